Source: an optimization exercise on an open RTL-to-GDS flow (aim: a short achievable clock period and few clock cycles). Production flows keep margins and buffers that such runs may drop. Only simulation tests tie the RTL to the original design; equivalence was not proved. Runs are listed by start time; runs that overlapped did not see each other's results, and the first one shown may already differ from the original design. Not every run is shown, and edits may drop behaviour that the tests do not exercise. Power and IR drop assume default switching activity.

**design.v**
```verilog
module goemu_core #(
    parameter [31:0] MEM_SIZE = 32'd46416
) (
    input  wire        clk,
    input  wire        rst,           
    output reg         mem_valid,
    output reg         mem_we,
    output reg  [13:0] mem_addr,      
    output reg  [3:0]  mem_wstrb,
    output reg  [31:0] mem_wdata,
    input  wire        mem_ready,
    input  wire [31:0] mem_rdata,
    output wire        halted,
    output wire        faulted,
    output wire [1:0]  fault_cause,   
    output wire [31:0] pc_out,
    input  wire [4:0]  dbg_raddr,
    output wire [31:0] dbg_rdata
);
    localparam [1:0] S_FETCH = 2'd0, S_EXEC = 2'd1, S_MEM = 2'd2, S_STOP = 2'd3;
    localparam [1:0] F_NONE = 2'd0, F_UNKNOWN = 2'd1, F_UNALIGNED = 2'd2, F_OOB = 2'd3;
    reg [1:0]  state;
    reg [31:0] pc;
    reg [31:0] ir;
    reg [31:0] regs [1:31];
    reg        halt_r;
    reg [1:0]  cause_r;
    reg [31:0] ea_r;
    assign halted      = halt_r;
    assign faulted     = (cause_r != F_NONE);
    assign fault_cause = cause_r;
    assign pc_out      = pc;
    assign dbg_rdata   = (dbg_raddr == 5'd0) ? 32'd0 : regs[dbg_raddr];
    wire [6:0] opcode = ir[6:0];
    wire [4:0] rd     = ir[11:7];
    wire [2:0] funct3 = ir[14:12];
    wire [4:0] rs1    = ir[19:15];
    wire [4:0] rs2    = ir[24:20];
    wire [6:0] funct7 = ir[31:25];
    wire [31:0] imm_i = {{20{ir[31]}}, ir[31:20]};
    wire [31:0] imm_s = {{20{ir[31]}}, ir[31:25], ir[11:7]};
    wire [31:0] imm_b = {{19{ir[31]}}, ir[31], ir[7], ir[30:25], ir[11:8], 1'b0};
    wire [31:0] imm_u = {ir[31:12], 12'd0};
    wire [31:0] imm_j = {{11{ir[31]}}, ir[31], ir[19:12], ir[20], ir[30:21], 1'b0};
    wire is_lui    = (opcode == 7'b0110111);
    wire is_auipc  = (opcode == 7'b0010111);
    wire is_jal    = (opcode == 7'b1101111);
    wire is_jalr   = (opcode == 7'b1100111);
    wire is_branch = (opcode == 7'b1100011);
    wire is_load   = (opcode == 7'b0000011);
    wire is_store  = (opcode == 7'b0100011);
    wire is_opimm  = (opcode == 7'b0010011);
    wire is_op     = (opcode == 7'b0110011);
    wire is_fence  = (opcode == 7'b0001111);
    wire is_system = (opcode == 7'b1110011);
    reg legal;
    always @(*) begin
        case (1'b1)
            is_lui, is_auipc, is_jal: legal = 1'b1;
            is_jalr:   legal = (funct3 == 3'b000);
            is_branch: legal = (funct3 != 3'b010) && (funct3 != 3'b011);
            is_load:   legal = (funct3 == 3'b000) || (funct3 == 3'b001) || (funct3 == 3'b010) ||
                               (funct3 == 3'b100) || (funct3 == 3'b101);
            is_store:  legal = (funct3 == 3'b000) || (funct3 == 3'b001) || (funct3 == 3'b010);
            is_opimm:  legal = (funct3 == 3'b001) ? (funct7 == 7'b0000000) :
                               (funct3 == 3'b101) ? ((funct7 == 7'b0000000) || (funct7 == 7'b0100000)) :
                               1'b1;
            is_op:     legal = (funct7 == 7'b0000000) ||
                               ((funct7 == 7'b0100000) && ((funct3 == 3'b000) || (funct3 == 3'b101)));
            is_fence:  legal = (funct3 == 3'b000);
            is_system: legal = (ir == 32'h00000073) || (ir == 32'h00100073);
            default:   legal = 1'b0;
        endcase
    end
    wire [31:0] rv1 = (rs1 == 5'd0) ? 32'd0 : regs[rs1];
    wire [31:0] rv2 = (rs2 == 5'd0) ? 32'd0 : regs[rs2];
    wire [31:0] alu_b   = is_op ? rv2 : imm_i;
    wire [4:0]  shamt   = alu_b[4:0];
    wire        alt     = is_op ? funct7[5] : (funct3 == 3'b101 && funct7[5]);
    reg [31:0] alu_out;
    always @(*) begin
        case (funct3)
            3'b000: alu_out = (is_op && alt) ? rv1 - alu_b : rv1 + alu_b;
            3'b001: alu_out = rv1 << shamt;
            3'b010: alu_out = {31'd0, $signed(rv1) < $signed(alu_b)};
            3'b011: alu_out = {31'd0, rv1 < alu_b};
            3'b100: alu_out = rv1 ^ alu_b;
            3'b101: alu_out = alt ? $unsigned($signed(rv1) >>> shamt) : rv1 >> shamt;
            3'b110: alu_out = rv1 | alu_b;
            default: alu_out = rv1 & alu_b;
        endcase
    end
    reg taken;
    always @(*) begin
        case (funct3)
            3'b000:  taken = (rv1 == rv2);
            3'b001:  taken = (rv1 != rv2);
            3'b100:  taken = ($signed(rv1) < $signed(rv2));
            3'b101:  taken = ($signed(rv1) >= $signed(rv2));
            3'b110:  taken = (rv1 < rv2);
            default: taken = (rv1 >= rv2);
        endcase
    end
    wire [31:0] pc_plus4 = pc + 32'd4;
    wire [31:0] br_target  = pc + imm_b;
    wire [31:0] jal_target = pc + imm_j;
    wire [31:0] jalr_sum   = rv1 + imm_i;
    wire [31:0] jalr_target = {jalr_sum[31:1], 1'b0};
    wire [31:0] ea       = rv1 + (is_store ? imm_s : imm_i);
    wire [2:0]  acc_size = (funct3[1:0] == 2'b00) ? 3'd1 : (funct3[1:0] == 2'b01) ? 3'd2 : 3'd4;
    wire        ea_misaligned = (funct3[1:0] == 2'b01) ? ea[0] :
                                (funct3[1:0] == 2'b10) ? (ea[1:0] != 2'b00) : 1'b0;
    wire [32:0] ea_end   = {1'b0, ea} + {30'd0, acc_size};
    wire        ea_oob   = (ea_end > {1'b0, MEM_SIZE});
    wire        pc_misaligned = (pc[1:0] != 2'b00);
    wire [32:0] pc_end        = {1'b0, pc} + 33'd4;
    wire        pc_oob        = (pc_end > {1'b0, MEM_SIZE});
    wire [1:0]  ea_lane = ea_r[1:0];
    wire [31:0] ld_shift = mem_rdata >> {ea_lane, 3'b000};
    reg  [31:0] load_val;
    always @(*) begin
        case (funct3)
            3'b000:  load_val = {{24{ld_shift[7]}}, ld_shift[7:0]};
            3'b001:  load_val = {{16{ld_shift[15]}}, ld_shift[15:0]};
            3'b100:  load_val = {24'd0, ld_shift[7:0]};
            3'b101:  load_val = {16'd0, ld_shift[15:0]};
            default: load_val = ld_shift;
        endcase
    end
    wire [31:0] st_data = (funct3[1:0] == 2'b00) ? {4{rv2[7:0]}} :
                          (funct3[1:0] == 2'b01) ? {2{rv2[15:0]}} : rv2;
    wire [3:0]  st_strb = (funct3[1:0] == 2'b00) ? (4'b0001 << ea_r[1:0]) :
                          (funct3[1:0] == 2'b01) ? (4'b0011 << ea_r[1:0]) : 4'b1111;
    always @(*) begin
        mem_valid = 1'b0;
        mem_we    = 1'b0;
        mem_addr  = pc[15:2];
        mem_wstrb = 4'b0000;
        mem_wdata = st_data;
        if (state == S_FETCH && !pc_misaligned && !pc_oob) begin
            mem_valid = 1'b1;
        end else if (state == S_MEM) begin
            mem_valid = 1'b1;
            mem_addr  = ea_r[15:2];
            if (is_store) begin
                mem_we    = 1'b1;
                mem_wstrb = st_strb;
            end
        end
    end
    reg        rf_we;
    reg [31:0] rf_wdata;
    always @(*) begin
        rf_we    = 1'b0;
        rf_wdata = alu_out;
        if (state == S_EXEC && legal) begin
            if (is_lui)                 begin rf_we = 1'b1; rf_wdata = imm_u; end
            else if (is_auipc)          begin rf_we = 1'b1; rf_wdata = pc + imm_u; end
            else if (is_jal || is_jalr) begin rf_we = 1'b1; rf_wdata = pc_plus4; end
            else if (is_opimm || is_op) begin rf_we = 1'b1; rf_wdata = alu_out; end
        end else if (state == S_MEM && is_load && mem_ready) begin
            rf_we    = 1'b1;
            rf_wdata = load_val;
        end
    end
    integer i;
    always @(posedge clk) begin
        if (rst) begin
            for (i = 1; i < 32; i = i + 1)
                regs[i] <= 32'd0;
        end else if (rf_we && rd != 5'd0) begin
            regs[rd] <= rf_wdata;
        end
    end
    always @(posedge clk) begin
        if (rst) begin
            state   <= S_FETCH;
            pc      <= 32'd0;
            ir      <= 32'd0;
            halt_r  <= 1'b0;
            cause_r <= F_NONE;
            ea_r    <= 32'd0;
        end else begin
            case (state)
                S_FETCH: begin
                    if (pc_misaligned) begin
                        cause_r <= F_UNALIGNED;
                        state   <= S_STOP;
                    end else if (pc_oob) begin
                        cause_r <= F_OOB;
                        state   <= S_STOP;
                    end else if (mem_ready) begin
                        ir    <= mem_rdata;
                        state <= S_EXEC;
                    end
                end
                S_EXEC: begin
                    if (!legal) begin
                        cause_r <= F_UNKNOWN;
                        state   <= S_STOP;
                    end else if (is_system) begin
                        halt_r <= 1'b1;
                        state  <= S_STOP;
                    end else if (is_load || is_store) begin
                        if (ea_misaligned) begin
                            cause_r <= F_UNALIGNED;
                            state   <= S_STOP;
                        end else if (ea_oob) begin
                            cause_r <= F_OOB;
                            state   <= S_STOP;
                        end else begin
                            ea_r  <= ea;
                            state <= S_MEM;
                        end
                    end else begin
                        if (is_jal)
                            pc <= jal_target;
                        else if (is_jalr)
                            pc <= jalr_target;
                        else if (is_branch && taken)
                            pc <= br_target;
                        else
                            pc <= pc_plus4;
                        state <= S_FETCH;
                    end
                end
                S_MEM: begin
                    if (mem_ready) begin
                        pc    <= pc_plus4;
                        state <= S_FETCH;
                    end
                end
                default: ;
            endcase
        end
    end
endmodule
```
**run.sh**
```bash
#!/bin/bash
# synth_recipe.tcl (not shown) runs the flow's synth.tcl, then flattens the netlist and writes it again
# the make line also repeats each setting of config.mk as NAME=value (left out here)
make -C /OpenROAD-flow-scripts/flow DESIGN_CONFIG=/design/flow/config.mk WORK_HOME=/design/flow/orfs CLKGATE_MAP_FILE= SYNTH_SCRIPT=/design/flow/synth_recipe.tcl finish
```
**config.mk**
```make
export PLATFORM = sky130hd
export DESIGN_NAME = goemu_core
export DESIGN_NICKNAME = goemu_core
export VERILOG_FILES = /design/flow/design.v
export SDC_FILE = /design/flow/constraint.sdc
export NUM_CORES = 4
export LEC_CHECK = 0
export CAP_MARGIN = 20
export CORE_MARGIN = 2
export CORE_UTILIZATION = 30
export PLACE_DENSITY = 0.5
export SLEW_MARGIN = 20
```
**constraint.sdc**
```tcl
create_clock -name core_clock -period 13.0 [get_ports {clk}]
set_input_delay 2.6000 -clock core_clock [delete_from_list [all_inputs] [get_ports {clk}]]
set_output_delay 2.6000 -clock core_clock [all_outputs]
set_load 0.01 [all_outputs]
```
==> results.cfg, run 1 <==
[synthesis]
syn_area_sq_um = 87300
yosysUniqueCellTypes = 115
synth_area_leaders = edfxtp_1, mux4_2, nor2_1
synth_warnings = 1
netlist.area_leader.share_pct = 35.2
synth_ff_type = edfxtp_1
ys_ff_latch = 1118
yosysTopAreaCell = edfxtp_1
synth-async-reset-ratio_pct = 0
synth_edf_count = 1024
synth.top_cells.by_count = nor2_1, edfxtp_1, mux4_2
seq_area_frac_synth_pct = 37.4
syn_avg_cell_area_sq_um = 10.8
synth_most_common_cell = nor2_1
synth_cells = 8112

[cells_and_area]
final_nets = 8261
area_delta_synth_final_pct = 12.0
fin_util_pct = 33.7
drive_gt1_share_pct = 19.9

[sta]
post-route-period-util_pct = 72.1
relSlewSlack_pct = 14.3
worst_pin_slew_ns = 1.29
slew_violations = 0
tns_ns = 0
period_minus_slack_ns = 9.38
hold_viol = 0
finalSetupViolations = 0
fmax_mhz = 107
fin_skew_ns = 0.0873
rsz0062_at_grt = false

[drt]
drt_iter0_drc = 12100
drc_errors = 0
viasPerCell = 6.57
wl_per_cell_microns = 40.4
antenna_left = 0
firstDrtPassIters = 9
via_count = 78700
wl_microns = 484000

[pwr]
powerDensity_nw_per_um2 = 222
p_leak_nw = 32.8
vdd_drop_max_mv = 0.180

[place]
gp_congestion = 1.05
io_buffers = 158
dpl.hpwl_microns = 327000

[floorplanning]
die_y_microns = 543
core_sq_um = 290000
start_util_pct = 30.1
die_x_microns = 543
row_count = 198
die-area_sq_um = 295000
ioPinCount = 160

[setup_path]
cp_slowest_stage_delay_ns = 0.77
cp_max_fo = 72
startpoint_type = flop
critical_path_arrival_ns = 10.02
path_class = reg -> reg
crit_chain = buf_12, buf_4, mux4_2, and3_1, a31oi_1, nand4_1, nand2_1, inv_1, ha_1, nand4_1, nor3_1, nand3_1, a211oi_1, o311a_1, nand4_1, nor4b_1, o22ai_1, nor4_1, nand4_1, o311ai_0, o311ai_0
critPathRequiredTime_ns = 13.64
path_buf_inv = 3
critPathCaptureType = flop
critical-path-slowest-cell = ha_1
cp_common_cell = nand4_1
cp_top_family = simple AND/OR/NAND/NOR gates

[clock_network]
clk_path_buf_depth = 4
cts_hold_buffers = 0
numCtsBuffers = 146
cts_setup_buffers = 0
tritoncts = done
cts.sinks = 1118
clk_pin_slew_ns = 0.06
h-tree-depth = 4
cts-root-buf = clkbuf_16
clk_latency_ns = 0.86
cts_resized = 0

[grt]
grtUsageTotal_pct = 31.8
grt_pass1_wl_microns = 648000
grt_start_max_net_pins = 139
grt_overflow = 0
grt_pass1_vias = 74500
antenna_found_initial = 31

[hold_path]
hp-class = reg -> reg

[job]
cap_viol_max_count = 0

[run_status]
status = no timing/DRC/antenna violations
-- registers in the layout, indices dropped and copies added (netlist names), named ones only --
signal and cells:
state 2, cause_r 2, halt_r 1, ir 32
regs 1024, pc 31, ea_r 16
-- cells in the final DEF, fill, tap and decap left out, types with 108 or more instances in the layout --
cell                n
a21oi_1           504
buf_4             282
clkbuf_16         146
clkdlybuf4s50_1   152
edfxtp_1         1024
ha_1              230
inv_1             183
mux2i_1           360
mux4_2            800
nand2_1           458
nand3_1           173
nor2_1           1323
nor3_1            136
o21ai_0           310
xnor2_1           108
-- metal layers --
metal | track usage (%) | routed length [microns] | vias up | share of wire, %
met5 | 0 | 107 | - | 0.022
met4 | 23.2 | 41300 | 18 | 8.5
met3 | 8.09 | 54300 | 1368 | 11
met2 | 48.2 | 211000 | 6146 | 44
met1 | 39.3 | 177000 | 40200 | 37
li1 | - | - | 31000 | -
-- layout make-up --
cell class	instances	area (sq um)
Antenna cell	15	37.5
Clock buffer	178	3800
Multi-Input combinational cell	6057	51100
Inverter	208	781
Tap cell	3900	4880
Timing Repair Buffer	452	3970
Fill cell	29200	192000
Sequential cell	1118	32700
Clock inverter	62	564
-- power by group --
part	internal, mW	total [mW]	switching [mW]
logic	3.92	13.3	9.34
clock network	2.25	3.92	1.68
registers	4.17	4.54	0.374
-- worst paths after layout --
check	from	to	depth (start not counted)	slack, ns
min reg2reg	ea_r[3]	ea_r[3]	2	0.49
min	ea_r[3]	ea_r[3]	2	0.49
max reg2reg	flop	state[0]	21	3.62
max	flop	state[0]	21	3.62
-- metrics by stage --
step / instances / area (sq um) / power (mW) / setup slack [ns] / hold slack, ns
after floorplan: 8144 / 87400 / 11.7 / 5.40 / 0.447
after global placement: 11700 / 93300 / 17.3 / 3.52 / 0.479
after detailed placement: 11700 / 93300 / 17.4 / 3.68 / 0.481
after CTS: 12000 / 97700 / 21.3 / 3.68 / 0.487
after global routing: 12000 / 97700 / 22.2 / 3.18 / 0.516
final: 12000 / 97800 / 21.7 / 3.62 / 0.488
-- logic make-up after synthesis --
kind of cell    synth area share, %
other cells                 0.00430
compound gates                 13.5
buf+inv                        4.89
flops                          37.4
mux                            25.9
simple gates                   13.2
fa+ha+maj                      3.48
xor+xnor                       1.64
-- worst register-to-register path, stage by stage (launching register included) --
cell      delay (ns)
dfxtp_4         0.73
buf_12          0.51
buf_4           0.66
mux4_2          0.44
and3_1          0.20
a31oi_1         0.13
nand4_1         0.33
nand2_1         0.37
inv_1           0.44
ha_1            0.78
nand4_1         0.28
nor3_1          0.43
nand3_1         0.26
a211oi_1        0.55
o311a_1         0.41
nand4_1         0.26
nor4b_1         0.40
o22ai_1         0.13
nor4_1          0.35
nand4_1         0.75
o311ai_0        0.60
o311ai_0        0.19
Testbench counts, summed over its fixed seeds: cycles 142,036.
==> run 2, diff against run 1 <==
==> design.v (replaced) <==
module goemu_core #(
    parameter [31:0] MEM_SIZE = 32'd46416
) (
    input  wire        clk,
    input  wire        rst,           
    output reg         mem_valid,
    output reg         mem_we,
    output reg  [13:0] mem_addr,      
    output reg  [3:0]  mem_wstrb,
    output reg  [31:0] mem_wdata,
    input  wire        mem_ready,
    input  wire [31:0] mem_rdata,
    output wire        halted,
    output wire        faulted,
    output wire [1:0]  fault_cause,   
    output wire [31:0] pc_out,
    input  wire [4:0]  dbg_raddr,
    output wire [31:0] dbg_rdata
);
    localparam [1:0] F_NONE = 2'd0, F_UNKNOWN = 2'd1, F_UNALIGNED = 2'd2, F_OOB = 2'd3;
    reg        stopped;           
    reg        halt_r;
    reg [1:0]  cause_r;
    reg [31:0] stop_pc;
    reg [31:0] regs [1:31];
    reg        ex_valid;
    reg [31:0] ir;
    reg [31:0] ex_pc;
    reg [31:0] ex_pc4;
    reg [31:0] ex_tgt;            
    reg [31:0] ex_imm;            
    reg        ex_pred;           
    reg        ex_fmis, ex_foob;  
    reg        ex_ill;            
    reg        ex_ecall;          
    reg        ex_lui, ex_auipc, ex_link, ex_jalr, ex_br, ex_ld, ex_st, ex_alu, ex_op;
    reg        ex_wr;             
    reg [31:0] nf_pc;
    reg        mem_busy;
    reg        m_store;
    reg [13:0] m_addr;
    reg [3:0]  m_strb;
    reg [31:0] m_wdata;
    reg [4:0]  m_rd;
    reg [2:0]  m_f3;
    reg [1:0]  m_lane;
    assign halted      = halt_r | (!stopped && ex_valid && !mem_busy && ex_ecall && !ex_fmis && !ex_foob);
    assign faulted     = (cause_r != F_NONE);
    assign fault_cause = cause_r;
    assign pc_out      = stopped ? stop_pc : ex_pc;
    assign dbg_rdata   = (dbg_raddr == 5'd0) ? 32'd0 : regs[dbg_raddr];
    wire [31:0] f_pc = ex_valid ? (ex_pred ? ex_tgt : ex_pc4) : nf_pc;
    always @(*) begin
        mem_valid = !stopped;
        mem_we    = mem_busy & m_store;
        mem_addr  = mem_busy ? m_addr : f_pc[15:2];
        mem_wstrb = m_strb;
        mem_wdata = m_wdata;
    end
    wire [31:0] d = mem_rdata;
    wire [6:0]  d_opc = d[6:0];
    wire [2:0]  d_f3  = d[14:12];
    wire [6:0]  d_f7  = d[31:25];
    wire d_lui    = (d_opc == 7'b0110111);
    wire d_auipc  = (d_opc == 7'b0010111);
    wire d_jal    = (d_opc == 7'b1101111);
    wire d_jalr   = (d_opc == 7'b1100111);
    wire d_br     = (d_opc == 7'b1100011);
    wire d_ld     = (d_opc == 7'b0000011);
    wire d_st     = (d_opc == 7'b0100011);
    wire d_opimm  = (d_opc == 7'b0010011);
    wire d_op     = (d_opc == 7'b0110011);
    wire d_fence  = (d_opc == 7'b0001111);
    wire d_sys    = (d_opc == 7'b1110011);
    wire d_ecall  = (d == 32'h00000073) || (d == 32'h00100073);
    reg d_legal;
    always @(*) begin
        case (1'b1)
            d_lui, d_auipc, d_jal: d_legal = 1'b1;
            d_jalr:   d_legal = (d_f3 == 3'b000);
            d_br:     d_legal = (d_f3 != 3'b010) && (d_f3 != 3'b011);
            d_ld:     d_legal = (d_f3 == 3'b000) || (d_f3 == 3'b001) || (d_f3 == 3'b010) ||
                                (d_f3 == 3'b100) || (d_f3 == 3'b101);
            d_st:     d_legal = (d_f3 == 3'b000) || (d_f3 == 3'b001) || (d_f3 == 3'b010);
            d_opimm:  d_legal = (d_f3 == 3'b001) ? (d_f7 == 7'b0000000) :
                                (d_f3 == 3'b101) ? ((d_f7 == 7'b0000000) || (d_f7 == 7'b0100000)) :
                                1'b1;
            d_op:     d_legal = (d_f7 == 7'b0000000) ||
                                ((d_f7 == 7'b0100000) && ((d_f3 == 3'b000) || (d_f3 == 3'b101)));
            d_fence:  d_legal = (d_f3 == 3'b000);
            d_sys:    d_legal = d_ecall;
            default:  d_legal = 1'b0;
        endcase
    end
    wire [31:0] d_imm_i = {{20{d[31]}}, d[31:20]};
    wire [31:0] d_imm_s = {{20{d[31]}}, d[31:25], d[11:7]};
    wire [31:0] d_imm_b = {{19{d[31]}}, d[31], d[7], d[30:25], d[11:8], 1'b0};
    wire [31:0] d_imm_u = {d[31:12], 12'd0};
    wire [31:0] d_imm_j = {{11{d[31]}}, d[31], d[19:12], d[20], d[30:21], 1'b0};
    wire [31:0] d_imm   = d_st ? d_imm_s : (d_lui | d_auipc) ? d_imm_u : d_imm_i;
    wire [31:0] d_toff  = d_jal ? d_imm_j : d_auipc ? d_imm_u : d_imm_b;
    wire [31:0] d_tgt   = f_pc + d_toff;
    wire        d_pred  = d_jal | (d_br & d[31]);
    wire        d_wr    = (d_lui | d_auipc | d_jal | d_jalr | d_ld | d_opimm | d_op) && (d[11:7] != 5'd0);
    wire        f_mis   = (f_pc[1:0] != 2'b00);
    wire        f_oob   = (f_pc >= MEM_SIZE);
    wire [4:0]  rd  = ir[11:7];
    wire [2:0]  f3  = ir[14:12];
    wire [4:0]  rs1 = ir[19:15];
    wire [4:0]  rs2 = ir[24:20];
    wire [31:0] rv1 = (rs1 == 5'd0) ? 32'd0 : regs[rs1];
    wire [31:0] rv2 = (rs2 == 5'd0) ? 32'd0 : regs[rs2];
    wire [31:0] sum_i = rv1 + ex_imm;
    wire [31:0] alu_b = ex_op ? rv2 : ex_imm;
    wire [4:0]  shamt = alu_b[4:0];
    wire        sub   = ex_op & ir[30];
    wire [31:0] addsub = sub ? (rv1 - rv2) : (ex_op ? rv1 + rv2 : sum_i);
    reg [31:0] alu_out;
    always @(*) begin
        case (f3)
            3'b000: alu_out = addsub;
            3'b001: alu_out = rv1 << shamt;
            3'b010: alu_out = {31'd0, $signed(rv1) < $signed(alu_b)};
            3'b011: alu_out = {31'd0, rv1 < alu_b};
            3'b100: alu_out = rv1 ^ alu_b;
            3'b101: alu_out = ir[30] ? $unsigned($signed(rv1) >>> shamt) : rv1 >> shamt;
            3'b110: alu_out = rv1 | alu_b;
            default: alu_out = rv1 & alu_b;
        endcase
    end
    wire [31:0] ex_res = ex_alu   ? alu_out :
                         ex_lui   ? ex_imm  :
                         ex_auipc ? ex_tgt  : ex_pc4;
    reg taken;
    always @(*) begin
        case (f3)
            3'b000:  taken = (rv1 == rv2);
            3'b001:  taken = (rv1 != rv2);
            3'b100:  taken = ($signed(rv1) < $signed(rv2));
            3'b101:  taken = ($signed(rv1) >= $signed(rv2));
            3'b110:  taken = (rv1 < rv2);
            default: taken = (rv1 >= rv2);
        endcase
    end
    wire        ea_mis = (f3[1:0] == 2'b01) ? sum_i[0] :
                         (f3[1:0] == 2'b10) ? (sum_i[1:0] != 2'b00) : 1'b0;
    wire        ea_oob = (sum_i >= MEM_SIZE);
    wire        ex_go    = !stopped && ex_valid && !mem_busy;
    wire        ex_ffault = ex_fmis | ex_foob;
    wire        ex_dfault = ex_ffault | ex_ill;           
    wire        ex_ls    = ex_ld | ex_st;
    wire        ex_stop  = ex_dfault | ex_ecall | (ex_ls & (ea_mis | ea_oob));
    wire        br_wrong = ex_br & (taken != ex_pred);
    wire        redirect = ex_jalr | br_wrong;
    wire [31:0] fix_pc   = ex_jalr ? {sum_i[31:1], 1'b0} : (taken ? ex_tgt : ex_pc4);
    wire [31:0] st_data = (f3[1:0] == 2'b00) ? {4{rv2[7:0]}} :
                          (f3[1:0] == 2'b01) ? {2{rv2[15:0]}} : rv2;
    wire [3:0]  st_strb = (f3[1:0] == 2'b00) ? (4'b0001 << sum_i[1:0]) :
                          (f3[1:0] == 2'b01) ? (4'b0011 << sum_i[1:0]) : 4'b1111;
    wire [31:0] ld_shift = mem_rdata >> {m_lane, 3'b000};
    reg  [31:0] load_val;
    always @(*) begin
        case (m_f3)
            3'b000:  load_val = {{24{ld_shift[7]}}, ld_shift[7:0]};
            3'b001:  load_val = {{16{ld_shift[15]}}, ld_shift[15:0]};
            3'b100:  load_val = {24'd0, ld_shift[7:0]};
            3'b101:  load_val = {16'd0, ld_shift[15:0]};
            default: load_val = ld_shift;
        endcase
    end
    wire        ld_wb    = !stopped && mem_busy && !m_store && mem_ready;
    wire        rf_we    = ld_wb || (ex_go && ex_wr && !ex_ld && !ex_dfault);
    wire [4:0]  rf_wa    = mem_busy ? m_rd : rd;
    wire [31:0] rf_wd    = mem_busy ? load_val : ex_res;
    integer i;
    always @(posedge clk) begin
        if (rst) begin
            for (i = 1; i < 32; i = i + 1)
                regs[i] <= 32'd0;
        end else if (rf_we) begin
            regs[rf_wa] <= rf_wd;
        end
    end
    wire        st_hits_ex = m_store && ex_valid && (ex_pc[31:16] == 16'd0) && (ex_pc[15:2] == m_addr);
    always @(posedge clk) begin
        if (rst) begin
            stopped  <= 1'b0;
            halt_r   <= 1'b0;
            cause_r  <= F_NONE;
            stop_pc  <= 32'd0;
            ex_valid <= 1'b0;
            nf_pc    <= 32'd0;
            mem_busy <= 1'b0;
        end else if (!stopped) begin
            if (mem_busy) begin
                if (mem_ready) begin
                    mem_busy <= 1'b0;
                    if (st_hits_ex) begin
                        ex_valid <= 1'b0;
                        nf_pc    <= ex_pc;
                    end
                end
            end else begin
                if (ex_valid && ex_stop) begin
                    stopped <= 1'b1;
                    stop_pc <= ex_pc;
                    if (ex_fmis)      cause_r <= F_UNALIGNED;
                    else if (ex_foob) cause_r <= F_OOB;
                    else if (ex_ill)  cause_r <= F_UNKNOWN;
                    else if (ex_ecall) halt_r <= 1'b1;
                    else if (ea_mis)  cause_r <= F_UNALIGNED;
                    else              cause_r <= F_OOB;
                end
                if (ex_valid && ex_ls && !ex_stop)
                    mem_busy <= 1'b1;
                if (ex_valid && redirect) begin
                    ex_valid <= 1'b0;
                    nf_pc    <= fix_pc;
                end else if (mem_ready) begin
                    ex_valid <= 1'b1;
                end else begin
                    ex_valid <= 1'b0;
                    nf_pc    <= f_pc;
                end
            end
        end
    end
    wire capture = !mem_busy && mem_ready;
    always @(posedge clk) begin
        if (capture) begin
            ir       <= d;
            ex_pc    <= f_pc;
            ex_pc4   <= f_pc + 32'd4;
            ex_tgt   <= d_tgt;
            ex_imm   <= d_imm;
            ex_pred  <= d_pred;
            ex_fmis  <= f_mis;
            ex_foob  <= f_oob;
            ex_ill   <= !d_legal;
            ex_ecall <= d_ecall;
            ex_lui   <= d_lui;
            ex_auipc <= d_auipc;
            ex_link  <= d_jal | d_jalr;
            ex_jalr  <= d_jalr;
            ex_br    <= d_br;
            ex_ld    <= d_ld;
            ex_st    <= d_st;
            ex_alu   <= d_opimm | d_op;
            ex_op    <= d_op;
            ex_wr    <= d_wr;
        end
    end
    always @(posedge clk) begin
        if (!mem_busy) begin
            m_store <= ex_st;
            m_addr  <= sum_i[15:2];
            m_strb  <= ex_st ? st_strb : 4'b0000;
            m_wdata <= st_data;
            m_rd    <= rd;
            m_f3    <= f3;
            m_lane  <= sum_i[1:0];
        end
    end
endmodule
==> run 2 against run 1 <==
Final area is 5.8% higher. Synthesized cell count is 3.1% lower. Non-clock buffer count increased by 24. Area after synthesis grew 5.2%. Global-route usage down 3.3 points. Still clean. Utilization grew 0.22 points. Via count decreased by 3.1%. Sequential cell count increased by 205. Power fell by 28%.
==> results.cfg, run 2 <==
[run_status]
status = no timing/DRC/antenna violations

[clock_network]
cts.sinks = 1323
numCtsBuffers = 167
clk_latency_ns = 0.88
cts_hold_buffers = 0
clk_pin_slew_ns = 0.06
cts_setup_buffers = 0
clk_path_buf_depth = 4
cts-root-buf = clkbuf_16
cts_resized = 0
h-tree-depth = 4
tritoncts = done

[place]
io_buffers = 159
place_inst = 11700
gp_congestion = 1.02
dpl.hpwl_microns = 295000

[synthesis]
seq_area_frac_synth_pct = 42.4
ys_ff_latch = 1323
synth_ff_type = edfxtp_1
synth-simple-area-share_pct = 11.4
syn_avg_cell_area_sq_um = 11.7
synth_cells = 7857
synth_area_leaders = edfxtp_1, mux4_2, mux2i_1
synth_edf_count = 1238
synth-async-reset-ratio_pct = 0
yosysTopAreaCell = edfxtp_1
synth-compound-area-share_pct = 10.7
synth.top_cells.by_count = edfxtp_1, nor2_1, mux4_2
synth_warnings = 1
yosysUniqueCellTypes = 116
synth_most_common_cell = edfxtp_1
synth_mux_area_share_pct = 26.6
synth_xor_area_share_pct = 0.992
syn_area_sq_um = 91800
synth-adder-area-share_pct = 3.18
synth_comb_area_leader = multiplexers
netlist.area_leader.share_pct = 40.5

[cells_and_area]
regMostFlops = regs
area_delta_synth_final_pct = 12.7
multi_input_area_sq_um = 49100
final_nets = 8037
ff_latch_area_sq_um = 38900
drive_gt1_share_pct = 21.4
n_fill_cell = 30100
final_cell_mix = edfxtp_1, nor2_1, mux4_2
largest_reg_flops = 1024
mostFrequentLayoutCell = edfxtp_1
fin_cells = 12000

[floorplanning]
die_x_microns = 557
row_count = 203
ioPinCount = 160
start_util_pct = 30.1
die_y_microns = 557
die-area_sq_um = 310000
core_sq_um = 305000

[grt]
grtUsageTotal_pct = 28.5
antenna_found_initial = 32
grt_pass1_vias = 72600
grt_overflow = 0
grt_start_max_net_pins = 120
grt_pass1_wl_microns = 614000

[drt]
drt_iter0_drc = 12700
wl_microns = 454000
antenna_left = 0
viasPerCell = 6.36
wl_per_cell_microns = 37.9
firstDrtPassIters = 8
drc_errors = 0
via_count = 76300

[setup_path]
critical_path_arrival_ns = 6.67
path_class = in -> out
critPathRequiredTime_ns = 10.40
cp_max_fo = 88
critPathCaptureType = output port
startpoint_type = primary input

[sta]
period_minus_slack_ns = 9.27
hold_viol = 0
relSlewSlack_pct = 14.2
rsz0062_at_grt = false
fin_skew_ns = 0.110
fmax_mhz = 108
post-route-period-util_pct = 71.3
finalSetupViolations = 0
worst_pin_slew_ns = 1.27
tns_ns = 0
slew_violations = 0

[job]
cap_viol_max_count = 0

[pwr]
vdd_drop_max_mv = 0.110
p_leak_nw = 37.4
powerDensity_nw_per_um2 = 151

[hold_path]
hp-class = reg -> reg
[run 2: cell types whose count changed after synthesis, moves of 41 or more]
cell      before   now
nor2_1      1330  1152
nor3_1       139   272
clkbuf_1     456   403
mux2i_1      360   506
o21ai_0      315   260
edfxtp_1    1024  1238
a21oi_1      506   329
o22ai_1       62    21
nand3_1      175    98
[run 2: cell families (layout without fill, tap and decap cells)]
kind of cell	after synthesis	count (layout)
mux	1410	1410
fa+ha+maj	231	231
simple gates	2391	2391
compound gates	1428	1428
xor+xnor	104	104
other cells	0	12
buf+inv	970	1003
flops	1323	1323
[run 2: cell type report]
cell class	instances	area share [%]
well taps	4100	4.96
diodes	12	0.0290
flip-flops and latches	1323	37.6
repair buffers	476	3.97
multi-input cells	5564	47.4
inverters	234	0.855
clock buffers	212	4.29
clock inverters	81	0.855
[run 2: worst max-delay path: stages]
cell             delay (ns)
buf_8                  0.61
buf_4                  0.99
mux4_2                 0.43
mux4_2                 0.50
mux2i_1                0.79
nor2_1                 0.11
clkdlybuf4s50_1        0.52
[run 2: power by group]
part           switching [mW]  internal, mW  leakage, nW
clock                    1.96          2.77         2.59
sequential              0.263          4.98         13.4
combinational            3.79          1.89         21.4
[run 2: final timing paths]
check	startpoint	to	slack, ns	cells past startpoint
worst min-delay path	stop_pc[12]	stop_pc[12]	0.46	2
worst max register to register	flop	regs[6][30]	3.95	21
worst min register to register	stop_pc[12]	stop_pc[12]	0.46	2
worst max-delay path	dbg_raddr[1]	dbg_rdata[2]	3.73	7
[run 2: per-stage QoR]
| stage | setup WS [ns] | hold slack, ns | util (%) | instance area, sq um | total power, mW |
|---|---|---|---|---|---|
| after global placement | 3.66 | 0.440 | 32.1 | 98000 | 10.8 |
| after global routing | 3.72 | 0.472 | 33.9 | 103000 | 16.1 |
| final | 3.73 | 0.455 | 33.9 | 103000 | 15.7 |
| after detailed placement | 3.76 | 0.443 | 32.2 | 98100 | 10.8 |
| after floorplan | 4.85 | 0.424 | - | 91800 | 8.52 |
| after CTS | 3.74 | 0.457 | 33.9 | 103000 | 15.5 |
[run 2: layer usage]
metal | share of wire (%) | global-route usage, % | up-vias | wire [microns]
met2 | 42 | 41.8 | 5880 | 193000
li1 | - | - | 30100 | -
met5 | 0.024 | 0 | - | 109
met4 | 6.4 | 15.6 | 16 | 29200
met3 | 13 | 8.27 | 1183 | 57600
met1 | 38 | 37.6 | 39100 | 175000
Testbench counts for the RTL of run 2, summed over its fixed seeds: cycles 84,243.
==> run 3, diff against run 2 <==
==> design.v (replaced) <==
module goemu_core #(
    parameter [31:0] MEM_SIZE = 32'd46416
) (
    input  wire        clk,
    input  wire        rst,           
    output reg         mem_valid,
    output reg         mem_we,
    output reg  [13:0] mem_addr,      
    output reg  [3:0]  mem_wstrb,
    output reg  [31:0] mem_wdata,
    input  wire        mem_ready,
    input  wire [31:0] mem_rdata,
    output wire        halted,
    output wire        faulted,
    output wire [1:0]  fault_cause,   
    output wire [31:0] pc_out,
    input  wire [4:0]  dbg_raddr,
    output wire [31:0] dbg_rdata
);
    localparam [1:0] F_NONE = 2'd0, F_UNKNOWN = 2'd1, F_UNALIGNED = 2'd2, F_OOB = 2'd3;
    localparam       CB = 5;                  
    localparam       CN = 1 << CB;
    function [32:0] add32(input [31:0] a, input [31:0] b, input cin);
        reg [31:0] g, p, gg, pp, gn, pn;
        integer i, d;
        begin
            g  = a & b;
            p  = a ^ b;
            gg = g;
            pp = p;
            gg[0] = g[0] | (p[0] & cin);
            for (d = 1; d < 32; d = d * 2) begin
                gn = gg;
                pn = pp;
                for (i = d; i < 32; i = i + 1) begin
                    gn[i] = gg[i] | (pp[i] & gg[i-d]);
                    pn[i] = pp[i] & pp[i-d];
                end
                gg = gn;
                pp = pn;
            end
            add32 = {gg[31], p ^ {gg[30:0], cin}};
        end
    endfunction
    function geu32(input [31:0] a, input [31:0] b);
        reg [32:0] t;
        begin
            t = add32(a, ~b, 1'b1);
            geu32 = t[32];
        end
    endfunction
    function lts32(input [31:0] a, input [31:0] b);
        begin
            lts32 = (a[31] != b[31]) ? a[31] : !geu32(a, b);
        end
    endfunction
    reg        stopped;           
    reg        halt_r;
    reg [1:0]  cause_r;
    reg [31:0] stop_pc;
    reg [31:0] regs [1:31];
    reg        ex_valid;
    reg [31:0] ir;
    reg [31:0] ex_pc;
    reg [31:0] ex_pc4;
    reg [15:0] ex_tgt_lo;         
    reg [31:0] ex_toff;           
    reg [31:0] ex_imm;            
    reg [31:0] opa, opb;          
    reg        c_eqh, c_eql, c_lth, c_ltl;    
    reg [15:0] ex_jt_lo;          
    reg        ex_jt_c, ex_jt_s;  
    reg        ex_fmis, ex_foob;  
    reg        ex_ill;            
    reg        ex_ecall;          
    reg        ex_lui, ex_auipc, ex_jal, ex_jalr, ex_br, ex_ld, ex_st, ex_alu, ex_op;
    reg        ex_wr;             
    reg        ex_rs2u;           
    reg [31:0] ex_pc8;
    reg        ex1_valid;
    reg [31:0] ir1;
    reg [31:0] ex1_imm;
    reg [31:0] opa1, opb1;
    reg        ex1_lui, ex1_auipc, ex1_alu, ex1_op, ex1_wr, ex1_rs2u;
    reg [31:0] nf_pc;
    reg        mem_busy;
    reg        m_store;
    reg [13:0] m_addr;
    reg [13:0] m_addr_m1;         
    reg [3:0]  m_strb;
    reg [31:0] m_wdata;
    reg [4:0]  m_rd;
    reg        m_wr;              
    reg [2:0]  m_f3;
    reg [1:0]  m_lane;
    reg [CN-1:0]    c_valid;
    reg [13-CB:0]   c_tag  [0:CN-1];
    reg [31:0]      c_data [0:CN-1];
    assign halted      = halt_r | (!stopped && ex_valid && !mem_busy && ex_ecall && !ex_fmis && !ex_foob);
    assign faulted     = (cause_r != F_NONE);
    assign fault_cause = cause_r;
    assign pc_out      = stopped ? stop_pc : ex_pc;
    reg [31:0] dbg_or;
    integer k;
    always @(*) begin
        dbg_or = 32'd0;
        for (k = 1; k < 32; k = k + 1)
            dbg_or = dbg_or | ({32{dbg_raddr == k}} & regs[k]);
    end
    assign dbg_rdata = dbg_or;
    wire [4:0]  rd  = ir[11:7];
    wire [2:0]  f3  = ir[14:12];
    wire [4:0]  rs1 = ir[19:15];
    wire [4:0]  rs2 = ir[24:20];
    wire [32:0] sum_c = add32(opa, ex_imm, 1'b0);
    wire [31:0] sum_i = sum_c[31:0];
    wire [31:0] alu_b = ex_op ? opb : ex_imm;
    wire [4:0]  shamt = alu_b[4:0];
    wire        sub   = ex_op & ir[30];
    wire [32:0] addsub_c = add32(opa, sub ? ~opb : alu_b, sub);
    wire [31:0] addsub = addsub_c[31:0];
    reg [31:0] alu_out;
    always @(*) begin
        case (f3)
            3'b000: alu_out = addsub;
            3'b001: alu_out = opa << shamt;
            3'b010: alu_out = {31'd0, lts32(opa, alu_b)};
            3'b011: alu_out = {31'd0, !geu32(opa, alu_b)};
            3'b100: alu_out = opa ^ alu_b;
            3'b101: alu_out = ir[30] ? $unsigned($signed(opa) >>> shamt) : opa >> shamt;
            3'b110: alu_out = opa | alu_b;
            default: alu_out = opa & alu_b;
        endcase
    end
    wire [31:0] ex_res = ex_alu   ? alu_out :
                         ex_lui   ? ex_imm  :
                         ex_auipc ? ex_tgt  : ex_pc4;
    wire [32:0] tgt_c  = add32(ex_pc, ex_toff, 1'b0);
    wire [31:0] ex_tgt = {tgt_c[31:16], ex_tgt_lo};
    wire [32:0] jth_c  = add32({16'd0, opa[31:16]}, {16'd0, {16{ex_jt_s}}}, ex_jt_c);
    wire [31:0] ex_jtgt = {jth_c[15:0], ex_jt_lo[15:1], 1'b0};
    wire        br_eq  = c_eqh & c_eql;
    wire        br_ltu = c_lth | (c_eqh & c_ltl);
    wire        br_lts = (opa[31] != opb[31]) ? opa[31] : br_ltu;
    reg ex_taken;
    always @(*) begin
        case (f3)
            3'b000:  ex_taken = br_eq;
            3'b001:  ex_taken = !br_eq;
            3'b100:  ex_taken = br_lts;
            3'b101:  ex_taken = !br_lts;
            3'b110:  ex_taken = br_ltu;
            default: ex_taken = !br_ltu;
        endcase
    end
    wire [4:0]  rd1  = ir1[11:7];
    wire [2:0]  f31  = ir1[14:12];
    wire [4:0]  rs11 = ir1[19:15];
    wire [4:0]  rs21 = ir1[24:20];
    wire [31:0] alu1_b = ex1_op ? opb1 : ex1_imm;
    wire [4:0]  shamt1 = alu1_b[4:0];
    wire        sub1   = ex1_op & ir1[30];
    wire [32:0] addsub1_c = add32(opa1, sub1 ? ~opb1 : alu1_b, sub1);
    wire [31:0] addsub1 = addsub1_c[31:0];
    reg [31:0] alu1_out;
    always @(*) begin
        case (f31)
            3'b000: alu1_out = addsub1;
            3'b001: alu1_out = opa1 << shamt1;
            3'b010: alu1_out = {31'd0, lts32(opa1, alu1_b)};
            3'b011: alu1_out = {31'd0, !geu32(opa1, alu1_b)};
            3'b100: alu1_out = opa1 ^ alu1_b;
            3'b101: alu1_out = ir1[30] ? $unsigned($signed(opa1) >>> shamt1) : opa1 >> shamt1;
            3'b110: alu1_out = opa1 | alu1_b;
            default: alu1_out = opa1 & alu1_b;
        endcase
    end
    wire [32:0] auipc1_c = add32(ex_pc4, ex1_imm, 1'b0);
    wire [31:0] ex1_res = ex1_alu ? alu1_out :
                          ex1_lui ? ex1_imm  : auipc1_c[31:0];
    wire        ea_mis = (f3[1:0] == 2'b01) ? sum_i[0] :
                         (f3[1:0] == 2'b10) ? (sum_i[1:0] != 2'b00) : 1'b0;
    wire        ea_oob = (sum_i >= MEM_SIZE);
    wire        ex_dfault = ex_fmis | ex_foob | ex_ill;    
    wire        ex_ls     = ex_ld | ex_st;
    wire        ex_stop   = ex_dfault | ex_ecall | (ex_ls & (ea_mis | ea_oob));
    wire        ld_hz0  = m_wr && ((rs1 == m_rd) || (ex_rs2u && rs2 == m_rd) || (ex_wr && rd == m_rd));
    wire        ld_hz1  = m_wr && ex1_valid &&
                          ((rs11 == m_rd) || (ex1_rs2u && rs21 == m_rd) || (ex1_wr && rd1 == m_rd));
    wire        ld_hz   = ld_hz0 || ld_hz1;
    wire        st_hits_ex = m_store &&
                             (((ex_pc[31:16] == 16'd0) && (ex_pc[15:2] == m_addr)) ||
                              (ex1_valid && (ex_pc4[31:16] == 16'd0) && (ex_pc4[15:2] == m_addr)));
    wire        ov_ok   = !ex_dfault && !ex_ecall && !ld_hz && !st_hits_ex && (!ex_ls || mem_ready);
    wire        ex_go   = !stopped && ex_valid && (!mem_busy || ov_ok);
    wire        ex_hold = ex_valid && !ex_go;
    wire [31:0] f_pc = !ex_valid ? nf_pc :
                       (ex_jal | (ex_br & ex_taken)) ? ex_tgt :
                       ex_jalr ? ex_jtgt :
                       ex1_valid ? ex_pc8 : ex_pc4;
    wire [31:0] st_data = (f3[1:0] == 2'b00) ? {4{opb[7:0]}} :
                          (f3[1:0] == 2'b01) ? {2{opb[15:0]}} : opb;
    wire [3:0]  st_strb = (f3[1:0] == 2'b00) ? (4'b0001 << sum_i[1:0]) :
                          (f3[1:0] == 2'b01) ? (4'b0011 << sum_i[1:0]) : 4'b1111;
    always @(*) begin
        mem_valid = !stopped;
        mem_we    = mem_busy & m_store;
        mem_addr  = mem_busy ? m_addr : f_pc[15:2];
        mem_wstrb = m_strb;
        mem_wdata = m_wdata;
    end
    wire [CB-1:0]  c_idx   = f_pc[CB+1:2];
    wire [31:0]    c_word  = c_data[c_idx];
    wire           c_hit   = c_valid[c_idx] && (c_tag[c_idx] == f_pc[15:CB+2]) &&
                             !(m_store && f_pc[15:2] == m_addr);
    wire           f_port  = !mem_busy;
    wire           f_ok    = f_port ? mem_ready : c_hit;
    wire [31:0]    d       = f_port ? mem_rdata : c_word;
    wire [CB-1:0]  c_idx1  = c_idx + 1'b1;
    wire [31:0]    d1      = c_data[c_idx1];
    wire           c_hit1  = c_valid[c_idx1] && (c_tag[c_idx1] == f_pc[15:CB+2]) &&
                             (c_idx != {CB{1'b1}}) &&
                             !(mem_busy && m_store && f_pc[15:2] == m_addr_m1);
    wire [6:0]  d_opc = d[6:0];
    wire [2:0]  d_f3  = d[14:12];
    wire [6:0]  d_f7  = d[31:25];
    wire d_lui    = (d_opc == 7'b0110111);
    wire d_auipc  = (d_opc == 7'b0010111);
    wire d_jal    = (d_opc == 7'b1101111);
    wire d_jalr   = (d_opc == 7'b1100111);
    wire d_br     = (d_opc == 7'b1100011);
    wire d_ld     = (d_opc == 7'b0000011);
    wire d_st     = (d_opc == 7'b0100011);
    wire d_opimm  = (d_opc == 7'b0010011);
    wire d_op     = (d_opc == 7'b0110011);
    wire d_fence  = (d_opc == 7'b0001111);
    wire d_sys    = (d_opc == 7'b1110011);
    wire d_ecall  = (d == 32'h00000073) || (d == 32'h00100073);
    reg d_legal;
    always @(*) begin
        case (1'b1)
            d_lui, d_auipc, d_jal: d_legal = 1'b1;
            d_jalr:   d_legal = (d_f3 == 3'b000);
            d_br:     d_legal = (d_f3 != 3'b010) && (d_f3 != 3'b011);
            d_ld:     d_legal = (d_f3 == 3'b000) || (d_f3 == 3'b001) || (d_f3 == 3'b010) ||
                                (d_f3 == 3'b100) || (d_f3 == 3'b101);
            d_st:     d_legal = (d_f3 == 3'b000) || (d_f3 == 3'b001) || (d_f3 == 3'b010);
            d_opimm:  d_legal = (d_f3 == 3'b001) ? (d_f7 == 7'b0000000) :
                                (d_f3 == 3'b101) ? ((d_f7 == 7'b0000000) || (d_f7 == 7'b0100000)) :
                                1'b1;
            d_op:     d_legal = (d_f7 == 7'b0000000) ||
                                ((d_f7 == 7'b0100000) && ((d_f3 == 3'b000) || (d_f3 == 3'b101)));
            d_fence:  d_legal = (d_f3 == 3'b000);
            d_sys:    d_legal = d_ecall;
            default:  d_legal = 1'b0;
        endcase
    end
    wire [31:0] d_imm_i = {{20{d[31]}}, d[31:20]};
    wire [31:0] d_imm_s = {{20{d[31]}}, d[31:25], d[11:7]};
    wire [31:0] d_imm_b = {{19{d[31]}}, d[31], d[7], d[30:25], d[11:8], 1'b0};
    wire [31:0] d_imm_u = {d[31:12], 12'd0};
    wire [31:0] d_imm_j = {{11{d[31]}}, d[31], d[19:12], d[20], d[30:21], 1'b0};
    wire [31:0] d_imm   = d_st ? d_imm_s : (d_lui | d_auipc) ? d_imm_u : d_imm_i;
    wire [31:0] d_toff  = d_jal ? d_imm_j : d_auipc ? d_imm_u : d_imm_b;
    wire [15:0] d_tgt_lo = f_pc[15:0] + d_toff[15:0];
    wire [32:0] f_pc4_c = add32(f_pc, 32'd4, 1'b0);
    wire [32:0] f_pc8_c = add32(f_pc, 32'd8, 1'b0);
    wire        d_wr    = (d_lui | d_auipc | d_jal | d_jalr | d_ld | d_opimm | d_op) && (d[11:7] != 5'd0);
    wire        f_mis   = (f_pc[1:0] != 2'b00);
    wire        f_oob   = (f_pc >= MEM_SIZE);
    wire        f_oob1  = (f_pc >= MEM_SIZE - 32'd4);
    wire [6:0]  d1_opc   = d1[6:0];
    wire        d1_lui   = (d1_opc == 7'b0110111);
    wire        d1_auipc = (d1_opc == 7'b0010111);
    wire        d1_opimm = (d1_opc == 7'b0010011);
    wire        d1_op    = (d1_opc == 7'b0110011);
    wire [2:0]  d1_f3    = d1[14:12];
    wire [6:0]  d1_f7    = d1[31:25];
    wire        d1_legal = d1_lui | d1_auipc |
                           (d1_opimm && ((d1_f3 == 3'b001) ? (d1_f7 == 7'b0000000) :
                                         (d1_f3 == 3'b101) ? ((d1_f7 == 7'b0000000) || (d1_f7 == 7'b0100000)) :
                                         1'b1)) |
                           (d1_op && ((d1_f7 == 7'b0000000) ||
                                      ((d1_f7 == 7'b0100000) && ((d1_f3 == 3'b000) || (d1_f3 == 3'b101)))));
    wire        d1_wr    = d1[11:7] != 5'd0;
    wire [31:0] d1_imm   = (d1_lui | d1_auipc) ? {d1[31:12], 12'd0} : {{20{d1[31]}}, d1[31:20]};
    wire        d0_ok    = d_legal && (d_opimm | d_op | d_lui | d_auipc | d_ld | d_st | d_fence);
    wire [4:0]  d_rd     = d[11:7];
    wire        d_dep    = d_wr && (((d1_opimm | d1_op) && d1[19:15] == d_rd) ||
                                    (d1_op && d1[24:20] == d_rd) || (d1[11:7] == d_rd));
    wire        pair     = c_hit1 && d0_ok && d1_legal && !d_dep && !f_mis && !f_oob1;
    wire [31:0] ld_shift = mem_rdata >> {m_lane, 3'b000};
    reg  [31:0] load_val;
    always @(*) begin
        case (m_f3)
            3'b000:  load_val = {{24{ld_shift[7]}}, ld_shift[7:0]};
            3'b001:  load_val = {{16{ld_shift[15]}}, ld_shift[15:0]};
            3'b100:  load_val = {24'd0, ld_shift[7:0]};
            3'b101:  load_val = {16'd0, ld_shift[15:0]};
            default: load_val = ld_shift;
        endcase
    end
    wire        we_a = !stopped && mem_busy && m_wr && mem_ready;
    wire        we_b = ex_go && ex_wr && !ex_ld && !ex_dfault;
    wire        st_self1 = ex_st && (sum_i[31:2] == ex_pc4[31:2]);
    wire        ex1_go   = ex_go && ex1_valid && !ex_stop && !st_self1;
    wire        we_b1    = ex1_go && ex1_wr;
    integer i;
    always @(posedge clk) begin
        if (rst) begin
            for (i = 1; i < 32; i = i + 1)
                regs[i] <= 32'd0;
        end else begin
            for (i = 1; i < 32; i = i + 1) begin
                if (we_b1 && rd1 == i)
                    regs[i] <= ex1_res;
                else if (we_b && rd == i)
                    regs[i] <= ex_res;
                else if (we_a && m_rd == i)
                    regs[i] <= load_val;
            end
        end
    end
    function [31:0] rf_fwd(input [4:0] r);
        begin
            if (r == 5'd0)                rf_fwd = 32'd0;
            else if (we_a && m_rd == r)   rf_fwd = load_val;
            else if (we_b1 && rd1 == r)   rf_fwd = ex1_res;
            else if (we_b && rd == r)     rf_fwd = ex_res;
            else                          rf_fwd = regs[r];
        end
    endfunction
    function [31:0] hold_fwd(input [4:0] r, input [31:0] v);
        begin
            hold_fwd = (we_a && m_rd == r) ? load_val : v;
        end
    endfunction
    wire [31:0] opa_n    = ex_hold ? hold_fwd(rs1, opa)   : rf_fwd(d[19:15]);
    wire [31:0] opb_n    = ex_hold ? hold_fwd(rs2, opb)   : rf_fwd(d[24:20]);
    wire [31:0] opa1_n   = ex_hold ? hold_fwd(rs11, opa1) : rf_fwd(d1[19:15]);
    wire [31:0] opb1_n   = ex_hold ? hold_fwd(rs21, opb1) : rf_fwd(d1[24:20]);
    wire [31:0] imm_sel  = ex_hold ? ex_imm : d_imm;
    wire [16:0] jlo_n    = {1'b0, opa_n[15:0]} + {1'b0, imm_sel[15:0]};
    always @(posedge clk) begin
        opa      <= opa_n;
        opb      <= opb_n;
        opa1     <= opa1_n;
        opb1     <= opb1_n;
        c_eqh    <= (opa_n[31:16] == opb_n[31:16]);
        c_eql    <= (opa_n[15:0]  == opb_n[15:0]);
        c_lth    <= (opa_n[31:16] <  opb_n[31:16]);
        c_ltl    <= (opa_n[15:0]  <  opb_n[15:0]);
        ex_jt_lo <= jlo_n[15:0];
        ex_jt_c  <= jlo_n[16];
        ex_jt_s  <= imm_sel[31];
    end
    always @(posedge clk) begin
        if (rst) begin
            stopped  <= 1'b0;
            halt_r   <= 1'b0;
            cause_r  <= F_NONE;
            stop_pc  <= 32'd0;
            ex_valid <= 1'b0;
            ex1_valid <= 1'b0;
            nf_pc    <= 32'd0;
            mem_busy <= 1'b0;
        end else if (!stopped) begin
            if (mem_busy && mem_ready)
                mem_busy <= 1'b0;
            if (ex_go) begin
                if (ex_stop) begin
                    stopped <= 1'b1;
                    stop_pc <= ex_pc;
                    if (ex_fmis)       cause_r <= F_UNALIGNED;
                    else if (ex_foob)  cause_r <= F_OOB;
                    else if (ex_ill)   cause_r <= F_UNKNOWN;
                    else if (ex_ecall) halt_r  <= 1'b1;
                    else if (ea_mis)   cause_r <= F_UNALIGNED;
                    else               cause_r <= F_OOB;
                end else if (ex_ls) begin
                    mem_busy <= 1'b1;
                end
            end
            if (ex_hold) begin
                if (mem_busy && mem_ready && st_hits_ex) begin
                    ex_valid  <= 1'b0;
                    ex1_valid <= 1'b0;
                    nf_pc     <= ex_pc;
                end
            end else if (ex_go && ex1_valid && st_self1) begin
                ex_valid  <= 1'b0;
                ex1_valid <= 1'b0;
                nf_pc     <= ex_pc4;
            end else if (f_ok) begin
                ex_valid  <= 1'b1;
                ex1_valid <= pair;
            end else begin
                ex_valid  <= 1'b0;
                ex1_valid <= 1'b0;
                nf_pc     <= f_pc;
            end
        end
    end
    wire capture = !ex_hold;
    always @(posedge clk) begin
        if (capture) begin
            ir       <= d;
            ex_pc    <= f_pc;
            ex_pc4   <= f_pc4_c[31:0];
            ex_tgt_lo <= d_tgt_lo;
            ex_toff  <= d_toff;
            ex_imm   <= d_imm;
            ex_fmis  <= f_mis;
            ex_foob  <= f_oob;
            ex_ill   <= !d_legal;
            ex_ecall <= d_ecall;
            ex_lui   <= d_lui;
            ex_auipc <= d_auipc;
            ex_jal   <= d_jal;
            ex_jalr  <= d_jalr;
            ex_br    <= d_br;
            ex_ld    <= d_ld;
            ex_st    <= d_st;
            ex_alu   <= d_opimm | d_op;
            ex_op    <= d_op;
            ex_wr    <= d_wr;
            ex_rs2u  <= d_op | d_br | d_st;
            ex_pc8   <= f_pc8_c[31:0];
            ir1       <= d1;
            ex1_imm   <= d1_imm;
            ex1_lui   <= d1_lui;
            ex1_auipc <= d1_auipc;
            ex1_alu   <= d1_opimm | d1_op;
            ex1_op    <= d1_op;
            ex1_wr    <= d1_wr;
            ex1_rs2u  <= d1_op;
        end
    end
    always @(posedge clk) begin
        if (!mem_busy || mem_ready) begin
            m_store <= ex_st;
            m_addr  <= sum_i[15:2];
            m_addr_m1 <= sum_i[15:2] - 14'd1;
            m_strb  <= ex_st ? st_strb : 4'b0000;
            m_wdata <= st_data;
            m_rd    <= rd;
            m_wr    <= ex_ld && (rd != 5'd0);
            m_f3    <= f3;
            m_lane  <= sum_i[1:0];
        end
    end
    integer j;
    always @(posedge clk) begin
        if (rst) begin
            c_valid <= {CN{1'b0}};
        end else if (!stopped) begin
            if (f_port && mem_ready) begin
                c_valid[c_idx] <= 1'b1;
            end else if (mem_busy && m_store && mem_ready &&
                         c_tag[m_addr[CB-1:0]] == m_addr[13:CB]) begin
                c_valid[m_addr[CB-1:0]] <= 1'b0;
            end
        end
    end
    always @(posedge clk) begin
        if (!stopped && f_port && mem_ready) begin
            c_tag[c_idx]  <= f_pc[15:CB+2];
            c_data[c_idx] <= mem_rdata;
        end
    end
endmodule
==> flow/run.sh (new file) <==
#!/bin/bash
set -euo pipefail
bash standard.sh SETUP_SLACK_MARGIN=6.5 finish > standard_flow.log 2>&1
==> standard.sh (new file) <==
#!/bin/bash
# synth_recipe.tcl (not shown) runs the flow's synth.tcl, then flattens the netlist and writes it again
# the make line also repeats each setting of config.mk as NAME=value (left out here)
make -C /OpenROAD-flow-scripts/flow DESIGN_CONFIG=/design/flow/config.mk WORK_HOME=/design/flow/orfs CLKGATE_MAP_FILE= SYNTH_SCRIPT=/design/flow/synth_recipe.tcl "${@:-finish}"
--- a/config.mk
+++ b/config.mk
@@ -7,3 +7,3 @@
 export LEC_CHECK = 0
-export CAP_MARGIN = 20
+export CAP_MARGIN = 40
 export CORE_MARGIN = 2
@@ -11,2 +11,2 @@
 export PLACE_DENSITY = 0.5
-export SLEW_MARGIN = 20
+export SLEW_MARGIN = 30
removed: run.sh
==> run 3 against run 2 <==
The flow now stops in global routing. Area after synthesis is 120% higher. Synthesized cell count increased to 2.9 times the previous value.
==> results.cfg, run 3 <==
[synthesis]
syn_area_sq_um = 202000
synth.top_cells.by_count = a211oi_1, nor2_1, nand2_1
synth_ff_type = edfxtp_1
yosysUniqueCellTypes = 121
ys_ff_latch = 2893
seq_area_frac_synth_pct = 37.1
syn_avg_cell_area_sq_um = 8.91
yosysTopAreaCell = edfxtp_1
synth_area_leaders = edfxtp_1, dfxtp_1, a211oi_1
netlist.area_leader.share_pct = 25.2
synth_edf_count = 1693
synth_cells = 22600
synth_most_common_cell = a211oi_1
synth_warnings = 34
synth-async-reset-ratio_pct = 0

[clock_network]
cts-root-buf = clkbuf_16
numCtsBuffers = 360
cts_hold_buffers = 0
cts.sinks = 2893
clk_path_buf_depth = 4
h-tree-depth = 5

[place]
place_inst = 31000
gp_congestion = 1.13
io_buffers = 159
dpl.hpwl_microns = 1250000

[run_status]
status = stopped before the end
haltStage = global routing
error = [ERROR GRT-0232] Routing congestion too high. Check the congestion heatmap in the GUI.

[floorplanning]
ioPinCount = 160
die_y_microns = 824
start_util_pct = 30.1
die_x_microns = 824
row_count = 301

[grt]
grt_overflow = 1
grtUsageTotal_pct = 58.6
grt_start_max_net_pins = 157
## run 3: worst max path at each step
stage,end,slack (ns),cells past startpoint,from
after CTS,ex_jt_c,4.71,39,ir[12]
after detailed placement,ex_jt_c,1.82,30,ir[12]
after global placement,c_lth,1.10,39,ir[12]
after floorplan,c_data[12][0],5.58,23,ir[12]
## run 3: cell families after synthesis
family,Yosys count,share of synthesized area [%]
multiplexers,1077,8.20
AND/OR/NAND/NOR,6774,14.9
buffers and inverters,2776,5.46
AO/OA/AOI/OAI,8228,29.6
XOR/XNOR,457,2.00
flip-flops,2893,37.1
adder cells (fa/ha/maj),443,2.77
## run 3: through the flow
stage / util, % / area, sq um / setup WS [ns]
after floorplan: - / 203000 / 5.58
after global placement: 33.0 / 221000 / 1.10
after detailed placement: 33.4 / 224000 / 1.82
after CTS: 39.1 / 262000 / 4.71
## run 3: per-layer routing
metal | GRT overflow | track usage [%]
met1 | 0 | 63.7
met2 | 1 | 73.1
met3 | 0 | 39.9
met4 | 0 | 52.6
met5 | 0 | 23.0
## run 3: power groups by stage
| stage | Sequential, mW | Combinational (mW) | Clock, mW |
|---|---|---|---|
| 2_1_floorplan | 11.9 | 23.9 | 0 |
| 3_3_place_gp | 12.7 | 47.5 | 0 |
| 3_5_place_dp | 12.6 | 48.0 | 0 |
| 4_1_cts | 12.5 | 59.5 | 10.5 |
## run 3: repair_timing
item	4_1_cts
endpoints found under the setup margin	2169
setup buffers	1046
pin swaps	743
cloned	150
resized for setup	2877
Testbench counts for the RTL of run 3, summed over its fixed seeds: cycles 58,559.
==> run 4, diff against run 3 <==
==> design.v (replaced) <==
module goemu_core #(
    parameter [31:0] MEM_SIZE = 32'd46416
) (
    input  wire        clk,
    input  wire        rst,           
    output reg         mem_valid,
    output reg         mem_we,
    output reg  [13:0] mem_addr,      
    output reg  [3:0]  mem_wstrb,
    output reg  [31:0] mem_wdata,
    input  wire        mem_ready,
    input  wire [31:0] mem_rdata,
    output wire        halted,
    output wire        faulted,
    output wire [1:0]  fault_cause,   
    output wire [31:0] pc_out,
    input  wire [4:0]  dbg_raddr,
    output wire [31:0] dbg_rdata
);
    localparam [1:0] F_NONE = 2'd0, F_UNKNOWN = 2'd1, F_UNALIGNED = 2'd2, F_OOB = 2'd3;
    reg        stopped;           
    reg        halt_r;
    reg [1:0]  cause_r;
    reg [31:0] stop_pc;
    reg [31:0] regs [1:31];
    reg        ex_valid;
    reg [31:0] ir;
    reg [31:0] ex_pc;
    reg [31:0] ex_pc4;
    reg [31:0] ex_tgt;            
    reg [31:0] ex_imm;            
    reg [31:0] opa, opb;          
    reg        ex_fmis, ex_foob;  
    reg        ex_ill;            
    reg        ex_ecall;          
    reg        ex_lui, ex_auipc, ex_jal, ex_jalr, ex_br, ex_ld, ex_st, ex_alu, ex_op;
    reg        ex_wr;             
    reg [31:0] nf_pc;
    reg        mem_busy;
    reg        m_store;
    reg [13:0] m_addr;
    reg [3:0]  m_strb;
    reg [31:0] m_wdata;
    reg [4:0]  m_rd;
    reg        m_wr;              
    reg [2:0]  m_f3;
    reg [1:0]  m_lane;
    assign halted      = halt_r | (!stopped && ex_valid && !mem_busy && ex_ecall && !ex_fmis && !ex_foob);
    assign faulted     = (cause_r != F_NONE);
    assign fault_cause = cause_r;
    assign pc_out      = stopped ? stop_pc : ex_pc;
    reg [31:0] dbg_or;
    integer k;
    always @(*) begin
        dbg_or = 32'd0;
        for (k = 1; k < 32; k = k + 1)
            dbg_or = dbg_or | ({32{dbg_raddr == k}} & regs[k]);
    end
    assign dbg_rdata = dbg_or;
    wire [31:0] f_pc;
    always @(*) begin
        mem_valid = !stopped;
        mem_we    = mem_busy & m_store;
        mem_addr  = mem_busy ? m_addr : f_pc[15:2];
        mem_wstrb = m_strb;
        mem_wdata = m_wdata;
    end
    wire [31:0] d = mem_rdata;
    wire [6:0]  d_opc = d[6:0];
    wire [2:0]  d_f3  = d[14:12];
    wire [6:0]  d_f7  = d[31:25];
    wire d_lui    = (d_opc == 7'b0110111);
    wire d_auipc  = (d_opc == 7'b0010111);
    wire d_jal    = (d_opc == 7'b1101111);
    wire d_jalr   = (d_opc == 7'b1100111);
    wire d_br     = (d_opc == 7'b1100011);
    wire d_ld     = (d_opc == 7'b0000011);
    wire d_st     = (d_opc == 7'b0100011);
    wire d_opimm  = (d_opc == 7'b0010011);
    wire d_op     = (d_opc == 7'b0110011);
    wire d_fence  = (d_opc == 7'b0001111);
    wire d_sys    = (d_opc == 7'b1110011);
    wire d_ecall  = (d == 32'h00000073) || (d == 32'h00100073);
    reg d_legal;
    always @(*) begin
        case (1'b1)
            d_lui, d_auipc, d_jal: d_legal = 1'b1;
            d_jalr:   d_legal = (d_f3 == 3'b000);
            d_br:     d_legal = (d_f3 != 3'b010) && (d_f3 != 3'b011);
            d_ld:     d_legal = (d_f3 == 3'b000) || (d_f3 == 3'b001) || (d_f3 == 3'b010) ||
                                (d_f3 == 3'b100) || (d_f3 == 3'b101);
            d_st:     d_legal = (d_f3 == 3'b000) || (d_f3 == 3'b001) || (d_f3 == 3'b010);
            d_opimm:  d_legal = (d_f3 == 3'b001) ? (d_f7 == 7'b0000000) :
                                (d_f3 == 3'b101) ? ((d_f7 == 7'b0000000) || (d_f7 == 7'b0100000)) :
                                1'b1;
            d_op:     d_legal = (d_f7 == 7'b0000000) ||
                                ((d_f7 == 7'b0100000) && ((d_f3 == 3'b000) || (d_f3 == 3'b101)));
            d_fence:  d_legal = (d_f3 == 3'b000);
            d_sys:    d_legal = d_ecall;
            default:  d_legal = 1'b0;
        endcase
    end
    wire [31:0] d_imm_i = {{20{d[31]}}, d[31:20]};
    wire [31:0] d_imm_s = {{20{d[31]}}, d[31:25], d[11:7]};
    wire [31:0] d_imm_b = {{19{d[31]}}, d[31], d[7], d[30:25], d[11:8], 1'b0};
    wire [31:0] d_imm_u = {d[31:12], 12'd0};
    wire [31:0] d_imm_j = {{11{d[31]}}, d[31], d[19:12], d[20], d[30:21], 1'b0};
    wire [31:0] d_imm   = d_st ? d_imm_s : (d_lui | d_auipc) ? d_imm_u : d_imm_i;
    wire [31:0] d_toff  = d_jal ? d_imm_j : d_auipc ? d_imm_u : d_imm_b;
    wire [31:0] d_tgt   = f_pc + d_toff;
    wire        d_wr    = (d_lui | d_auipc | d_jal | d_jalr | d_ld | d_opimm | d_op) && (d[11:7] != 5'd0);
    wire        f_mis   = (f_pc[1:0] != 2'b00);
    wire        f_oob   = (f_pc >= MEM_SIZE);
    wire [4:0]  rd  = ir[11:7];
    wire [2:0]  f3  = ir[14:12];
    wire [4:0]  rs1 = ir[19:15];
    wire [4:0]  rs2 = ir[24:20];
    wire [31:0] rv1 = opa;
    wire [31:0] rv2 = opb;
    wire [31:0] sum_i = rv1 + ex_imm;
    wire [31:0] alu_b = ex_op ? rv2 : ex_imm;
    wire [4:0]  shamt = alu_b[4:0];
    wire        sub   = ex_op & ir[30];
    wire [31:0] addsub = sub ? (rv1 - rv2) : (ex_op ? rv1 + rv2 : sum_i);
    reg [31:0] alu_out;
    always @(*) begin
        case (f3)
            3'b000: alu_out = addsub;
            3'b001: alu_out = rv1 << shamt;
            3'b010: alu_out = {31'd0, $signed(rv1) < $signed(alu_b)};
            3'b011: alu_out = {31'd0, rv1 < alu_b};
            3'b100: alu_out = rv1 ^ alu_b;
            3'b101: alu_out = ir[30] ? $unsigned($signed(rv1) >>> shamt) : rv1 >> shamt;
            3'b110: alu_out = rv1 | alu_b;
            default: alu_out = rv1 & alu_b;
        endcase
    end
    wire [31:0] ex_res = ex_alu   ? alu_out :
                         ex_lui   ? ex_imm  :
                         ex_auipc ? ex_tgt  : ex_pc4;
    reg taken;
    always @(*) begin
        case (f3)
            3'b000:  taken = (rv1 == rv2);
            3'b001:  taken = (rv1 != rv2);
            3'b100:  taken = ($signed(rv1) < $signed(rv2));
            3'b101:  taken = ($signed(rv1) >= $signed(rv2));
            3'b110:  taken = (rv1 < rv2);
            default: taken = (rv1 >= rv2);
        endcase
    end
    wire        ea_mis = (f3[1:0] == 2'b01) ? sum_i[0] :
                         (f3[1:0] == 2'b10) ? (sum_i[1:0] != 2'b00) : 1'b0;
    wire        ea_oob = (sum_i >= MEM_SIZE);
    wire        ex_go    = !stopped && ex_valid && !mem_busy;
    wire        ex_ffault = ex_fmis | ex_foob;
    wire        ex_dfault = ex_ffault | ex_ill;           
    wire        ex_ls    = ex_ld | ex_st;
    wire        ex_stop  = ex_dfault | ex_ecall | (ex_ls & (ea_mis | ea_oob));
    assign f_pc = !ex_valid ? nf_pc :
                  (ex_jal | (ex_br & taken)) ? ex_tgt :
                  ex_jalr ? {sum_i[31:1], 1'b0} : ex_pc4;
    wire [31:0] st_data = (f3[1:0] == 2'b00) ? {4{rv2[7:0]}} :
                          (f3[1:0] == 2'b01) ? {2{rv2[15:0]}} : rv2;
    wire [3:0]  st_strb = (f3[1:0] == 2'b00) ? (4'b0001 << sum_i[1:0]) :
                          (f3[1:0] == 2'b01) ? (4'b0011 << sum_i[1:0]) : 4'b1111;
    wire [31:0] ld_shift = mem_rdata >> {m_lane, 3'b000};
    reg  [31:0] load_val;
    always @(*) begin
        case (m_f3)
            3'b000:  load_val = {{24{ld_shift[7]}}, ld_shift[7:0]};
            3'b001:  load_val = {{16{ld_shift[15]}}, ld_shift[15:0]};
            3'b100:  load_val = {24'd0, ld_shift[7:0]};
            3'b101:  load_val = {16'd0, ld_shift[15:0]};
            default: load_val = ld_shift;
        endcase
    end
    wire        ld_wb    = !stopped && mem_busy && m_wr && mem_ready;
    wire        rf_we    = ld_wb || (ex_go && ex_wr && !ex_ld && !ex_dfault);
    wire [4:0]  rf_wa    = mem_busy ? m_rd : rd;
    wire [31:0] rf_wd    = mem_busy ? load_val : ex_res;
    integer i;
    always @(posedge clk) begin
        if (rst) begin
            for (i = 1; i < 32; i = i + 1)
                regs[i] <= 32'd0;
        end else if (rf_we) begin
            regs[rf_wa] <= rf_wd;
        end
    end
    wire        st_hits_ex = m_store && ex_valid && (ex_pc[31:16] == 16'd0) && (ex_pc[15:2] == m_addr);
    always @(posedge clk) begin
        if (rst) begin
            stopped  <= 1'b0;
            halt_r   <= 1'b0;
            cause_r  <= F_NONE;
            stop_pc  <= 32'd0;
            ex_valid <= 1'b0;
            nf_pc    <= 32'd0;
            mem_busy <= 1'b0;
        end else if (!stopped) begin
            if (mem_busy) begin
                if (mem_ready) begin
                    mem_busy <= 1'b0;
                    if (st_hits_ex) begin
                        ex_valid <= 1'b0;
                        nf_pc    <= ex_pc;
                    end
                end
            end else begin
                if (ex_valid && ex_stop) begin
                    stopped <= 1'b1;
                    stop_pc <= ex_pc;
                    if (ex_fmis)      cause_r <= F_UNALIGNED;
                    else if (ex_foob) cause_r <= F_OOB;
                    else if (ex_ill)  cause_r <= F_UNKNOWN;
                    else if (ex_ecall) halt_r <= 1'b1;
                    else if (ea_mis)  cause_r <= F_UNALIGNED;
                    else              cause_r <= F_OOB;
                end
                if (ex_valid && ex_ls && !ex_stop)
                    mem_busy <= 1'b1;
                if (mem_ready) begin
                    ex_valid <= 1'b1;
                end else begin
                    ex_valid <= 1'b0;
                    nf_pc    <= f_pc;
                end
            end
        end
    end
    wire capture = !mem_busy && mem_ready;
    always @(posedge clk) begin
        if (capture) begin
            ir       <= d;
            ex_pc    <= f_pc;
            ex_pc4   <= f_pc + 32'd4;
            ex_tgt   <= d_tgt;
            ex_imm   <= d_imm;
            ex_fmis  <= f_mis;
            ex_foob  <= f_oob;
            ex_ill   <= !d_legal;
            ex_ecall <= d_ecall;
            ex_lui   <= d_lui;
            ex_auipc <= d_auipc;
            ex_jal   <= d_jal;
            ex_jalr  <= d_jalr;
            ex_br    <= d_br;
            ex_ld    <= d_ld;
            ex_st    <= d_st;
            ex_alu   <= d_opimm | d_op;
            ex_op    <= d_op;
            ex_wr    <= d_wr;
        end
    end
    wire [4:0]  rs1_sel = mem_busy ? rs1 : d[19:15];
    wire [4:0]  rs2_sel = mem_busy ? rs2 : d[24:20];
    wire [31:0] rf_rd1  = (rs1_sel == 5'd0) ? 32'd0 : regs[rs1_sel];
    wire [31:0] rf_rd2  = (rs2_sel == 5'd0) ? 32'd0 : regs[rs2_sel];
    wire [31:0] opa_n   = (rf_we && rf_wa == rs1_sel) ? rf_wd : rf_rd1;
    wire [31:0] opb_n   = (rf_we && rf_wa == rs2_sel) ? rf_wd : rf_rd2;
    always @(posedge clk) begin
        opa <= opa_n;
        opb <= opb_n;
    end
    always @(posedge clk) begin
        if (!mem_busy) begin
            m_store <= ex_st;
            m_addr  <= sum_i[15:2];
            m_strb  <= ex_st ? st_strb : 4'b0000;
            m_wdata <= st_data;
            m_rd    <= rd;
            m_wr    <= ex_ld && (rd != 5'd0);
            m_f3    <= f3;
            m_lane  <= sum_i[1:0];
        end
    end
endmodule
==> run 4 against run 3 <==
The run now finishes clean. Synthesized cell count fell by 58%. Area after synthesis is 56% lower.
==> results.cfg, run 4 <==
[run_status]
status = no timing/DRC/antenna violations

[setup_path]
worstSetupStartpoint = dbg_raddr[4]
critPathCaptureType = output port
cp_top_family = buffers and inverters
critical_path_arrival_ns = 4.74
cp_common_cell = buf_12
cp_slowest_stage_delay_ns = 0.49
critPathRequiredTime_ns = 10.40
critical-path-slowest-cell = or3_4
crit_chain = buf_12, buf_4, nand3_4, buf_12, nor2_4, buf_12, buf_6, a222oi_1, nand4_1, or3_4, buf_6
path_buf_inv = 6
path_class = in -> out
r2r_start = opb[5]
startpoint_type = primary input
cp_max_fo = 8

[floorplanning]
start_util_pct = 30.1
row_count = 200
die_y_microns = 549
die-area_sq_um = 301000
die_x_microns = 549
core_sq_um = 296000
ioPinCount = 160

[cells_and_area]
final_nets = 10100
largest_reg_flops = 1024
area_delta_synth_final_pct = 24.3
drive_gt1_share_pct = 19.9
final_cell_mix = nand2_1, nor2_1, edfxtp_1
regMostFlops = regs
n_fill_cell = 29300
mostFrequentLayoutCell = nand2_1

[clock_network]
clk_path_buf_depth = 4
numCtsBuffers = 172
cts_hold_buffers = 0
h-tree-depth = 4
clk_latency_ns = 0.92
tritoncts = done
clk_pin_slew_ns = 0.05
cts.sinks = 1378
cts-root-buf = clkbuf_16

[grt]
grt_pass1_wl_microns = 708000
grt_start_max_net_pins = 161
grt_pass1_vias = 82700
grtUsageTotal_pct = 33.6
antenna_found_initial = 45
grt_overflow = 0

[synthesis]
netlist.area_leader.share_pct = 41.7
synth.top_cells.by_count = nand2_1, nor2_1, edfxtp_1
yosysTopAreaCell = edfxtp_1
syn_avg_cell_area_sq_um = 9.35
synth_ff_type = edfxtp_1
synth-async-reset-ratio_pct = 0
seq_area_frac_synth_pct = 44.9
synth_most_common_cell = nand2_1
syn_area_sq_um = 89100
yosysUniqueCellTypes = 105
synth_cells = 9530
ys_ff_latch = 1378
synth_edf_count = 1239
synth_warnings = 1
synth_area_leaders = edfxtp_1, mux4_2, nand2_1

[sta]
post-route-period-util_pct = 56.4
whs_ns = 0.454
hold_viol = 0
worst_pin_slew_ns = 1.04
rsz0062_at_grt = true
fmax_mhz = 136
slew_violations = 0
relSlewSlack_pct = 29.7
tns_ns = 0
fin_skew_ns = 0.107
finalSetupViolations = 0
period_minus_slack_ns = 7.34

[place]
dpl.hpwl_microns = 324000
gp_congestion = 0.988
io_buffers = 159

[drt]
firstDrtPassIters = 9
drt_iter0_drc = 16500
antenna_left = 0
via_count = 90700
drc_errors = 0
wl_per_cell_microns = 38.1
wl_microns = 531000
viasPerCell = 6.52

[hold_path]
hold_path_startpoint = nf_pc[24]
hp-class = reg -> reg

[job]
cap_viol_max_count = 0

[pwr]
vdd_drop_max_mv = 0.121
p_leak_nw = 41.5
powerDensity_nw_per_um2 = 130
run 4: cell count changes after synthesis, moves of 575 or more:
cell / change
nand2_1: -641
a22oi_1: -575
clkbuf_1: -1129
nor2_1: -885
dfxtp_1: -1061
a211oi_1: -2416
a221oi_1: -575
a21oi_1: -695
run 4: metrics by stage:
stage	util (%)	worst slack, ns	cells	total power, mW	cell area, sq um
finish	37.4	5.66	13900	14.4	111000
global route	37.4	5.59	13900	14.7	111000
CTS	36.6	5.76	13800	14.1	109000
detailed placement	32.9	3.89	13100	8.91	97600
global placement	32.5	3.93	13100	8.86	96200
floorplan	-	6.33	9530	7.30	90200
run 4: what timing repair did:
item | 4_1_cts | 5_1_grt
gates resized for setup | 716 | 186
cloned | 33 | 8
setup buffers | 283 | 109
pin swaps | 179 | 151
endpoints found under the setup margin | 75 | 131
run 4: final timing paths:
kind,slack [ns],depth (start not counted),endpoint
worst min register to register,0.45,2,nf_pc[24]
worst max register to register,5.71,51,nf_pc[10]
worst max-delay path,5.66,11,dbg_rdata[26]
worst min-delay path,0.45,2,nf_pc[24]
run 4: report_power, final:
| group | internal [mW] | leakage [nW] | total [mW] | switching [mW] |
|---|---|---|---|---|
| Clock | 2.83 | 2.67 | 4.93 | 2.10 |
| Combinational | 1.41 | 24.9 | 4.07 | 2.66 |
| Sequential | 5.10 | 13.9 | 5.39 | 0.287 |
run 4: logic make-up (layout without fill, tap and decap cells):
kind of cell / after synthesis / after routing / synth area share [%]
AND/OR/NAND/NOR: 4025 / 4026 / 19.3
AO/OA/AOI/OAI: 2113 / 2113 / 16.5
flip-flops: 1378 / 1378 / 44.9
buffers and inverters: 1096 / 1514 / 4.73
multiplexers: 557 / 558 / 10.1
adder cells (fa/ha/maj): 230 / 230 / 3.26
XOR/XNOR: 131 / 131 / 1.29
other: 0 / 30 / 0
run 4: layout make-up:
type | count | area (sq um) | share of cell area (%)
Timing Repair Buffer | 981 | 11100 | 10.0
Timing Repair inverter | 1 | 5.00 | 0.00452
Inverter | 231 | 908 | 0.820
Clock inverter | 84 | 906 | 0.818
Sequential cell | 1378 | 40100 | 36.2
Antenna cell | 30 | 75.1 | 0.0678
Tap cell | 3939 | 4930 | 4.45
Clock buffer | 217 | 4560 | 4.12
Multi-Input combinational cell | 7058 | 48100 | 43.5
run 4: worst register-to-register path: cells and delay by family (launching register included):
kind	cells	cell delay, ns
AO/OA/AOI/OAI	6	1.02
adder cells (fa/ha/maj)	1	0.29
buffers and inverters	40	4.97
AND/OR/NAND/NOR	4	0.64
flip-flops	1	0.34
run 4: routing by layer:
layer | global-route usage, % | up-vias | wire length (microns)
met1 | 42.6 | 44800 | 195000
met5 | 0.0950 | - | 425
met4 | 22.0 | 48 | 41800
met2 | 48.2 | 8029 | 219000
met3 | 11.6 | 2081 | 74600
li1 | - | 35800 | -
Testbench counts for the RTL of run 4, summed over its fixed seeds: cycles 77,022.

re-timing with driven ports:
The results above use ideal ports. As a check the final layouts listed here were re-extracted and re-timed, cells and wires unchanged. Step 1 sets driving cells, clkbuf_16 on the clock port and buf_2 on the other inputs (assumed; they add their load-dependent delay and slew). Step 2 adds t to the input delays and takes it off the output delays; t is the mean of the earliest and latest rising clock arrival at the registers after step 1. Input paths then give back, and output paths get back, about the clock's delay inside the block. Three values: ideal ports, drivers, drivers and shift; two values: the first two.
| run | t, ns | slack for setup (ns) | worst setup path at the end |
|---|---|---|---|
| run 1 | 0.920 | 3.624 / 3.624 / 3.624 | register to register |
| run 2 | 0.937 | 3.730 / 3.672 / 3.672 | input to output |
| run 4 | 0.980 | 5.664 / 5.588 / 5.202 | input to register |
After both steps setup and hold are still met in every run listed. For run 4, which loses most, drivers alone change the setup slack by -0.076 ns; drivers and shift together by -0.462 ns.
